What follows belongs to an exercise in optimizing a design on an open flow for small area, a short achievable clock period and few clock cycles; a production flow would make more cautious choices.
Function was checked by simulation only, so behaviour that the tests miss may differ from the original.
Order is by start time. A run may have started before the one above it ended, and the first run may already hold edits.
The series may have gaps, and a smaller design here may also do less where the tests do not look.
No activity file was given, so power comes from the tool's default toggle rates.

`design/flow/constraint.sdc`:
```
create_clock -name core_clock -period 10.0 [get_ports {clk}]
set_input_delay 2.0000 -clock core_clock [delete_from_list [all_inputs] [get_ports {clk}]]
set_output_delay 2.0000 -clock core_clock [all_outputs]
set_load 0.01 [all_outputs]
```
`design/flow/config.mk`:
```
export PLATFORM = sky130hd
export DESIGN_NAME = e803_au
export DESIGN_NICKNAME = e803_au
export VERILOG_FILES = /design/flow/design.v
export SDC_FILE = /design/flow/constraint.sdc
export NUM_CORES = 4
export LEC_CHECK = 0
export CAP_MARGIN = 20
export CORE_MARGIN = 2
export CORE_UTILIZATION = 25
export SLEW_MARGIN = 20
```
`design/flow/run.sh`:
```
#!/bin/bash
# synth_recipe.tcl (not shown) runs the flow's synth.tcl, then flattens the netlist and writes it again
# the make line also repeats each setting of config.mk as NAME=value (left out here)
make -C /OpenROAD-flow-scripts/flow DESIGN_CONFIG=/design/flow/config.mk WORK_HOME=/design/flow/orfs CLKGATE_MAP_FILE= SYNTH_SCRIPT=/design/flow/synth_recipe.tcl finish
```
`design/flow/design.v`:
```
module e803_au (
    input             clk,
    input             rst,         
    input             in_valid,
    output            in_ready,
    input      [5:0]  in_op,       
    input      [6:0]  in_k,        
    input      [38:0] in_n,        
    output reg        out_valid,
    output reg        out_we,      
    output reg [38:0] out_wdata,   
    output reg        out_taken,   
    output reg [38:0] acc,
    output reg [37:0] ar,
    output reg        ovr
);
    localparam S_IDLE = 2'd0;
    localparam S_MUL  = 2'd1;
    localparam S_DIV  = 2'd2;
    localparam S_FIN  = 2'd3;
    reg  [1:0]  state;
    reg  [6:0]  cnt;
    reg         is_div;     
    reg         dbl;        
    reg         neg;        
    reg  [38:0] mcand;
    reg  [77:0] prod;
    reg  [38:0] dvs;
    reg  [38:0] rem;
    reg  [76:0] quo;
    assign in_ready = (state == S_IDLE);
    wire        accept = in_valid && in_ready;
    wire [2:0]  grp    = in_op[5:3];
    wire [2:0]  fn     = in_op[2:0];
    wire [38:0] a = acc;
    wire [38:0] n = in_n;
    wire [38:0] x = (grp[0]) ? n : a;    
    wire [39:0] sum_an  = {a[38], a} + {n[38], n};
    wire [39:0] dif_an  = {a[38], a} - {n[38], n};
    wire [39:0] dif_na  = {n[38], n} - {a[38], a};
    wire [39:0] inc_n   = {n[38], n} + 40'd1;
    wire [39:0] neg_x   = 40'd0 - {x[38], x};
    reg  [38:0] f_res;
    reg         f_ovf;
    always @(*) begin
        case (fn)
            3'd0: begin f_res = x;              f_ovf = 1'b0; end
            3'd1: begin f_res = neg_x[38:0];    f_ovf = neg_x[39]  != neg_x[38];  end
            3'd2: begin f_res = inc_n[38:0];    f_ovf = inc_n[39]  != inc_n[38];  end
            3'd3: begin f_res = a & n;          f_ovf = 1'b0; end
            3'd4: begin f_res = sum_an[38:0];   f_ovf = sum_an[39] != sum_an[38]; end
            3'd5: begin f_res = dif_an[38:0];   f_ovf = dif_an[39] != dif_an[38]; end
            3'd6: begin f_res = 39'd0;          f_ovf = 1'b0; end
            default: begin f_res = dif_na[38:0]; f_ovf = dif_na[39] != dif_na[38]; end
        endcase
    end
    wire [76:0]  dval = {acc, ar};                        
    wire [76:0]  dsra = $signed(dval) >>> in_k;
    wire [38:0]  srl  = acc >> in_k;
    wire [203:0] dsla_w = {{127{dval[76]}}, dval} << in_k;
    wire         dsla_ovf = !((&dsla_w[203:76]) || ~(|dsla_w[203:76]));
    wire [165:0] sla_w  = {{127{acc[38]}}, acc} << in_k;
    wire         sla_ovf  = !((&sla_w[165:38]) || ~(|sla_w[165:38]));
    wire [38:0]  a_mag = a[38] ? (39'd0 - a) : a;
    wire [38:0]  n_mag = n[38] ? (39'd0 - n) : n;
    wire [76:0]  d_mag = dval[76] ? (77'd0 - dval) : dval;
    wire [39:0]  mul_sum = {1'b0, prod[77:39]} + (prod[0] ? {1'b0, mcand} : 40'd0);
    wire [39:0]  div_t   = {rem[38:0], quo[76]};
    wire         div_ge  = div_t >= {1'b0, dvs};
    wire [39:0]  div_r   = div_ge ? (div_t - {1'b0, dvs}) : div_t;
    wire [77:0]  mag     = is_div ? {1'b0, quo} : prod;
    wire [77:0]  res     = neg ? (78'd0 - mag) : mag;
    wire         fits77  = (res[77] == res[76]);
    wire         fits39  = (&res[77:38]) || ~(|res[77:38]);
    always @(posedge clk) begin
        if (rst) begin
            state     <= S_IDLE;
            cnt       <= 7'd0;
            is_div    <= 1'b0;
            dbl       <= 1'b0;
            neg       <= 1'b0;
            out_valid <= 1'b0;
            out_we    <= 1'b0;
            out_wdata <= 39'd0;
            out_taken <= 1'b0;
            acc       <= 39'd0;
            ar        <= 38'd0;
            ovr       <= 1'b0;
        end else begin
            out_valid <= 1'b0;
            case (state)
            S_IDLE: if (accept) begin
                out_we    <= 1'b0;
                out_taken <= 1'b0;
                case (grp)
                3'd0: begin                           
                    acc       <= f_res;
                    ovr       <= ovr | f_ovf;
                    out_valid <= 1'b1;
                end
                3'd1: begin                           
                    acc       <= f_res;
                    ovr       <= ovr | f_ovf;
                    out_we    <= 1'b1;
                    out_wdata <= a;
                    out_valid <= 1'b1;
                end
                3'd2: begin                           
                    ovr       <= ovr | f_ovf;
                    out_we    <= 1'b1;
                    out_wdata <= f_res;
                    out_valid <= 1'b1;
                end
                3'd3: begin                           
                    acc       <= n;
                    ovr       <= ovr | f_ovf;
                    out_we    <= 1'b1;
                    out_wdata <= f_res;
                    out_valid <= 1'b1;
                end
                3'd4: begin                           
                    case (in_op[2:1])
                        2'd0: out_taken <= 1'b1;
                        2'd1: out_taken <= a[38];
                        2'd2: out_taken <= (a == 39'd0);
                        default: begin
                            out_taken <= ovr;
                            ovr       <= 1'b0;
                        end
                    endcase
                    out_valid <= 1'b1;
                end
                3'd5: begin
                    case (fn)
                    3'd0: begin                       
                        acc       <= dsra[76:38];
                        ar        <= dsra[37:0];
                        out_valid <= 1'b1;
                    end
                    3'd1: begin                       
                        acc       <= srl;
                        ar        <= 38'd0;
                        out_valid <= 1'b1;
                    end
                    3'd2, 3'd3: begin                 
                        mcand  <= a_mag;
                        prod   <= {39'd0, n_mag};
                        neg    <= a[38] ^ n[38];
                        dbl    <= ~fn[0];
                        is_div <= 1'b0;
                        cnt    <= 7'd39;
                        state  <= S_MUL;
                    end
                    3'd4: begin                       
                        acc       <= dsla_w[76:38];
                        ar        <= dsla_w[37:0];
                        ovr       <= ovr | dsla_ovf;
                        out_valid <= 1'b1;
                    end
                    3'd5: begin                       
                        acc       <= sla_w[38:0];
                        ar        <= 38'd0;
                        ovr       <= ovr | sla_ovf;
                        out_valid <= 1'b1;
                    end
                    3'd6: begin                       
                        if (n == 39'd0) begin
                            acc       <= 39'd0;
                            ar        <= 38'd0;
                            ovr       <= 1'b1;
                            out_valid <= 1'b1;
                        end else begin
                            dvs    <= n_mag;
                            rem    <= 39'd0;
                            quo    <= d_mag;
                            neg    <= dval[76] ^ n[38];
                            is_div <= 1'b1;
                            cnt    <= 7'd77;
                            state  <= S_DIV;
                        end
                    end
                    default: begin                    
                        acc       <= {1'b0, ar};
                        out_valid <= 1'b1;
                    end
                    endcase
                end
                default: begin                        
                    out_valid <= 1'b1;
                end
                endcase
            end
            S_MUL: begin
                prod <= {mul_sum, prod[38:1]};
                cnt  <= cnt - 7'd1;
                if (cnt == 7'd1)
                    state <= S_FIN;
            end
            S_DIV: begin
                rem <= div_r[38:0];
                quo <= {quo[75:0], div_ge};
                cnt <= cnt - 7'd1;
                if (cnt == 7'd1)
                    state <= S_FIN;
            end
            default: begin                            
                if (!is_div && dbl) begin
                    acc <= res[76:38];
                    ar  <= res[37:0];
                    ovr <= ovr | !fits77;
                end else begin
                    acc <= res[38:0];
                    ar  <= 38'd0;
                    ovr <= ovr | !fits39;
                end
                out_valid <= 1'b1;
                state     <= S_IDLE;
            end
            endcase
        end
    end
endmodule
```
==> impl_metrics.env, run 1 <==
export IMPL_cts_tree="done"
export IMPL_synth_ff_latch_count=404
export IMPL_postSynthCellCount=7552
export IMPL_numPortBuffers=175
export IMPL_irDropWorstVdd_uv=147
export IMPL_core_mm2=0.230
export IMPL_final_area_mm2=0.0655
export IMPL_final_cells=10500
export IMPL_rows=176
export IMPL_ctsRootBufferMaster="clkbuf_16"
export IMPL_start_util=0.252
export IMPL_clock_path_buffers=3
export IMPL_fin_hold_ws_ns=0.451
export IMPL_grt_max_degree=123
export IMPL_wire_per_inst_um=40.3
export IMPL_dr_wl_met3_um=57500
export IMPL_powerDensity_mw_per_mm2=208
export IMPL_power_leakage_nw=23.0
export IMPL_crit_path_start_kind="primary input"
export IMPL_worstMarginPinSlew_ns=1.40
export IMPL_syn_nets=7821
export IMPL_die_h_um=485
export IMPL_htreeDepth=2
export IMPL_clk_latency_ns=0.70
export IMPL_crit_path_cell_trace="buf_8 -> buf_4 -> mux4_2 -> mux2_2 -> a222oi_1 -> a211o_1 -> o2111ai_1 -> nor4b_1 -> o2111ai_1 -> nor4b_1 -> nand4_1 -> o211ai_1 -> o211ai_1"
export IMPL_viasPerCell=6.69
export IMPL_hold_path_class="reg2reg"
export IMPL_drt_total_wl_um=423000
export IMPL_slowest_delay_ns=1.02
export IMPL_status="no timing/DRC/antenna violations"
export IMPL_multi_input_area_mm2=0.0439
export IMPL_routed_top_layer="met5"
export IMPL_met2_length_um=167000
export IMPL_clkTransAtPathRegs_ns=0.06
export IMPL_max_cap_viol_count=0
export IMPL_synth_top_cell_area_share=0.141
export IMPL_drtIter0Drc=12700
export IMPL_path_class="in2reg"
export IMPL_syn_mean_instance_area_um2=7.67
export IMPL_synth_warnings=1
export IMPL_num_vias=70200
export IMPL_max_freq_mhz=129
export IMPL_crit_family="compound AO/OA/AOI/OAI gates"
export IMPL_hold_viol=0
export IMPL_antenna_found_initial=58
export IMPL_seq_area_mm2=0.0108
export IMPL_synth_edff_count=272
export IMPL_dieArea_mm2=0.235
export IMPL_die_x_um=485
export IMPL_async_flop_share=0
export IMPL_setup_viol_count_final=0
export IMPL_ys_flop_type="edfxtp_1"
export IMPL_overflow=0
export IMPL_final_common_cell="nand2_1"
export IMPL_ant_nets=0
export IMPL_cp_data_required_time_ns=10.49
export IMPL_worstPathMaxFanout=75
export IMPL_place_congestion=1.11
export IMPL_postCtsSetupBuffers=0
export IMPL_io_pins=176
export IMPL_path_buf_inv=2
export IMPL_gr_usage_all_layers=0.341
export IMPL_wl_met1_um=165000
export IMPL_fill_cells=24800
export IMPL_yosys_area_top_type="edfxtp_1"
export IMPL_finalPower_mw=13.6
export IMPL_ys_seq_area_frac=0.187
export IMPL_cts_sinks=404
export IMPL_area_growth_pct=13.1
export IMPL_skew_ns=0.0465
export IMPL_cp_slowest_cell="a222oi_1"
export IMPL_period_minus_slack_ns=7.75
export IMPL_end_kind="register"
export IMPL_slew_headroom=0.0575
export IMPL_dp_slack_ns=1.91
export IMPL_dpl_cell_count=10400
export IMPL_drc=0
export IMPL_numCtsBuffers=50
export IMPL_grt_pass1_wl_um=564000
export IMPL_drv_slew=0
export IMPL_grt_pass1_vias=63800
export IMPL_layout_setup_ws_ns=2.25
export IMPL_cts_resized=0
export IMPL_cts_hold_buf=0
export IMPL_rsz0062_at_grt="false"
export IMPL_drt_pass1_iterations=9
export IMPL_finalCritPeriodShare=0.775
export IMPL_final_cell_mix="795 x nand2_1, 688 x nor2_1, 564 x o21ai_0"
export IMPL_utilization=0.284
export IMPL_placed_area_mm2=0.0635
export IMPL_setup_tns_final_ns=0
export IMPL_post_route_cells_drive_above_1_share=0.122
export IMPL_fin_nets=7681
export IMPL_synthTopCellsByArea="edfxtp_1 14%, mux4_2 7.0%, mux2i_1 6.3%"
export IMPL_dp_hpwl_um=325000
export IMPL_synthDistinctLibCells=101
export IMPL_synthesis_area_mm2=0.0579
export IMPL_cp_arrival_ns=8.24
[power breakdown]
part / total [mW] / switching, mW / internal, mW
Combinational: 9.09 / 6.41 / 2.67
Clock: 2.11 / 0.906 / 1.20
Sequential: 2.43 / 0.394 / 2.04
Total: 13.6 / 7.72 / 5.92
[worst paths after layout]
check                     start       endpoint  slack [ns]  cells past startpoint
setup reg to reg         is_div            ovr        2.98                     19
hold / removal    out_wdata[16]  out_wdata[16]        0.45                      2
hold reg to reg   out_wdata[16]  out_wdata[16]        0.45                      2
setup / recovery        in_k[1]            ovr        2.25                     13
[layout make-up]
cell class | instances | area share
tap | 3026 | 0.0578
multi-input combinational | 6239 | 0.671
antenna | 21 | 0.000803
sequential | 404 | 0.165
clock inverter | 35 | 0.00776
inverter | 231 | 0.0134
clock buffer | 57 | 0.0203
timing repair buffer | 486 | 0.0637
[layer usage]
metal,up-vias,global-route usage
li1,28100,-
met1,34800,0.442
met2,5888,0.477
met3,1343,0.120
met4,50,0.216
met5,-,0
[worst reg2reg max path, stage by stage (launching register included)]
cell	delay [ns]
dfxtp_4	0.91
buf_4	0.51
mux2i_1	0.59
ha_1	0.36
o21a_1	0.26
and3_1	0.23
o2111ai_1	0.14
buf_4	0.21
or4_1	0.51
o31ai_1	0.28
xor2_1	0.38
ha_1	0.36
a21oi_1	0.16
o211ai_1	0.22
nor4_1	0.36
nand3_1	0.11
or4_1	0.55
o22a_1	0.35
a21oi_1	0.21
o211ai_1	0.11
[state kept, by name (all words and copies together) (netlist names)]
signal	count
ovr	1
out_taken	1
state	2
out_wdata	39
neg	1
is_div	1
ar	38
out_valid	1
quo	77
acc	39
prod	78
dvs	39
cnt	7
mcand	39
dbl	1
rem	39
out_we	1
[logic make-up (layout without fill, tap and decap cells)]
kind of cell	after synthesis	in the layout	synth area share
and+or+nand+nor	2492	2492	0.203
AOI/OAI and AO/OA	2432	2432	0.277
buffers and inverters	909	809	0.0614
muxes	721	721	0.167
DFF	404	404	0.187
xor gates and xnor gates	380	380	0.0575
adders and majority gates	214	214	0.0469
other	0	21	0
[cell usage after synthesis, types with 35 or more instances]
cell type  count
a211oi_1     135
a21o_1       108
a21oi_1      541
a221oi_1      82
a22oi_1       63
a31oi_1       65
and2_1       102
and3_1        49
buf_1         92
buf_2         70
clkbuf_1     503
dfxtp_1      132
edfxtp_1     272
ha_1         209
inv_1        216
mux2_2       169
mux2i_1      366
mux4_2       180
nand2_1      796
nand2b_1      74
nand3_1      139
nand4_1       75
nor2_1       701
nor2b_1       44
nor3_1       186
nor3b_1       35
nor4_1        69
o211ai_1      72
o21a_1        57
o21ai_0      570
o21ai_1       40
o21bai_1      45
o221ai_1      69
o22ai_1       99
o31ai_1       89
or2_2         37
or3_1         72
xnor2_1      280
xor2_1       100
Testbench counts, summed over its fixed seeds: cycles 224,858.
==> inputs of run 2 (changes only) <==
==> design/flow/design.v (replaced) <==
module e803_au (
    input             clk,
    input             rst,         
    input             in_valid,
    output            in_ready,
    input      [5:0]  in_op,       
    input      [6:0]  in_k,        
    input      [38:0] in_n,        
    output reg        out_valid,
    output reg        out_we,      
    output     [38:0] out_wdata,   
    output reg        out_taken,   
    output reg [38:0] acc,
    output reg [37:0] ar,
    output reg        ovr
);
    localparam S_IDLE  = 3'd0;
    localparam S_SHIFT = 3'd1;
    localparam S_MUL   = 3'd2;
    localparam S_DIV   = 3'd3;
    localparam S_CHK   = 3'd4;
    localparam S_FIN   = 3'd5;
    reg  [2:0]  state;
    reg  [2:0]  op5;        
    reg  [6:0]  cnt;
    reg         dneg;       
    reg         qneg;       
    reg         full;       
    reg         xf;         
    reg         asign;      
    reg  [38:0] w;          
    reg  [38:0] r;          
    assign in_ready  = (state == S_IDLE);
    assign out_wdata = w;
    wire        accept = in_valid && (state == S_IDLE);
    wire [2:0]  grp    = in_op[5:3];
    wire [2:0]  fn     = in_op[2:0];
    wire        g5     = (grp == 3'd5);
    wire        fin    = (state == S_FIN);
    wire        rdar   = g5 && (fn == 3'd7);
    wire        selq   = fin || rdar;
    wire [38:0] a_base = selq ? {acc[0] & fin, ar} : acc;
    wire        fin_neg = fin && (op5 == 3'd6) && qneg;
    wire        fin_cin = fin && (op5 == 3'd6) && (qneg ^ xf);
    reg         enA, invA, enB, invB, cinA;
    always @(*) begin
        enA = 1'b0; invA = 1'b0; enB = 1'b0; invB = 1'b0; cinA = 1'b0;
        if (fin) begin
            enA = 1'b1; invA = fin_neg; cinA = fin_cin;
        end else if (rdar) begin
            enA = 1'b1;
        end else begin
            case (fn)
            3'd0: begin enA = ~grp[0]; enB = grp[0]; end
            3'd1: begin enA = ~grp[0]; invA = ~grp[0]; enB = grp[0]; invB = grp[0]; cinA = 1'b1; end
            3'd2: begin enB = 1'b1; cinA = 1'b1; end
            3'd4: begin enA = 1'b1; enB = 1'b1; end
            3'd5: begin enA = 1'b1; enB = 1'b1; invB = 1'b1; cinA = 1'b1; end
            3'd7: begin enA = 1'b1; invA = 1'b1; enB = 1'b1; cinA = 1'b1; end
            default: ;
            endcase
        end
    end
    wire [39:0] opA   = ({a_base[38], a_base} & {40{enA}}) ^ {40{invA}};
    wire [39:0] opB   = ({in_n[38], in_n}     & {40{enB}}) ^ {40{invB}};
    wire [39:0] asum  = opA + opB + {39'd0, cinA};
    wire [38:0] f_res = (fn == 3'd3 && !selq) ? (acc & in_n) : asum[38:0];
    wire        f_ovf = (fn != 3'd3) && (asum[39] ^ asum[38]);
    wire        sh_op  = g5 && (fn == 3'd0 || fn == 3'd1 || fn == 3'd4 || fn == 3'd5);
    wire        sh_dbl = ~fn[0];                     
    wire [6:0]  k_cl   = sh_dbl ? ((in_k > 7'd78) ? 7'd78 : in_k)
                                : ((in_k > 7'd40) ? 7'd40 : in_k);
    wire [2:0]  cur_op = (state == S_IDLE) ? fn : op5;
    wire        sh_one = (state == S_IDLE) && k_cl[0];    
    wire        sh_left = cur_op[2];                 
    wire        sh_single = cur_op[0];               
    wire        n_zero = (in_n == 39'd0);
    wire        s_d    = acc[38];
    wire [36:0] u_hi   = {1'b0, acc[37:2] ^ {36{s_d}}};      
    wire        ci_inv = ~in_n[38];
    wire [39:0] cmp    = {3'b000, u_hi} + ({in_n[38], in_n} ^ {40{ci_inv}}) + {39'd0, ci_inv};
    wire        skip   = cmp[39];                             
    wire        m_div  = (state == S_DIV);
    wire        m_chk  = (state == S_CHK);
    wire        m_last = (state == S_MUL) && (cnt == 7'd0);
    wire        b1     = (state == S_MUL) && r[0];
    wire        b2     = (state == S_MUL) && r[1];
    wire        srl_z  = (cur_op == 3'd1);
    wire [39:0] wx     = {w[38], w};
    wire        e1     = m_div && (acc[38] ^ dneg);
    wire        e2     = acc[37] ^ dneg;
    wire        x1     = m_div && ~(r[38] ^ w[38]);
    wire        en1    = m_div || b1;
    wire [39:0] in1    = (m_div || m_chk) ? {r, e1} : {acc[38] & ~srl_z, acc};
    wire [39:0] s1     = in1 + ((wx & {40{en1}}) ^ {40{x1}}) + {39'd0, x1};
    wire        x2     = m_div ? ~(s1[38] ^ w[38]) :
                         m_chk ? (~r[38] & ~w[38]) : (b2 && m_last);
    wire        en2    = m_div || (m_chk && ~r[38]) || b2;
    wire [39:0] in2    = m_div ? {s1[38:0], e2} : {s1[39], s1[39:1]};
    wire [39:0] s2     = in2 + ((wx & {40{en2}}) ^ {40{x2}}) + {39'd0, x2};
    wire        q1     = ~s1[39];
    wire        q2     = ~s2[39];
    wire [39:0] q40    = {acc[1:0], ar};
    wire        q_hz   = (q40[39:38] == 2'b00);
    wire        q_lo1  = &q40[37:0];
    wire        q_lo0  = ~|q40[37:0];
    wire        q_lt   = q_hz && !(xf && q_lo1);                   
    wire        q_eq   = ((q40[39:38] == 2'b01) && q_lo0 && !xf) ||
                         (q_hz && q_lo1 && xf);                    
    wire        div_ovf = full || !(q_lt || (qneg && q_eq));
    wire        mul_ovf = !((&{xf, acc}) || ~(|{xf, acc}));
    wire        fin_ovf = (op5 == 3'd6) ? div_ovf : mul_ovf;
    wire        lsh_ovf = sh_one ? (acc[38] ^ acc[37])
                                 : !((&acc[38:36]) || ~(|acc[38:36]));
    always @(posedge clk) begin
        if (rst) begin
            state     <= S_IDLE;
            out_valid <= 1'b0;
            acc       <= 39'd0;
            ar        <= 38'd0;
            ovr       <= 1'b0;
        end else begin
            out_valid <= 1'b0;
            case (state)
            S_IDLE: if (in_valid) begin
                out_we    <= 1'b0;
                out_taken <= 1'b0;
                op5       <= fn;
                case (grp)
                3'd0, 3'd1, 3'd2, 3'd3: begin
                    if (grp == 3'd0 || grp == 3'd1) acc <= f_res;
                    if (grp == 3'd3)                acc <= in_n;
                    if (grp == 3'd1) w <= acc;
                    else if (grp != 3'd0) w <= f_res;
                    ovr       <= ovr | f_ovf;
                    out_we    <= (grp != 3'd0);
                    out_valid <= 1'b1;
                end
                3'd4: begin
                    case (fn[2:1])
                        2'd0: out_taken <= 1'b1;
                        2'd1: out_taken <= acc[38];
                        2'd2: out_taken <= (acc == 39'd0);
                        default: begin
                            out_taken <= ovr;
                            ovr       <= 1'b0;
                        end
                    endcase
                    out_valid <= 1'b1;
                end
                3'd5: begin
                    case (fn)
                    3'd0, 3'd1, 3'd4, 3'd5: begin         
                        if (sh_single) ar <= 38'd0;
                        if (k_cl == 7'd0) begin
                            out_valid <= 1'b1;
                        end else begin
                            if (sh_left) begin
                                if (sh_one) acc <= {acc[37:0], sh_single ? 1'b0 : ar[37]};
                                else        acc <= {acc[36:0], sh_single ? 2'b00 : ar[37:36]};
                                if (!sh_single) begin
                                    if (sh_one) ar <= {ar[36:0], 1'b0};
                                    else        ar <= {ar[35:0], 2'b00};
                                end
                                ovr <= ovr | lsh_ovf;
                            end else begin
                                if (sh_one) acc <= s2[38:0];
                                else        acc <= s2[39:1];
                                if (!sh_single) begin
                                    if (sh_one) ar <= {s1[0], ar[37:1]};
                                    else        ar <= {s2[0], s1[0], ar[37:2]};
                                end
                            end
                            cnt <= k_cl - (sh_one ? 7'd1 : 7'd2);
                            if (k_cl <= 7'd2) out_valid <= 1'b1;
                            else              state     <= S_SHIFT;
                        end
                    end
                    3'd2, 3'd3: begin                     
                        w     <= in_n;
                        r     <= {acc[37:0], 1'b0};
                        asign <= acc[38];
                        acc   <= 39'd0;
                        cnt   <= 7'd19;
                        state <= S_MUL;
                    end
                    3'd6: begin                           
                        if (n_zero) begin
                            acc       <= 39'd0;
                            ar        <= 38'd0;
                            ovr       <= 1'b1;
                            out_valid <= 1'b1;
                        end else begin
                            w    <= in_n;
                            dneg <= acc[38];
                            qneg <= acc[38] ^ in_n[38];
                            full <= ~skip;
                            xf   <= 1'b0;
                            if (skip) begin
                                r   <= {2'b00, u_hi};
                                acc <= {acc[1:0], ar[37:1]};
                                ar  <= {ar[0], ar[36:0]};
                                cnt <= 7'd19;
                            end else begin
                                r   <= 39'd0;
                                acc <= {acc[37:0], ar[37]};
                                ar  <= {ar[36:0], 1'b0};
                                cnt <= 7'd37;
                            end
                            state <= S_DIV;
                        end
                    end
                    default: begin                        
                        acc       <= f_res;
                        out_valid <= 1'b1;
                    end
                    endcase
                end
                default: begin                            
                    out_valid <= 1'b1;
                end
                endcase
            end
            S_SHIFT: begin
                if (sh_left) begin
                    acc <= {acc[36:0], sh_single ? 2'b00 : ar[37:36]};
                    if (!sh_single) ar <= {ar[35:0], 2'b00};
                    ovr <= ovr | lsh_ovf;
                end else begin
                    acc <= s2[39:1];
                    if (!sh_single) ar <= {s2[0], s1[0], ar[37:2]};
                end
                cnt <= cnt - 7'd2;
                if (cnt == 7'd2) begin
                    out_valid <= 1'b1;
                    state     <= S_IDLE;
                end
            end
            S_MUL: begin
                cnt <= cnt - 7'd1;
                if (cnt != 7'd0) begin
                    acc <= s2[39:1];
                    ar  <= {s2[0], s1[0], ar[37:2]};
                    r   <= {asign, asign, r[38:2]};
                end else begin
                    acc <= s2[38:0];
                    ar  <= {s1[0], ar[37:1]};
                    if (op5 == 3'd2) begin                
                        ovr       <= ovr | (s2[39] ^ s2[38]);
                        out_valid <= 1'b1;
                        state     <= S_IDLE;
                    end else begin
                        xf    <= s2[39];
                        state <= S_FIN;
                    end
                end
            end
            S_DIV: begin
                r   <= s2[38:0];
                acc <= {acc[36:0], ar[37:36]};
                ar  <= {ar[35:0], q1, q2};
                cnt <= cnt - 7'd1;
                if (cnt == 7'd0)
                    state <= dneg ? S_CHK : S_FIN;
            end
            S_CHK: begin
                xf    <= &s2;
                state <= S_FIN;
            end
            default: begin                                
                acc       <= f_res;
                ar        <= 38'd0;
                ovr       <= ovr | fin_ovf;
                out_valid <= 1'b1;
                state     <= S_IDLE;
            end
            endcase
        end
    end
endmodule
==> impl_metrics.env, run 2 <==
export IMPL_status="no timing/DRC/antenna violations"
export IMPL_yosysMostFrequentCell="nand2_1"
export IMPL_die_h_um=337
export IMPL_setup_tns_final_ns=0
export IMPL_fin_hold_ws_ns=0.615
export IMPL_cts_tree="done"
export IMPL_end_kind="register"
export IMPL_hold_viol=0
export IMPL_slew_headroom=0.164
export IMPL_syn_nets=4258
export IMPL_synthXorXnorAreaFrac=0.0850
export IMPL_drt_pass1_iterations=11
export IMPL_gr_usage_all_layers=0.245
export IMPL_met2_length_um=60100
export IMPL_cp_data_required_time_ns=10.34
export IMPL_switching_share=0.560
export IMPL_clk_latency_ns=0.52
export IMPL_ys_seq_area_frac=0.162
export IMPL_synthTopCellsByCount="461 x nand2_1, 447 x nor2_1, 414 x a21oi_1, 333 x clkbuf_1, 292 x o21ai_0"
export IMPL_ctsRootBufferMaster="clkbuf_16"
export IMPL_synth_mux_area_frac=0.0531
export IMPL_postSynthCellCount=4041
export IMPL_drc=0
export IMPL_syn_mean_instance_area_um2=6.87
export IMPL_worstPathMaxFanout=29
export IMPL_htreeDepth=4
export IMPL_place_congestion=0.966
export IMPL_numPortBuffers=175
export IMPL_max_cap_viol_count=0
export IMPL_num_vias=33400
export IMPL_synth_edff_count=95
export IMPL_dp_hpwl_um=106000
export IMPL_rsz0062_at_grt="false"
export IMPL_synth_top_cell_area_share=0.103
export IMPL_grt_max_degree=85
export IMPL_postCtsSetupBuffers=0
export IMPL_crit_path_start_kind="register"
export IMPL_grt_pass1_vias=30900
export IMPL_clkTransAtPathRegs_ns=0.08
export IMPL_clock_path_buffers=2
export IMPL_async_flop_share=0
export IMPL_ys_flop_type="edfxtp_1"
export IMPL_overflow=0
export IMPL_path_class="reg2reg"
export IMPL_p_clk_frac=0.128
export IMPL_antenna_found_initial=5
export IMPL_comb_power_share=0.694
export IMPL_slowest_delay_ns=0.47
export IMPL_rows=122
export IMPL_p_seq_frac=0.178
export IMPL_start_util=0.251
export IMPL_crit_family="simple AND/OR/NAND/NOR gates"
export IMPL_synth_ff_latch_count=177
export IMPL_cp_arrival_ns=9.58
export IMPL_max_freq_mhz=108
export IMPL_synthesis_area_mm2=0.0278
export IMPL_period_minus_slack_ns=9.24
export IMPL_post_route_cells_drive_above_1_share=0.0781
export IMPL_die_x_um=337
export IMPL_worstMarginPinSlew_ns=1.25
export IMPL_synth_compound_area_frac=0.327
export IMPL_numCtsBuffers=17
export IMPL_synth_warnings=1
export IMPL_skew_ns=0.0180
export IMPL_setup_viol_count_final=0
export IMPL_dieArea_mm2=0.114
export IMPL_path_buf_inv=4
export IMPL_cpMostUsedCell="ha_1"
export IMPL_core_mm2=0.111
export IMPL_cp_slowest_cell="ha_1"
export IMPL_fin_nets=4224
export IMPL_finalCritPeriodShare=0.924
export IMPL_cts_sinks=177
export IMPL_drtIter0Drc=4986
export IMPL_internal_power_mw=2.51
export IMPL_powerDensity_mw_per_mm2=179
export IMPL_dr_wl_met3_um=17800
export IMPL_reg_top3="acc x39, r x39, w x39"
export IMPL_io_pins=176
export IMPL_p_switching_mw=3.20
export IMPL_synth_simple_area_share=0.235
export IMPL_finalPower_mw=5.71
export IMPL_synthTopCellsByArea="edfxtp_1 10%, a21oi_1 7.5%, ha_1 7.1%"
export IMPL_final_cell_mix="459 x nand2_1, 442 x nor2_1, 409 x a21oi_1"
export IMPL_wire_per_inst_um=26.2
export IMPL_drt_total_wl_um=145000
export IMPL_utilization=0.288
export IMPL_placed_area_mm2=0.0312
export IMPL_area_growth_pct=14.6
export IMPL_synthDistinctLibCells=97
export IMPL_viasPerCell=6.07
export IMPL_routed_top_layer="met5"
export IMPL_wl_met1_um=59600
export IMPL_irDropWorstVdd_uv=124
export IMPL_grt_pass1_wl_um=210000
export IMPL_synth_comb_area_leader="compound AO/OA/AOI/OAI gates"
export IMPL_hold_path_class="reg2reg"
export IMPL_final_common_cell="nand2_1"
export IMPL_synthAdderAreaFrac=0.0747
export IMPL_yosys_area_top_type="edfxtp_1"
export IMPL_power_leakage_nw=12.2
export IMPL_ant_nets=0
export IMPL_final_area_mm2=0.0318
export IMPL_drv_slew=0
## run 2: cell type report
type                            count  area [µm²]
Fill cell                       12200       78700
Multi-Input combinational cell   3423       21800
Sequential cell                   177        4500
Timing Repair Buffer              330        2910
Tap cell                         1488        1860
Clock buffer                       18         429
Inverter                           58         218
Clock inverter                     14         158
Antenna cell                        4        10.0
## run 2: kinds of logic after synthesis
| group | Yosys count |
|---|---|
| simple gates | 1442 |
| compound gates | 1407 |
| buf+inv | 441 |
| xor+xnor | 268 |
| flops | 177 |
| fa+ha+maj | 163 |
| mux | 142 |
| other cells | 1 |
## run 2: worst min-delay path, stage by stage, from the launching register on
cell	delay, ns
edfxtp_1	0.36
o211ai_1	0.09
o41ai_1	0.06
## run 2: through the flow
step / cells / setup slack (ns)
after floorplan: 4041 / 0.0175
after global placement: 5475 / 0.835
after detailed placement: 5476 / 0.748
after CTS: 5508 / 0.685
after global routing: 5508 / 0.0232
final: 5512 / 0.757
## run 2: power groups by stage
stage / clock (mW) / combinational, mW / sequential (mW)
floorplan: 0 / 2.36 / 1.01
global placement: 0 / 3.76 / 1.03
detailed placement: 0 / 3.77 / 1.03
CTS: 0.728 / 3.80 / 1.01
global route: 0.751 / 4.19 / 1.02
finish: 0.730 / 3.96 / 1.02
## run 2: final timing paths
path	from	end	slack, ns	depth (start not counted)
worst max-delay path	w[38]	xf	0.76	38
worst min register to register	r[2]	r[0]	0.61	2
worst max register to register	w[38]	xf	0.76	38
worst min-delay path	r[2]	r[0]	0.61	2
## run 2: timing repair
item | CTS | global route
hold buffers | 0 | 0
resized for setup | 0 | 2
setup endpoints to repair | 0 | 1
## run 2: layer usage
layer	global-route usage	vias to the layer above
met1	0.334	15700
met4	0.103	2
met3	0.0611	456
met2	0.363	2381
met5	0.00766	-
li1	-	14900
Testbench counts for the RTL of run 2, summed over its fixed seeds: cycles 100,799.
==> inputs of run 3 (changes only) <==
==> design/flow/design.v (replaced) <==
module e803_au (
    input             clk,
    input             rst,         
    input             in_valid,
    output            in_ready,
    input      [5:0]  in_op,       
    input      [6:0]  in_k,        
    input      [38:0] in_n,        
    output reg        out_valid,
    output reg        out_we,      
    output     [38:0] out_wdata,   
    output reg        out_taken,   
    output reg [38:0] acc,
    output reg [37:0] ar,
    output reg        ovr
);
    localparam S_IDLE  = 3'd0;
    localparam S_SHIFT = 3'd1;
    localparam S_MUL   = 3'd2;
    localparam S_DIV   = 3'd3;
    localparam S_CHK   = 3'd4;
    localparam S_FIN   = 3'd5;
    reg  [2:0]  state;
    reg  [2:0]  op5;        
    reg  [6:0]  cnt;
    reg         dneg;       
    reg         qneg;       
    reg         full;       
    reg         hph;        
    reg         xf;         
    reg         mp, mz;     
    reg  [38:0] w;          
    reg  [38:0] r;          
    assign in_ready  = (state == S_IDLE);
    assign out_wdata = w;
    wire        st_idle  = (state == S_IDLE);
    wire        st_shift = (state == S_SHIFT);
    wire        st_mul   = (state == S_MUL);
    wire        st_div   = (state == S_DIV);
    wire        st_chk   = (state == S_CHK);
    wire        st_fin   = (state == S_FIN);
    wire        acpt   = st_idle && in_valid;
    wire [2:0]  grp    = in_op[5:3];
    wire [2:0]  fn     = in_op[2:0];
    wire        g5     = (grp == 3'd5);
    wire        i_alu  = ~grp[2];                        
    wire        i_jmp  = (grp == 3'd4);
    wire        i_sh   = g5 && (fn == 3'd0 || fn == 3'd1 || fn == 3'd4 || fn == 3'd5);
    wire        i_mul  = g5 && (fn == 3'd2 || fn == 3'd3);
    wire        i_div  = g5 && (fn == 3'd6);
    wire        i_rdar = g5 && (fn == 3'd7);
    wire        selq    = st_fin || (st_idle && i_rdar);
    wire        fin_div = (op5 == 3'd6);
    wire [2:0]  cur_op  = st_idle ? fn : op5;
    wire        srl_z   = (cur_op == 3'd1);
    wire        e1      = (hph ? acc[37] : ar[37]) ^ dneg;
    wire        e2      = (hph ? acc[36] : ar[36]) ^ dneg;
    wire [39:0] a_src  = (st_div || st_chk) ? {r, e1 & st_div} :
                         selq ? {1'b0, acc[0] & st_fin & (full | ~fin_div), ar} :
                                {acc[38] & ~(srl_z & (st_shift | (st_idle & i_sh))), acc};
    wire        b_w    = ~st_idle;                       
    reg         enA, invA, enB, invB, cinA;
    always @(*) begin
        enA = 1'b0; invA = 1'b0; enB = 1'b0; invB = 1'b0; cinA = 1'b0;
        if (st_fin) begin
            enA = 1'b1; invA = fin_div & qneg; cinA = fin_div & (qneg ^ xf);
        end else if (st_div) begin                       
            enA = 1'b1; enB = 1'b1; invB = ~(r[38] ^ w[38]); cinA = invB;
        end else if (st_chk) begin
            enA = 1'b1;
        end else if (st_mul) begin                       
            enA = 1'b1; enB = mp ^ mz; invB = mp; cinA = mp;
        end else if (st_shift) begin
            enA = 1'b1;
        end else if (i_rdar || i_mul || i_sh) begin
            enA = 1'b1;
        end else if (i_div) begin                        
            enA = 1'b1; invA = acc[38];
            enB = 1'b1; invB = ~in_n[38]; cinA = ~in_n[38];
        end else begin
            case (fn)
            3'd0: begin enA = ~grp[0]; enB = grp[0]; end
            3'd1: begin enA = ~grp[0]; invA = ~grp[0]; enB = grp[0]; invB = grp[0]; cinA = 1'b1; end
            3'd2: begin enB = 1'b1; cinA = 1'b1; end
            3'd4: begin enA = 1'b1; enB = 1'b1; end
            3'd5: begin enA = 1'b1; enB = 1'b1; invB = 1'b1; cinA = 1'b1; end
            3'd7: begin enA = 1'b1; invA = 1'b1; enB = 1'b1; cinA = 1'b1; end
            default: ;
            endcase
        end
    end
    wire [39:0] b_src = b_w ? {w[38], w} : {in_n[38], in_n};
    wire [39:0] opA   = (a_src & {40{enA}}) ^ {40{invA}};
    wire [39:0] opB   = (b_src & {40{enB}}) ^ {40{invB}};
    wire [39:0] s1    = opA + opB + {39'd0, cinA};
    wire        is_and = (fn == 3'd3) && !selq;
    wire [38:0] f_res = is_and ? (acc & in_n) : s1[38:0];
    wire        f_ovf = !is_and && (s1[39] ^ s1[38]);
    wire        skip  = s1[39];                          
    wire [39:0] wx     = {w[38], w};
    wire        x2     = st_div ? ~(s1[38] ^ w[38]) :
                         st_chk ? (~r[38] & ~w[38]) : (st_mul & r[0]);
    wire        en2    = st_div | (st_chk & ~r[38]) | (st_mul & (r[0] ^ mp));
    wire [39:0] in2    = st_div ? {s1[38:0], e2} : {s1[39], s1[39:1]};
    wire [39:0] s2     = in2 + ((wx & {40{en2}}) ^ {40{x2}}) + {39'd0, x2};
    wire        q1     = ~s1[39];
    wire        q2     = ~s2[39];
    wire        h_z    = ~full | ~|acc[37:0];
    wire        h_1    = full & (acc[37:0] == 38'd1);
    wire        l_1    = &ar;
    wire        l_0    = ~|ar;
    wire        q_lt   = h_z && !(xf && l_1);                      
    wire        q_eq   = (h_1 && l_0 && !xf) || (h_z && l_1 && xf);  
    wire        div_ovf = !(q_lt || (qneg && q_eq));
    wire        mul_ovf = !((&{xf, acc}) || ~(|{xf, acc}));
    wire        fin_ovf = fin_div ? div_ovf : mul_ovf;
    wire        sh_dbl = ~fn[0];                         
    wire [6:0]  k_cl   = sh_dbl ? ((in_k > 7'd78) ? 7'd78 : in_k)
                                : ((in_k > 7'd40) ? 7'd40 : in_k);
    wire        sh_go  = (acpt && i_sh && k_cl != 7'd0) || st_shift;
    wire        sh_one = st_idle && k_cl[0];             
    wire        sh_left = cur_op[2];                     
    wire        sh_sgl  = cur_op[0];                     
    wire        sh_last = st_idle ? (k_cl <= 7'd2) : (cnt == 7'd2);
    wire        lsh_ovf = sh_one ? (acc[38] ^ acc[37])
                                 : !((&acc[38:36]) || ~(|acc[38:36]));
    wire        mul_last = st_mul && (cnt == 7'd0);
    wire        div_end  = st_div && (cnt == 7'd0) && !hph;
    wire a_alu  = acpt && ((i_alu && !grp[1]) || i_rdar) || st_fin;
    wire a_inn  = acpt && (grp == 3'd3);
    wire a_shl2 = (sh_go && sh_left && !sh_one) || (st_div && hph);
    wire a_shl1 = sh_go && sh_left && sh_one;
    wire a_s2hi = (sh_go && !sh_left && !sh_one) || (st_mul && !mul_last);
    wire a_s2lo = (sh_go && !sh_left && sh_one) || mul_last;
    wire a_zero = acpt && (i_mul || (i_div && in_n == 39'd0));
    wire acc_en = rst || a_alu || a_inn || a_shl2 || a_shl1 || a_s2hi || a_s2lo || a_zero;
    wire [1:0] afill2 = st_div ? {q1, q2} : (sh_sgl ? 2'b00 : ar[37:36]);
    wire       afill1 = sh_sgl ? 1'b0 : ar[37];
    wire [38:0] acc_d = {39{!rst}} & (
                        ({39{a_alu}}  & f_res)
                      | ({39{a_inn}}  & in_n)
                      | ({39{a_shl2}} & {acc[36:0], afill2})
                      | ({39{a_shl1}} & {acc[37:0], afill1})
                      | ({39{a_s2hi}} & s2[39:1])
                      | ({39{a_s2lo}} & s2[38:0]));
    wire r_sgl  = (acpt && i_sh && sh_sgl) || (st_shift && sh_sgl);
    wire b_shl2 = (sh_go && sh_left && !sh_one && !r_sgl) || (st_div && !hph);
    wire b_shl1 = sh_go && sh_left && sh_one && !r_sgl;
    wire b_rs2  = ((sh_go && !sh_left && !sh_one) || (st_mul && !mul_last)) && !r_sgl;
    wire b_rs1  = ((sh_go && !sh_left && sh_one) || mul_last) && !r_sgl;
    wire b_zero = r_sgl || st_fin || (acpt && i_div && in_n == 39'd0);
    wire ar_en  = rst || b_shl2 || b_shl1 || b_rs2 || b_rs1 || b_zero;
    wire [1:0] bfill2 = st_div ? {q1, q2} : 2'b00;
    wire [37:0] ar_d = {38{!rst}} & (
                        ({38{b_shl2}} & {ar[35:0], bfill2})
                      | ({38{b_shl1}} & {ar[36:0], 1'b0})
                      | ({38{b_rs2}}  & {s2[0], s1[0], ar[37:2]})
                      | ({38{b_rs1}}  & {s1[0], ar[37:1]}));
    wire n_zero  = (in_n == 39'd0);
    wire r_opa   = acpt && (i_mul || (i_div && skip));
    wire r_zero  = acpt && i_div && !skip;
    wire r_s2    = st_div;
    wire r_asr   = st_mul;
    wire r_en    = r_opa || r_zero || r_s2 || r_asr;
    wire [38:0] r_d = ({39{r_opa}} & opA[38:0])
                    | ({39{r_s2}}  & s2[38:0])
                    | ({39{r_asr}} & {r[38], r[38], r[38:2]});
    wire w_acc = acpt && (grp == 3'd1);
    wire w_f   = acpt && (grp == 3'd2 || grp == 3'd3);
    wire w_inn = acpt && (i_mul || i_div);
    wire w_en  = w_acc || w_f || w_inn;
    wire [38:0] w_d = ({39{w_acc}} & acc) | ({39{w_f}} & f_res) | ({39{w_inn}} & in_n);
    always @(posedge clk) begin
        if (acc_en) acc <= acc_d;
        if (ar_en)  ar  <= ar_d;
        if (r_en)   r   <= r_d;
        if (w_en)   w   <= w_d;
    end
    always @(posedge clk) begin
        if (rst) begin
            state     <= S_IDLE;
            out_valid <= 1'b0;
            ovr       <= 1'b0;
        end else begin
            out_valid <= 1'b0;
            case (state)
            S_IDLE: if (in_valid) begin
                out_we    <= (grp == 3'd1 || grp == 3'd2 || grp == 3'd3);
                out_taken <= 1'b0;
                op5       <= fn;
                if (i_alu) begin
                    ovr       <= ovr | f_ovf;
                    out_valid <= 1'b1;
                end else if (i_jmp) begin
                    case (fn[2:1])
                        2'd0: out_taken <= 1'b1;
                        2'd1: out_taken <= acc[38];
                        2'd2: out_taken <= (acc == 39'd0);
                        default: begin
                            out_taken <= ovr;
                            ovr       <= 1'b0;
                        end
                    endcase
                    out_valid <= 1'b1;
                end else if (i_sh) begin
                    if (sh_left && k_cl != 7'd0) ovr <= ovr | lsh_ovf;
                    cnt <= k_cl - (sh_one ? 7'd1 : 7'd2);
                    if (k_cl <= 7'd2) out_valid <= 1'b1;
                    else              state     <= S_SHIFT;
                end else if (i_mul) begin
                    mp    <= 1'b0;
                    mz    <= 1'b0;
                    cnt   <= 7'd19;
                    state <= S_MUL;
                end else if (i_div) begin
                    if (n_zero) begin
                        ovr       <= 1'b1;
                        out_valid <= 1'b1;
                    end else begin
                        dneg  <= acc[38];
                        qneg  <= acc[38] ^ in_n[38];
                        full  <= ~skip;
                        hph   <= ~skip;
                        xf    <= 1'b0;
                        cnt   <= 7'd18;
                        state <= S_DIV;
                    end
                end else begin                            
                    out_valid <= 1'b1;
                end
            end
            S_SHIFT: begin
                if (sh_left) ovr <= ovr | lsh_ovf;
                cnt <= cnt - 7'd2;
                if (cnt == 7'd2) begin
                    out_valid <= 1'b1;
                    state     <= S_IDLE;
                end
            end
            S_MUL: begin
                cnt <= cnt - 7'd1;
                mz  <= r[0];
                mp  <= r[1];
                if (cnt == 7'd0) begin
                    if (op5 == 3'd2) begin                
                        ovr       <= ovr | (s2[39] ^ s2[38]);
                        out_valid <= 1'b1;
                        state     <= S_IDLE;
                    end else begin
                        xf    <= s2[39];
                        state <= S_FIN;
                    end
                end
            end
            S_DIV: begin
                cnt <= cnt - 7'd1;
                if (cnt == 7'd0) begin
                    if (hph) begin
                        hph <= 1'b0;
                        cnt <= 7'd18;
                    end else
                        state <= dneg ? S_CHK : S_FIN;
                end
            end
            S_CHK: begin
                xf    <= &s2;
                state <= S_FIN;
            end
            default: begin                                
                ovr       <= ovr | fin_ovf;
                out_valid <= 1'b1;
                state     <= S_IDLE;
            end
            endcase
        end
    end
endmodule
--- a/design/flow/config.mk
+++ b/design/flow/config.mk
@@ -7,5 +7,6 @@
 export LEC_CHECK = 0
 export CAP_MARGIN = 20
 export CORE_MARGIN = 2
-export CORE_UTILIZATION = 25
+export CORE_UTILIZATION = 45
+export SETUP_SLACK_MARGIN = 4.5
 export SLEW_MARGIN = 20
==> impl_metrics.env, run 3 <==
export IMPL_grt_pass1_wl_um=147000
export IMPL_synthDistinctLibCells=83
export IMPL_end_kind="register"
export IMPL_fin_hold_ws_ns=0.641
export IMPL_status="failed layout checks"
export IMPL_ys_flop_type="edfxtp_1"
export IMPL_area_growth_pct=52.3
export IMPL_ant_nets=0
export IMPL_worstMarginPinSlew_ns=1.24
export IMPL_post_route_cells_drive_above_1_share=0.337
export IMPL_r2r_start="state[0]"
export IMPL_synth_warnings=1
export IMPL_syn_nets=2582
export IMPL_ys_seq_area_frac=0.274
export IMPL_cts_sinks=179
export IMPL_r2r_slack_ns=-0.29
export IMPL_core_mm2=0.0429
export IMPL_num_vias=24700
export IMPL_cts_tree="done"
export IMPL_wire_per_inst_um=27.2
export IMPL_synth_top_cell_area_share=0.269
export IMPL_path_class="in2reg"
export IMPL_period_minus_slack_ns=11.26
export IMPL_drt_total_wl_um=102000
export IMPL_drv_slew=0
export IMPL_grt_max_degree=61
export IMPL_routed_top_layer="met5"
export IMPL_final_cell_mix="613 x buf_4, 294 x nand2_1, 196 x a21oi_1"
export IMPL_worstPathMaxFanout=8
export IMPL_rows=76
export IMPL_hold_viol=0
export IMPL_htreeDepth=4
export IMPL_synthTopCellsByArea="edfxtp_1 27%, a21oi_1 6.5%, nand2_1 6.0%"
export IMPL_violations="setup timing"
export IMPL_dp_hpwl_um=72400
export IMPL_dp_slack_ns=-2.54
export IMPL_numPortBuffers=175
export IMPL_clkTransAtPathRegs_ns=0.09
export IMPL_reg2reg_depth=54
export IMPL_rsz0062_at_grt="true"
export IMPL_cp_slowest_cell="a221o_1"
export IMPL_start_util=0.453
export IMPL_overflow=0
export IMPL_numCtsBuffers=17
export IMPL_fin_nets=3285
export IMPL_min_delay_path_depth=1
export IMPL_final_common_cell="buf_4"
export IMPL_drc=0
export IMPL_synth_edff_count=174
export IMPL_syn_mean_instance_area_um2=7.97
export IMPL_fill_cells=3518
export IMPL_reg_top3="acc x39, r x39, w x39"
export IMPL_setup_viol_count_final=2
export IMPL_async_flop_share=0
export IMPL_synthesis_area_mm2=0.0194
export IMPL_crit_path_start_kind="primary input"
export IMPL_cp_data_required_time_ns=10.28
export IMPL_max_freq_mhz=88.8
export IMPL_place_congestion=1.03
export IMPL_viasPerCell=6.61
export IMPL_synth_ff_latch_count=179
export IMPL_slew_headroom=0.174
export IMPL_synthTopCellsByCount="313 x nand2_1, 252 x a21oi_1, 200 x nor2_1, 174 x edfxtp_1, 147 x clkbuf_1"
export IMPL_postSynthCellCount=2439
export IMPL_clk_latency_ns=0.53
export IMPL_hold_path_class="reg2reg"
export IMPL_yosys_area_top_type="edfxtp_1"
export IMPL_grt_pass1_vias=23500
export IMPL_io_pins=176
export IMPL_cp_arrival_ns=11.54
export IMPL_ctsRootBufferMaster="clkbuf_16"
export IMPL_dieArea_mm2=0.0449
export IMPL_clock_path_buffers=2
export IMPL_finalCritPeriodShare=1.13
export IMPL_drt_pass1_iterations=7
export IMPL_layout_setup_ws_ns=-1.26
export IMPL_antenna_found_initial=4
export IMPL_drtIter0Drc=3560
export IMPL_skew_ns=0.0169
export IMPL_slowest_delay_ns=0.40
export IMPL_worstReg2RegEnd="xf"
export IMPL_die_h_um=212
export IMPL_die_x_um=212
export IMPL_gr_usage_all_layers=0.441
export IMPL_max_cap_viol_count=0
export IMPL_cpMostUsedCell="buf_4"
export IMPL_setup_tns_final_ns=-1.38
export IMPL_min_from="r[1]"
export IMPL_dr_wl_met3_um=11600
export IMPL_yosysMostFrequentCell="nand2_1"
export IMPL_hold_end="mp"
export IMPL_met2_length_um=44300
export IMPL_cts_hold_buf=0
export IMPL_wl_met1_um=38300
## run 3: worst max-delay path by stage
stage	from	to	slack (ns)	depth (start not counted)
after floorplan	in_op[4]	xf	-0.82	47
after global placement	in_op[3]	xf	-2.15	45
after detailed placement	in_op[3]	xf	-2.54	45
after CTS	in_op[4]	xf	-0.95	54
after global routing	in_op[2]	xf	-1.56	59
final	in_op[4]	xf	-1.26	54
## run 3: layer usage
metal  track usage  vias to the layer above
met5             0                        -
li1              -                    10600
met2         0.663                     1842
met4         0.288                        2
met1         0.563                    11800
met3         0.108                      487
## run 3: layout make-up
class | instances | area, µm² | area share
Clock buffer | 18 | 429 | 0.0145
Tap cell | 585 | 732 | 0.0247
Antenna cell | 3 | 7.51 | 0.000254
Inverter | 56 | 218 | 0.00735
Timing Repair Buffer | 867 | 7430 | 0.251
Clock inverter | 14 | 176 | 0.00596
Sequential cell | 179 | 5330 | 0.180
Multi-Input combinational cell | 2021 | 15300 | 0.516
## run 3: worst max-delay path, delay by kind of cell
kind	cells	cell delay, ns
AND/OR/NAND/NOR	2	0.50
buffers and inverters	24	2.91
XOR/XNOR	4	0.80
AO/OA/AOI/OAI	22	4.74
adder cells (fa/ha/maj)	2	0.55
## run 3: per-stage QoR
| stage | instance area (µm²) | cells | util |
|---|---|---|---|
| 3_5_place_dp | 26200 | 3603 | 0.610 |
| 3_3_place_gp | 26200 | 3603 | 0.610 |
| 4_1_cts | 28700 | 3707 | 0.670 |
| 6_report | 29600 | 3743 | 0.690 |
| 5_1_grt | 29600 | 3740 | 0.690 |
| 2_1_floorplan | 19800 | 2439 | - |
## run 3: logic make-up (layout without fill, tap and decap cells)
family | count (synthesis) | after routing | synth area share
multiplexers | 59 | 59 | 0.0305
buffers and inverters | 239 | 955 | 0.0470
XOR/XNOR | 208 | 208 | 0.0967
flip-flops | 179 | 179 | 0.274
AO/OA/AOI/OAI | 867 | 867 | 0.303
other | 1 | 4 | 0.000193
AND/OR/NAND/NOR | 798 | 798 | 0.190
adder cells (fa/ha/maj) | 88 | 88 | 0.0582
## run 3: what timing repair did
action,CTS,global route
endpoints found under the setup margin,196,231
pin swaps,118,130
resized for setup,317,117
setup buffers,72,32
Testbench counts for the RTL of run 3, summed over its fixed seeds: cycles 103,794.
Power of run 3 is left out: the tool's default activity adds up to more than one toggle a clock period on the data nets, which glitch-free logic cannot reach.
==> inputs of run 4 (changes only) <==
==> design/flow/design.v (replaced) <==
module e803_au (
    input             clk,
    input             rst,         
    input             in_valid,
    output            in_ready,
    input      [5:0]  in_op,       
    input      [6:0]  in_k,        
    input      [38:0] in_n,        
    output reg        out_valid,
    output reg        out_we,      
    output     [38:0] out_wdata,   
    output reg        out_taken,   
    output reg [38:0] acc,
    output reg [37:0] ar,
    output reg        ovr
);
    reg         st_idle, st_exec, st_shift, st_mul, st_div, st_chk, st_fin;
    reg  [5:0]  iop;        
    reg  [6:0]  ik;         
    reg  [6:0]  cnt;
    reg         dneg;       
    reg         qneg;       
    reg         full;       
    reg         xf;         
    reg         mz;         
    reg         b1_one, b1_two, b1_neg, b2_one, b2_two, b2_neg;    
    reg  [38:0] w;          
    reg  [38:0] r;          
    assign in_ready  = st_idle;
    assign out_wdata = w;
    wire        acpt   = st_idle && in_valid;
    wire [2:0]  grp    = iop[5:3];
    wire [2:0]  fn     = iop[2:0];
    wire        to_fin;     
    wire [2:0]  d_grp  = in_op[5:3];
    wire [2:0]  d_fn   = in_op[2:0];
    wire        d_g5   = (d_grp == 3'd5);
    wire        d_alu  = ~d_grp[2];
    wire        d_div  = d_g5 && (d_fn == 3'd6);
    wire        d_rdar = d_g5 && (d_fn == 3'd7);
    wire        d_mul  = d_g5 && (d_fn == 3'd2 || d_fn == 3'd3);
    wire        m_acpt = acpt && d_mul;                  
    reg         i_alu, i_jmp, i_sh, i_div, i_rdar, i_and;
    reg         i_aacc, i_an, i_wacc, i_wf, i_we;
    reg         c_enA, c_invA, c_enB, c_invB, c_cin;
    reg         n_zero;     
    always @(posedge clk) n_zero <= (in_n == 39'd0);
    wire        fin_div = (fn == 3'd6);
    wire        k_dbl   = ~in_op[0];                     
    wire [6:0]  k_cl    = k_dbl ? ((in_k > 7'd78) ? 7'd78 : in_k)
                                : ((in_k > 7'd40) ? 7'd40 : in_k);
    wire        sh_left = fn[2];                         
    wire        sh_sgl  = fn[0];                         
    wire [6:0]  sh_rem  = st_exec ? ik : cnt;
    wire        sh_go   = (i_sh && ik != 7'd0) || st_shift;
    wire        sh_1    = sh_rem[0];
    wire        sh_2    = !sh_rem[0] && (sh_left || sh_rem[1]);
    wire        sh_4    = !sh_rem[0] && !sh_left && !sh_rem[1];
    wire [6:0]  sh_next = sh_rem - (sh_1 ? 7'd1 : sh_2 ? 7'd2 : 7'd4);
    wire        lsh_ovf = sh_1 ? (acc[38] ^ acc[37])
                               : !((&acc[38:36]) || ~(|acc[38:36]));
    wire        rsh_go  = sh_go && !sh_left;
    wire        srl_z   = (fn == 3'd1);
    wire        sg     = r[38];                          
    wire        e1     = acc[37] ^ dneg;
    wire        e2     = acc[36] ^ dneg;
    wire [40:0] xd     = {r, e1, e2};                    
    wire        selq   = st_fin || i_rdar;
    wire [40:0] a_src  = st_div ? xd :
                         selq   ? {2'b00, acc[0] & st_fin, ar} :
                                  {{2{acc[38]}}, acc};
    wire        r_eq   = (r == ~w) || (&r);              
    wire        cfix   = fin_div & xf;
    wire        enA  = c_enA | st_div;
    wire        invA = c_invA;
    wire        enB  = c_enB | st_div;
    wire        invB = c_invB | (st_div & sg);
    wire        cinA = c_cin | (st_div & sg);
    wire [40:0] opA   = (a_src & {41{enA}}) ^ {41{invA}};
    wire [40:0] opB   = ({{2{w[38]}}, w} & {41{enB}}) ^ {41{invB}};
    wire [41:0] s1x   = {opA, 1'b1} + {opB, cinA};      
    wire [40:0] s1    = s1x[41:1];
    wire        is_and = i_and;
    wire [38:0] f_res = is_and ? (acc & w) : s1[38:0];
    wire        f_ovf = !is_and && (s1[39] ^ s1[38]);
    wire [36:0] u_hi  = {1'b0, acc[37:2] ^ {36{acc[38]}}};    
    wire [40:0] k_a   = st_div ? {r[38], r, e1} : {4'd0, u_hi};
    wire [41:0] k_s   = {k_a, 1'b1} + {opB, cinA};
    wire        k_neg = k_s[41];
    wire        skip  = k_neg;                           
    wire        m_div = st_div;
    wire        x_div = i_div && !n_zero;                
    wire [42:0] w43   = {{4{w[38]}}, w};
    wire [38:0] e_lo  = {acc[0], ar} ^ {39{acc[38]}};    
    wire        one1  = b1_one | m_div;
    wire        neg1  = b1_neg | (m_div & ~sg);
    wire        one2  = b2_one | m_div;
    wire        neg2  = b2_neg | (m_div & sg);
    wire [42:0] cu    = m_div ? {{2{r[38]}}, xd} :
                        x_div ? {4'd0, e_lo} : {{4{acc[38]}}, acc};
    wire [42:0] cv    = ((w43 & {43{one1}}) | ({w43[41:0], 1'b0} & {43{b1_two}})) ^ {43{neg1}};
    wire [42:0] cx    = {(({w43[40:0]} & {41{one2}}) | ({w43[39:0], 1'b0} & {41{b2_two}}))
                         ^ {41{neg2}}, neg2, neg2};
    wire [42:0] cs_s  = cu ^ cv ^ cx;
    wire [42:0] cs_c  = {(cu[41:0] & cv[41:0]) | (cu[41:0] & cx[41:0]) | (cv[41:0] & cx[41:0]),
                         neg1};
    wire [43:0] s3x   = {cs_s, 1'b1} + {cs_c, neg2};
    wire [42:0] s3    = s3x[43:1];
    wire [3:0]  bm    = st_idle ? acc[3:0] : r[7:4];
    wire        bz    = st_idle ? 1'b0 : r[3];
    wire        mul_go = m_acpt || (st_mul && cnt != 7'd0);
    wire        qzero  = s3[42] && (acc[38:1] == {38{acc[38]}});
    wire        pick_c = (k_neg == sg);
    wire [38:0] r_new  = pick_c ? s3[38:0] : s1[38:0];
    wire        q1     = ~k_neg;
    wire        q2     = ~r_new[38];
    wire        l_1    = &ar;
    wire        l_0    = ~|ar;
    wire [1:0]  qh     = acc[1:0];                                   
    wire        q_lt   = (qh == 2'b00) && !(cfix && l_1);            
    wire        q_eq   = ((qh == 2'b01) && l_0 && !cfix) ||
                         ((qh == 2'b00) && l_1 && cfix);             
    wire        div_ovf = full || !(q_lt || (qneg && q_eq));
    wire        mul_ovf = !((&{xf, acc}) || ~(|{xf, acc}));
    wire        fin_ovf = fin_div ? div_ovf : mul_ovf;
    wire        mul_last = st_mul && (cnt == 7'd0);
    assign      to_fin   = (mul_last && fn != 3'd2) || (st_div && cnt == 7'd0 && !dneg) || st_chk ||
                           (x_div && qzero && !acc[38]);
    wire        qneg_now = st_exec ? (acc[38] ^ w[38]) : qneg;
    always @(posedge clk) begin
        i_alu  <= acpt && d_alu;
        i_jmp  <= acpt && (d_grp == 3'd4);
        i_sh   <= acpt && d_g5 && (d_fn == 3'd0 || d_fn == 3'd1 || d_fn == 3'd4 || d_fn == 3'd5);
        i_div  <= acpt && d_div;
        i_rdar <= acpt && d_rdar;
        i_and  <= acpt && d_alu && (d_fn == 3'd3);
        i_aacc <= acpt && ((d_alu && !d_grp[1]) || d_rdar);
        i_an   <= acpt && (d_grp == 3'd3);
        i_wacc <= acpt && (d_grp == 3'd1);
        i_wf   <= acpt && (d_grp == 3'd2 || d_grp == 3'd3 || d_div);
        i_we   <= acpt && (d_grp == 3'd1 || d_grp == 3'd2 || d_grp == 3'd3);
        c_enA  <= 1'b0; c_invA <= 1'b0; c_enB <= 1'b0; c_invB <= 1'b0; c_cin <= 1'b0;
        if (to_fin) begin                                
            c_enA  <= 1'b1;
            c_invA <= fin_div & qneg_now;
            c_cin  <= fin_div & (qneg_now ^ (st_chk & r_eq));
        end
        if (acpt) begin
            if (d_div) begin                             
                c_enB <= 1'b1; c_invB <= ~in_n[38]; c_cin <= ~in_n[38];
            end else if (d_rdar || !d_alu) begin
                c_enA <= 1'b1;
            end else begin
                case (d_fn)
                3'd0: begin c_enA <= ~d_grp[0]; c_enB <= d_grp[0]; end
                3'd1: begin c_enA <= ~d_grp[0]; c_invA <= ~d_grp[0]; c_enB <= d_grp[0];
                            c_invB <= d_grp[0]; c_cin <= 1'b1; end
                3'd2: begin c_enB <= 1'b1; c_cin <= 1'b1; end
                3'd4: begin c_enA <= 1'b1; c_enB <= 1'b1; end
                3'd5: begin c_enA <= 1'b1; c_enB <= 1'b1; c_invB <= 1'b1; c_cin <= 1'b1; end
                3'd7: begin c_enA <= 1'b1; c_invA <= 1'b1; c_enB <= 1'b1; c_cin <= 1'b1; end
                default: ;
                endcase
            end
        end
    end
    wire        srl_m  = rsh_go && srl_z;                
    wire a_alu  = i_aacc || st_fin;
    wire a_n    = i_an;
    wire a_shl2 = (sh_go && sh_left && sh_2) || st_div;
    wire a_shl1 = sh_go && sh_left && sh_1;
    wire a_shr1 = rsh_go && sh_1;
    wire a_s3hi = (rsh_go && sh_4) || (st_mul && !mul_last);
    wire a_s3lo = (rsh_go && sh_2) || mul_last;
    wire a_rew  = x_div && skip && !qzero;
    wire a_zero = m_acpt || (i_div && n_zero) || (x_div && qzero);
    wire acc_en = rst || a_alu || a_n || a_shl2 || a_shl1 || a_shr1 || a_s3hi || a_s3lo || a_rew || a_zero;
    wire [1:0] afill2 = sh_sgl ? 2'b00 : ar[37:36];
    wire       afill1 = sh_sgl ? 1'b0 : ar[37];
    wire [38:0] acc_d = {39{!rst}} & (
                        ({39{a_alu}}  & f_res)
                      | ({39{a_n}}    & w)
                      | ({39{a_shl2}} & {acc[36:0], afill2})
                      | ({39{a_shl1}} & {acc[37:0], afill1})
                      | ({39{a_shr1}} & {acc[38] & ~srl_z, acc[38:1]})
                      | ({39{a_s3hi}} & {s3[42:39] & {4{~srl_m}}, s3[38:4]})
                      | ({39{a_s3lo}} & {s3[40:39] & {2{~srl_m}}, s3[38:2]})
                      | ({39{a_rew}}  & {1'b0, acc[1:0], ar[37:2]}));
    wire r_sgl  = (i_sh && sh_sgl) || (st_shift && sh_sgl);
    wire b_shl2 = (sh_go && sh_left && sh_2 && !r_sgl) || st_div;
    wire b_shl1 = sh_go && sh_left && sh_1 && !r_sgl;
    wire b_shr1 = rsh_go && sh_1 && !r_sgl;
    wire b_rs4  = ((rsh_go && sh_4) || (st_mul && !mul_last)) && !r_sgl;
    wire b_rs2  = ((rsh_go && sh_2) || mul_last) && !r_sgl;
    wire b_rew  = a_rew;
    wire b_zero = r_sgl || st_fin || (i_div && n_zero) || (x_div && qzero);
    wire ar_en  = rst || b_shl2 || b_shl1 || b_shr1 || b_rs4 || b_rs2 || b_rew || b_zero;
    wire [1:0] bfill2 = st_div ? {q1, q2} : 2'b00;
    wire [37:0] ar_d = {38{!rst}} & (
                        ({38{b_shl2}} & {ar[35:0], bfill2})
                      | ({38{b_shl1}} & {ar[36:0], 1'b0})
                      | ({38{b_shr1}} & {acc[0], ar[37:1]})
                      | ({38{b_rs4}}  & {s3[3:0], ar[37:4]})
                      | ({38{b_rs2}}  & {s3[1:0], ar[37:2]})
                      | ({38{b_rew}}  & {ar[1:0], ar[35:0]}));
    wire r_acc   = m_acpt;
    wire r_uhi   = x_div && skip && !qzero;
    wire r_elo   = x_div && qzero;
    wire r_zero  = x_div && !skip;
    wire r_new_s = st_div;
    wire r_asr   = st_mul;
    wire r_en    = r_acc || r_uhi || r_elo || r_zero || r_new_s || r_asr;
    wire [38:0] r_d = ({39{r_acc}}   & acc)
                    | ({39{r_elo}}   & e_lo)
                    | ({39{r_uhi}}   & {2'b00, u_hi})
                    | ({39{r_new_s}} & r_new)
                    | ({39{r_asr}}   & {{4{r[38]}}, r[38:4]});
    wire w_n   = acpt;
    wire w_acc = i_wacc;
    wire w_f   = i_wf;
    wire w_en  = w_n || w_acc || w_f;
    wire [38:0] w_d = ({39{w_n}} & in_n) | ({39{w_acc}} & acc) | ({39{w_f}} & f_res);
    always @(posedge clk) begin
        acc <= acc_d | ({39{~acc_en}} & acc);
        ar  <= ar_d  | ({38{~ar_en}}  & ar);
        r   <= r_d   | ({39{~r_en}}   & r);
        w   <= w_d   | ({39{~w_en}}   & w);
    end
    always @(posedge clk) begin
        if (acpt) begin
            iop <= in_op;
            ik  <= k_cl;
        end
        if (mul_go) begin
            b1_one <= bm[0] ^ bz;
            b1_two <= (bm[1] & ~bm[0] & ~bz) | (~bm[1] & bm[0] & bz);
            b1_neg <= bm[1];
            b2_one <= bm[2] ^ bm[1];
            b2_two <= (bm[3] & ~bm[2] & ~bm[1]) | (~bm[3] & bm[2] & bm[1]);
            b2_neg <= bm[3];
        end else if (acpt && d_div) begin                
            b1_one <= 1'b1; b1_two <= 1'b0; b1_neg <= ~in_n[38];
            b2_one <= 1'b0; b2_two <= 1'b0; b2_neg <= 1'b0;
        end else begin
            b1_one <= 1'b0; b1_two <= 1'b0; b1_neg <= 1'b0;
            b2_one <= 1'b0; b2_two <= 1'b0; b2_neg <= 1'b0;
        end
        if (rst) begin
            st_idle   <= 1'b1;
            st_exec   <= 1'b0;
            st_shift  <= 1'b0;
            st_mul    <= 1'b0;
            st_div    <= 1'b0;
            st_chk    <= 1'b0;
            st_fin    <= 1'b0;
            out_valid <= 1'b0;
            ovr       <= 1'b0;
        end else begin
            out_valid <= 1'b0;
            if (acpt) begin
                st_idle <= 1'b0;
                if (d_mul) begin
                    st_mul    <= 1'b1;
                    cnt       <= 7'd9;
                    out_we    <= 1'b0;
                    out_taken <= 1'b0;
                end else
                    st_exec <= 1'b1;
            end
            if (st_exec) begin
                st_exec   <= 1'b0;
                out_we    <= i_we;
                out_taken <= 1'b0;
                if (i_alu) begin
                    ovr       <= ovr | f_ovf;
                    out_valid <= 1'b1;
                    st_idle   <= 1'b1;
                end else if (i_jmp) begin
                    case (fn[2:1])
                        2'd0: out_taken <= 1'b1;
                        2'd1: out_taken <= acc[38];
                        2'd2: out_taken <= (acc == 39'd0);
                        default: begin
                            out_taken <= ovr;
                            ovr       <= 1'b0;
                        end
                    endcase
                    out_valid <= 1'b1;
                    st_idle   <= 1'b1;
                end else if (i_sh) begin
                    if (sh_left && ik != 7'd0) ovr <= ovr | lsh_ovf;
                    cnt <= sh_next;
                    if (ik == 7'd0 || sh_next == 7'd0) begin
                        out_valid <= 1'b1;
                        st_idle   <= 1'b1;
                    end else
                        st_shift <= 1'b1;
                end else if (i_div) begin
                    if (n_zero) begin
                        ovr       <= 1'b1;
                        out_valid <= 1'b1;
                        st_idle   <= 1'b1;
                    end else begin
                        dneg   <= acc[38];
                        qneg   <= acc[38] ^ w[38];
                        full   <= ~skip;
                        xf     <= 1'b0;
                        cnt    <= skip ? 7'd19 : 7'd37;
                        if (!qzero)      st_div <= 1'b1;
                        else if (acc[38]) st_chk <= 1'b1;
                        else             st_fin <= 1'b1;
                    end
                end else begin                            
                    out_valid <= 1'b1;
                    st_idle   <= 1'b1;
                end
            end
            if (st_shift) begin
                if (sh_left) ovr <= ovr | lsh_ovf;
                cnt <= sh_next;
                if (sh_next == 7'd0) begin
                    out_valid <= 1'b1;
                    st_shift  <= 1'b0;
                    st_idle   <= 1'b1;
                end
            end
            if (st_mul) begin
                cnt <= cnt - 7'd1;
                mz  <= r[3];
                if (cnt == 7'd0) begin
                    st_mul <= 1'b0;
                    if (fn == 3'd2) begin                 
                        ovr       <= ovr | (s3[41] ^ s3[40]);
                        out_valid <= 1'b1;
                        st_idle   <= 1'b1;
                    end else begin
                        xf     <= s3[41];
                        st_fin <= 1'b1;
                    end
                end
            end
            if (st_div) begin
                cnt <= cnt - 7'd1;
                if (cnt == 7'd0) begin
                    st_div <= 1'b0;
                    if (dneg) st_chk <= 1'b1;
                    else      st_fin <= 1'b1;
                end
            end
            if (st_chk) begin
                xf     <= r_eq;
                st_chk <= 1'b0;
                st_fin <= 1'b1;
            end
            if (st_fin) begin
                ovr       <= ovr | fin_ovf;
                out_valid <= 1'b1;
                st_fin    <= 1'b0;
                st_idle   <= 1'b1;
            end
        end
    end
endmodule
--- a/design/flow/config.mk
+++ b/design/flow/config.mk
@@ -7,6 +7,6 @@
 export LEC_CHECK = 0
 export CAP_MARGIN = 20
 export CORE_MARGIN = 2
-export CORE_UTILIZATION = 45
-export SETUP_SLACK_MARGIN = 4.5
+export CORE_UTILIZATION = 60
+export SETUP_SLACK_MARGIN = 5
 export SLEW_MARGIN = 20
==> impl_metrics.env, run 4 <==
export IMPL_status="aborted with a tool error"
export IMPL_haltStage="global routing (5_1_grt)"
export IMPL_error_line="[ERROR GRT-0232] Routing congestion too high. Check the congestion heatmap in the GUI."
export IMPL_die_x_um=213
export IMPL_synthXorXnorAreaFrac=0.124
export IMPL_synthesis_area_mm2=0.0263
export IMPL_synth_compound_area_frac=0.338
export IMPL_grt_max_degree=59
export IMPL_synth_warnings=1
export IMPL_syn_nets=3800
export IMPL_synthAdderAreaFrac=0.0935
export IMPL_synth_edff_count=23
export IMPL_postSynthCellCount=3574
export IMPL_yosys_area_top_type="dfxtp_1"
export IMPL_start_util=0.610
export IMPL_place_congestion=1.10
export IMPL_htreeDepth=1
export IMPL_cts_hold_buf=0
export IMPL_gr_usage_all_layers=0.659
export IMPL_dp_hpwl_um=91800
export IMPL_syn_mean_instance_area_um2=7.37
export IMPL_ys_seq_area_frac=0.168
export IMPL_synthTopCellsByArea="dfxtp_1 14%, xnor2_1 6.7%, ha_1 6.1%"
export IMPL_async_flop_share=0
export IMPL_synth_comb_area_leader="compound AO/OA/AOI/OAI gates"
export IMPL_numCtsBuffers=28
export IMPL_rows=76
export IMPL_synth_simple_area_share=0.169
export IMPL_numPortBuffers=175
export IMPL_ctsRootBufferMaster="clkbuf_16"
export IMPL_cts_sinks=210
export IMPL_die_h_um=213
export IMPL_synthDistinctLibCells=91
export IMPL_overflow=1
export IMPL_ys_flop_type="dfxtp_1"
export IMPL_yosysMostFrequentCell="nand2_1"
export IMPL_synth_ff_latch_count=210
export IMPL_synth_top_cell_area_share=0.142
export IMPL_io_pins=176
export IMPL_synth_mux_area_frac=0.0270
export IMPL_clock_path_buffers=3
export IMPL_synthTopCellsByCount="407 x nand2_1, 284 x clkbuf_1, 225 x o21ai_0, 211 x nor2_1, 207 x a21oi_1"
-- run 4: cell count changes after synthesis, sizes merged, moves of 74 or more --
| cell | previous run | this run |
|---|---|---|
| dfxtp | 5 | 187 |
| edfxtp | 174 | 23 |
| clkbuf | 147 | 285 |
| a222oi | 11 | 147 |
| o21ai | 139 | 262 |
| xnor2 | 93 | 201 |
| nand2 | 314 | 407 |
| inv | 56 | 131 |
| buf | 36 | 110 |
-- run 4: worst max path at each step --
| stage | to | depth (start not counted) | from | slack, ns |
|---|---|---|---|---|
| 4_1_cts | acc[27] | 22 | n_zero | 5.01 |
| 3_5_place_dp | ar[0] | 16 | r[38] | 2.78 |
| 3_3_place_gp | ar[0] | 16 | r[38] | 2.72 |
| 2_1_floorplan | acc[35] | 19 | st_div | 5.05 |
-- run 4: metal layers --
layer,track usage,GRT overflow
met5,0.256,0
met2,0.840,1
met3,0.457,0
met4,0.551,0
met1,0.712,0
-- run 4: kinds of logic after synthesis --
kind of cell	after synthesis
buf+inv	529
flops	210
mux	70
fa+ha+maj	171
simple gates	971
compound gates	1249
xor+xnor	374
-- run 4: what timing repair did --
item,4_1_cts
cloned,15
endpoints found under the setup margin,159
pin swaps,38
resized for setup,147
setup buffers,49
endpoints found under the hold margin,0
-- run 4: through the flow --
stage | util | std cells | instance area, µm² | hold slack, ns | setup slack [ns]
2_1_floorplan | - | 3574 | 26300 | 0.434 | 5.05
3_3_place_gp | 0.651 | 4037 | 28100 | 0.463 | 2.72
3_5_place_dp | 0.651 | 4037 | 28100 | 0.465 | 2.78
4_1_cts | 0.708 | 4152 | 30500 | 0.473 | 5.01
Testbench counts for the RTL of run 4, summed over its fixed seeds: cycles 79,031.
==> inputs of run 5 (changes only) <==
--- a/design/flow/design.v
+++ b/design/flow/design.v
@@ -15,8 +15,7 @@
     output reg        ovr
 );
     reg         st_idle, st_exec, st_shift, st_mul, st_div, st_chk, st_fin;
-    reg  [5:0]  iop;        
-    reg  [6:0]  ik;         
+    reg  [2:0]  fn;         
     reg  [6:0]  cnt;
     reg         dneg;       
     reg         qneg;       
@@ -29,8 +28,6 @@
     assign in_ready  = st_idle;
     assign out_wdata = w;
     wire        acpt   = st_idle && in_valid;
-    wire [2:0]  grp    = iop[5:3];
-    wire [2:0]  fn     = iop[2:0];
     wire        to_fin;     
     wire [2:0]  d_grp  = in_op[5:3];
     wire [2:0]  d_fn   = in_op[2:0];
@@ -40,7 +37,7 @@
     wire        d_rdar = d_g5 && (d_fn == 3'd7);
     wire        d_mul  = d_g5 && (d_fn == 3'd2 || d_fn == 3'd3);
     wire        m_acpt = acpt && d_mul;                  
-    reg         i_alu, i_jmp, i_sh, i_div, i_rdar, i_and;
+    reg         i_alu, i_sh, i_div, i_rdar, i_and;
     reg         i_aacc, i_an, i_wacc, i_wf, i_we;
     reg         c_enA, c_invA, c_enB, c_invB, c_cin;
     reg         n_zero;     
@@ -51,8 +48,8 @@
                                 : ((in_k > 7'd40) ? 7'd40 : in_k);
     wire        sh_left = fn[2];                         
     wire        sh_sgl  = fn[0];                         
-    wire [6:0]  sh_rem  = st_exec ? ik : cnt;
-    wire        sh_go   = (i_sh && ik != 7'd0) || st_shift;
+    wire [6:0]  sh_rem  = cnt;                       
+    wire        sh_go   = (i_sh && cnt != 7'd0) || st_shift;
     wire        sh_1    = sh_rem[0];
     wire        sh_2    = !sh_rem[0] && (sh_left || sh_rem[1]);
     wire        sh_4    = !sh_rem[0] && !sh_left && !sh_rem[1];
@@ -71,11 +68,11 @@
                                   {{2{acc[38]}}, acc};
     wire        r_eq   = (r == ~w) || (&r);              
     wire        cfix   = fin_div & xf;
-    wire        enA  = c_enA | st_div;
+    wire        enA  = c_enA;
     wire        invA = c_invA;
-    wire        enB  = c_enB | st_div;
-    wire        invB = c_invB | (st_div & sg);
-    wire        cinA = c_cin | (st_div & sg);
+    wire        enB  = c_enB;
+    wire        invB = c_invB;
+    wire        cinA = c_cin;
     wire [40:0] opA   = (a_src & {41{enA}}) ^ {41{invA}};
     wire [40:0] opB   = ({{2{w[38]}}, w} & {41{enB}}) ^ {41{invB}};
     wire [41:0] s1x   = {opA, 1'b1} + {opB, cinA};      
@@ -92,10 +89,10 @@
     wire        x_div = i_div && !n_zero;                
     wire [42:0] w43   = {{4{w[38]}}, w};
     wire [38:0] e_lo  = {acc[0], ar} ^ {39{acc[38]}};    
-    wire        one1  = b1_one | m_div;
-    wire        neg1  = b1_neg | (m_div & ~sg);
-    wire        one2  = b2_one | m_div;
-    wire        neg2  = b2_neg | (m_div & sg);
+    wire        one1  = b1_one;                      
+    wire        neg1  = b1_neg;
+    wire        one2  = b2_one;
+    wire        neg2  = b2_neg;
     wire [42:0] cu    = m_div ? {{2{r[38]}}, xd} :
                         x_div ? {4'd0, e_lo} : {{4{acc[38]}}, acc};
     wire [42:0] cv    = ((w43 & {43{one1}}) | ({w43[41:0], 1'b0} & {43{b1_two}})) ^ {43{neg1}};
@@ -127,9 +124,10 @@
     assign      to_fin   = (mul_last && fn != 3'd2) || (st_div && cnt == 7'd0 && !dneg) || st_chk ||
                            (x_div && qzero && !acc[38]);
     wire        qneg_now = st_exec ? (acc[38] ^ w[38]) : qneg;
+    wire        nx_div   = (x_div && !qzero) || (st_div && cnt != 7'd0);
+    wire        sg_next  = st_div & r_new[38];
     always @(posedge clk) begin
         i_alu  <= acpt && d_alu;
-        i_jmp  <= acpt && (d_grp == 3'd4);
         i_sh   <= acpt && d_g5 && (d_fn == 3'd0 || d_fn == 3'd1 || d_fn == 3'd4 || d_fn == 3'd5);
         i_div  <= acpt && d_div;
         i_rdar <= acpt && d_rdar;
@@ -140,6 +138,12 @@
         i_wf   <= acpt && (d_grp == 3'd2 || d_grp == 3'd3 || d_div);
         i_we   <= acpt && (d_grp == 3'd1 || d_grp == 3'd2 || d_grp == 3'd3);
         c_enA  <= 1'b0; c_invA <= 1'b0; c_enB <= 1'b0; c_invB <= 1'b0; c_cin <= 1'b0;
+        if (nx_div) begin                                
+            c_enA  <= 1'b1;
+            c_enB  <= 1'b1;
+            c_invB <= sg_next;
+            c_cin  <= sg_next;
+        end
         if (to_fin) begin                                
             c_enA  <= 1'b1;
             c_invA <= fin_div & qneg_now;
@@ -228,8 +232,7 @@
     end
     always @(posedge clk) begin
         if (acpt) begin
-            iop <= in_op;
-            ik  <= k_cl;
+            fn  <= in_op[2:0];
         end
         if (mul_go) begin
             b1_one <= bm[0] ^ bz;
@@ -238,6 +241,9 @@
             b2_one <= bm[2] ^ bm[1];
             b2_two <= (bm[3] & ~bm[2] & ~bm[1]) | (~bm[3] & bm[2] & bm[1]);
             b2_neg <= bm[3];
+        end else if (nx_div) begin                       
+            b1_one <= 1'b1; b1_two <= 1'b0; b1_neg <= ~sg_next;
+            b2_one <= 1'b1; b2_two <= 1'b0; b2_neg <= sg_next;
         end else if (acpt && d_div) begin                
             b1_one <= 1'b1; b1_two <= 1'b0; b1_neg <= ~in_n[38];
             b2_one <= 1'b0; b2_two <= 1'b0; b2_neg <= 1'b0;
@@ -258,14 +264,31 @@
         end else begin
             out_valid <= 1'b0;
             if (acpt) begin
-                st_idle <= 1'b0;
-                if (d_mul) begin
+                cnt <= k_cl;
+                if (d_grp == 3'd4 || d_grp[2:1] == 2'b11) begin
+                    out_valid <= 1'b1;
+                    out_we    <= 1'b0;
+                    out_taken <= 1'b0;
+                    if (d_grp == 3'd4)
+                        case (d_fn[2:1])
+                            2'd0: out_taken <= 1'b1;
+                            2'd1: out_taken <= acc[38];
+                            2'd2: out_taken <= (acc == 39'd0);
+                            default: begin
+                                out_taken <= ovr;
+                                ovr       <= 1'b0;
+                            end
+                        endcase
+                end else if (d_mul) begin
+                    st_idle   <= 1'b0;
                     st_mul    <= 1'b1;
                     cnt       <= 7'd9;
                     out_we    <= 1'b0;
                     out_taken <= 1'b0;
-                end else
+                end else begin
+                    st_idle <= 1'b0;
                     st_exec <= 1'b1;
+                end
             end
             if (st_exec) begin
                 st_exec   <= 1'b0;
@@ -275,22 +298,10 @@
                     ovr       <= ovr | f_ovf;
                     out_valid <= 1'b1;
                     st_idle   <= 1'b1;
-                end else if (i_jmp) begin
-                    case (fn[2:1])
-                        2'd0: out_taken <= 1'b1;
-                        2'd1: out_taken <= acc[38];
-                        2'd2: out_taken <= (acc == 39'd0);
-                        default: begin
-                            out_taken <= ovr;
-                            ovr       <= 1'b0;
-                        end
-                    endcase
-                    out_valid <= 1'b1;
-                    st_idle   <= 1'b1;
                 end else if (i_sh) begin
-                    if (sh_left && ik != 7'd0) ovr <= ovr | lsh_ovf;
+                    if (sh_left && cnt != 7'd0) ovr <= ovr | lsh_ovf;
                     cnt <= sh_next;
-                    if (ik == 7'd0 || sh_next == 7'd0) begin
+                    if (cnt == 7'd0 || sh_next == 7'd0) begin
                         out_valid <= 1'b1;
                         st_idle   <= 1'b1;
                     end else
--- a/design/flow/config.mk
+++ b/design/flow/config.mk
@@ -7,6 +7,6 @@
 export LEC_CHECK = 0
 export CAP_MARGIN = 20
 export CORE_MARGIN = 2
-export CORE_UTILIZATION = 60
+export CORE_UTILIZATION = 45
 export SETUP_SLACK_MARGIN = 5
 export SLEW_MARGIN = 20
==> impl_metrics.env, run 5 <==
export IMPL_start_util=0.455
export IMPL_grt_pass1_wl_um=225000
export IMPL_cp_arrival_ns=5.51
export IMPL_viasPerCell=7.66
export IMPL_async_flop_share=0
export IMPL_setup_tns_final_ns=0
export IMPL_path_class="reg2reg"
export IMPL_grt_pass1_vias=30500
export IMPL_die_x_um=246
export IMPL_multi_input_area_mm2=0.0210
export IMPL_setup_viol_count_final=0
export IMPL_drt_total_wl_um=162000
export IMPL_synth_edff_count=16
export IMPL_die_h_um=246
export IMPL_worstMarginPinSlew_ns=1.28
export IMPL_htreeDepth=1
export IMPL_fill_cells=5600
export IMPL_drc=0
export IMPL_synthDistinctLibCells=94
export IMPL_seq_area_mm2=0.00425
export IMPL_post_route_cells_drive_above_1_share=0.134
export IMPL_hold_path_class="reg2reg"
export IMPL_skew_ns=0.0211
export IMPL_min_from="st_chk"
export IMPL_final_cell_mix="328 x nand2_1, 228 x xnor2_1, 213 x a21oi_1"
export IMPL_final_area_mm2=0.0313
export IMPL_grt_max_degree=61
export IMPL_dieArea_mm2=0.0604
export IMPL_r2r_slack_ns=4.97
export IMPL_status="no timing/DRC/antenna violations"
export IMPL_yosysMostFrequentCell="nand2_1"
export IMPL_end_kind="register"
export IMPL_utilization=0.541
export IMPL_powerDensity_mw_per_mm2=126
export IMPL_ys_flop_type="dfxtp_1"
export IMPL_max_freq_mhz=199
export IMPL_drt_pass1_iterations=22
export IMPL_cp_slowest_cell="fa_1"
export IMPL_cts_sinks=202
export IMPL_worstPathMaxFanout=34
export IMPL_reg2reg_depth=17
export IMPL_ant_nets=0
export IMPL_synthesis_area_mm2=0.0263
export IMPL_syn_nets=3806
export IMPL_crit_family="simple AND/OR/NAND/NOR gates"
export IMPL_min_delay_path_depth=1
export IMPL_rows=88
export IMPL_syn_mean_instance_area_um2=7.35
export IMPL_max_cap_viol_count=0
export IMPL_cpMostUsedCell="nand2_1"
export IMPL_clk_latency_ns=0.61
export IMPL_cp_data_required_time_ns=10.48
export IMPL_core_mm2=0.0578
export IMPL_antenna_found_initial=9
export IMPL_synth_top_cell_area_share=0.141
export IMPL_slew_headroom=0.139
export IMPL_ctsRootBufferMaster="clkbuf_16"
export IMPL_numCtsBuffers=28
export IMPL_irDropWorstVdd_uv=121
export IMPL_slowest_delay_ns=0.52
export IMPL_postSynthCellCount=3580
export IMPL_power_leakage_nw=12.1
export IMPL_fin_nets=3794
export IMPL_reg_top3="acc x39, r x39, w x39"
export IMPL_path_buf_inv=4
export IMPL_io_pins=176
export IMPL_synthTopCellsByArea="dfxtp_1 14%, xnor2_1 8.0%, ha_1 6.1%"
export IMPL_final_common_cell="nand2_1"
export IMPL_numPortBuffers=175
export IMPL_yosys_area_top_type="dfxtp_1"
export IMPL_drtIter0Drc=6867
export IMPL_place_congestion=1.16
export IMPL_hold_viol=0
export IMPL_dp_slack_ns=3.43
export IMPL_hold_end="st_chk"
export IMPL_layout_setup_ws_ns=4.97
export IMPL_placed_area_mm2=0.0285
export IMPL_rsz0062_at_grt="true"
export IMPL_crit_path_start_kind="register"
export IMPL_worstReg2RegEnd="ar[0]"
export IMPL_overflow=0
export IMPL_wire_per_inst_um=37.1
export IMPL_r2r_start="st_div"
export IMPL_dp_hpwl_um=108000
export IMPL_drv_slew=0
export IMPL_clkTransAtPathRegs_ns=0.06
export IMPL_synthTopCellsByCount="334 x nand2_1, 329 x clkbuf_1, 239 x xnor2_1, 234 x a21oi_1, 210 x o21ai_0"
export IMPL_area_growth_pct=18.8
export IMPL_finalCritPeriodShare=0.503
export IMPL_ys_seq_area_frac=0.160
export IMPL_synth_warnings=1
export IMPL_num_vias=33400
export IMPL_cts_tree="done"
export IMPL_synth_ff_latch_count=202
export IMPL_crit_path_cell_trace="clkinv_1 -> buf_6 -> nand2_1 -> o21bai_2 -> fa_1 -> ha_1 -> and3_1 -> a221o_1 -> nand2_1 -> o311a_4 -> nand4_1 -> nand4_2 -> buf_12 -> nor2_4 -> buf_4 -> or2_4 -> a22o_1"
export IMPL_clock_path_buffers=3
export IMPL_period_minus_slack_ns=5.03
export IMPL_gr_usage_all_layers=0.510
run 5: cell types whose count changed after synthesis, sizes merged, moves of 33 or more:
cell and delta:
clkbuf +45, o211ai +33, xor2 -48, o21ai -46
nand2b +34, o31a -33, mux2i -47, nand2 -72
xnor2 +39
run 5: worst reg2reg max path, cell delays in order (launching register included):
cell,delay (ns)
dfxtp_4,0.46
clkinv_1,0.12
buf_6,0.33
nand2_1,0.32
o21bai_2,0.28
fa_1,0.52
ha_1,0.41
and3_1,0.25
a221o_1,0.35
nand2_1,0.16
o311a_4,0.24
nand4_1,0.21
nand4_2,0.25
buf_12,0.17
nor2_4,0.07
buf_4,0.21
or2_4,0.31
a22o_1,0.26
run 5: final cells by class:
type                       count  area share
antenna                        7    0.000560
clock buffer                  33      0.0236
clock inverter                19     0.00688
inverter                     133      0.0160
multi-input combinational   2843       0.671
sequential                   202       0.136
tap                          765      0.0306
timing repair buffer         360       0.115
run 5: worst max path at each step:
stage / start / endpoint / slack (ns) / cells after the start
detailed placement: i_div / c_invB / 3.43 / 18
floorplan: acc[38] / ar[10] / 5.08 / 22
global route: i_div / ar[0] / 4.93 / 22
CTS: i_div / c_invB / 4.98 / 21
finish: st_div / ar[0] / 4.97 / 17
global placement: i_div / c_invB / 3.41 / 18
run 5: repair_timing:
action | in CTS | in global routing
gates resized for setup | 101 | 139
pin swaps | 18 | 30
hold buffers | 0 | 0
setup buffers | 25 | 25
gates cloned | 10 | 6
setup endpoints to repair | 149 | 136
run 5: where the power goes:
part | total, mW | internal (mW) | switching, mW | leakage (nW)
clock | 1.09 | 0.632 | 0.462 | 0.471
sequential | 1.41 | 0.942 | 0.472 | 1.69
combinational | 1.42 | 0.551 | 0.871 | 9.94
run 5: metal layers:
layer | GRT usage | share of wire
met1 | 0.599 | 0.34
met2 | 0.718 | 0.39
met3 | 0.221 | 0.16
met4 | 0.412 | 0.11
met5 | 0.0106 | 0.00096
run 5: per-stage QoR:
stage | total power [mW] | std cells | hold WS (ns)
2_1_floorplan | 1.96 | 3580 | 0.443
3_5_place_dp | 2.62 | 4236 | 0.479
3_3_place_gp | 2.61 | 4236 | 0.467
4_1_cts | 3.72 | 4323 | 0.488
5_1_grt | 3.95 | 4358 | 0.498
6_report | 3.93 | 4362 | 0.500
run 5: logic make-up after synthesis:
family / after synthesis / synth area share
AO/OA/AOI/OAI: 1287 / 0.349
AND/OR/NAND/NOR: 961 / 0.174
buffers and inverters: 541 / 0.0805
XOR/XNOR: 365 / 0.122
flip-flops: 202 / 0.160
adder cells (fa/ha/maj): 171 / 0.0936
multiplexers: 53 / 0.0221
Testbench counts for the RTL of run 5, summed over its fixed seeds: cycles 78,082.
==> inputs of run 6 (changes only) <==
--- a/design/flow/design.v
+++ b/design/flow/design.v
@@ -22,6 +22,8 @@
     reg         full;       
     reg         xf;         
     reg         mz;         
+    reg         qz;         
+    reg         mshort;     
     reg         b1_one, b1_two, b1_neg, b2_one, b2_two, b2_neg;    
     reg  [38:0] w;          
     reg  [38:0] r;          
@@ -40,8 +42,12 @@
     reg         i_alu, i_sh, i_div, i_rdar, i_and;
     reg         i_aacc, i_an, i_wacc, i_wf, i_we;
     reg         c_enA, c_invA, c_enB, c_invB, c_cin;
-    reg         n_zero;     
-    always @(posedge clk) n_zero <= (in_n == 39'd0);
+    reg         x_div;      
+    reg         x_dz;       
+    always @(posedge clk) begin
+        x_div <= acpt && d_div && (in_n != 39'd0);
+        x_dz  <= acpt && d_div && (in_n == 39'd0);
+    end
     wire        fin_div = (fn == 3'd6);
     wire        k_dbl   = ~in_op[0];                     
     wire [6:0]  k_cl    = k_dbl ? ((in_k > 7'd78) ? 7'd78 : in_k)
@@ -86,7 +92,6 @@
     wire        k_neg = k_s[41];
     wire        skip  = k_neg;                           
     wire        m_div = st_div;
-    wire        x_div = i_div && !n_zero;                
     wire [42:0] w43   = {{4{w[38]}}, w};
     wire [38:0] e_lo  = {acc[0], ar} ^ {39{acc[38]}};    
     wire        one1  = b1_one;                      
@@ -103,10 +108,13 @@
                          neg1};
     wire [43:0] s3x   = {cs_s, 1'b1} + {cs_c, neg2};
     wire [42:0] s3    = s3x[43:1];
-    wire [3:0]  bm    = st_idle ? acc[3:0] : r[7:4];
+    wire        a_sh   = (acc[38:3] == {36{acc[38]}});
+    wire        n_sh   = (in_n[38:3] == {36{in_n[38]}});
+    wire        m_swap = !a_sh && n_sh;                  
+    wire [3:0]  bm    = st_idle ? (m_swap ? in_n[3:0] : acc[3:0]) : r[7:4];
     wire        bz    = st_idle ? 1'b0 : r[3];
     wire        mul_go = m_acpt || (st_mul && cnt != 7'd0);
-    wire        qzero  = s3[42] && (acc[38:1] == {38{acc[38]}});
+    wire        qzero  = s3[42] && (acc[38:1] == 38'd0);
     wire        pick_c = (k_neg == sg);
     wire [38:0] r_new  = pick_c ? s3[38:0] : s1[38:0];
     wire        q1     = ~k_neg;
@@ -117,12 +125,13 @@
     wire        q_lt   = (qh == 2'b00) && !(cfix && l_1);            
     wire        q_eq   = ((qh == 2'b01) && l_0 && !cfix) ||
                          ((qh == 2'b00) && l_1 && cfix);             
-    wire        div_ovf = full || !(q_lt || (qneg && q_eq));
+    wire        div_ovf = !qz && (full || !(q_lt || (qneg && q_eq)));
     wire        mul_ovf = !((&{xf, acc}) || ~(|{xf, acc}));
     wire        fin_ovf = fin_div ? div_ovf : mul_ovf;
     wire        mul_last = st_mul && (cnt == 7'd0);
     assign      to_fin   = (mul_last && fn != 3'd2) || (st_div && cnt == 7'd0 && !dneg) || st_chk ||
-                           (x_div && qzero && !acc[38]);
+                           (x_div && qzero);
+    wire        cfix_now = st_chk && r_eq;
     wire        qneg_now = st_exec ? (acc[38] ^ w[38]) : qneg;
     wire        nx_div   = (x_div && !qzero) || (st_div && cnt != 7'd0);
     wire        sg_next  = st_div & r_new[38];
@@ -145,9 +154,9 @@
             c_cin  <= sg_next;
         end
         if (to_fin) begin                                
-            c_enA  <= 1'b1;
+            c_enA  <= !st_exec;                          
             c_invA <= fin_div & qneg_now;
-            c_cin  <= fin_div & (qneg_now ^ (st_chk & r_eq));
+            c_cin  <= fin_div & (qneg_now ^ cfix_now);
         end
         if (acpt) begin
             if (d_div) begin                             
@@ -175,10 +184,11 @@
     wire a_shl1 = sh_go && sh_left && sh_1;
     wire a_shr1 = rsh_go && sh_1;
     wire a_s3hi = (rsh_go && sh_4) || (st_mul && !mul_last);
-    wire a_s3lo = (rsh_go && sh_2) || mul_last;
-    wire a_rew  = x_div && skip && !qzero;
-    wire a_zero = m_acpt || (i_div && n_zero) || (x_div && qzero);
-    wire acc_en = rst || a_alu || a_n || a_shl2 || a_shl1 || a_shr1 || a_s3hi || a_s3lo || a_rew || a_zero;
+    wire a_s3lo = (rsh_go && sh_2) || (mul_last && !mshort);
+    wire a_s3sx = mul_last && mshort;                    
+    wire a_rew  = x_div && skip;
+    wire a_zero = m_acpt || x_dz;
+    wire acc_en = rst || a_alu || a_n || a_shl2 || a_shl1 || a_shr1 || a_s3hi || a_s3lo || a_s3sx || a_rew || a_zero;
     wire [1:0] afill2 = sh_sgl ? 2'b00 : ar[37:36];
     wire       afill1 = sh_sgl ? 1'b0 : ar[37];
     wire [38:0] acc_d = {39{!rst}} & (
@@ -189,16 +199,18 @@
                       | ({39{a_shr1}} & {acc[38] & ~srl_z, acc[38:1]})
                       | ({39{a_s3hi}} & {s3[42:39] & {4{~srl_m}}, s3[38:4]})
                       | ({39{a_s3lo}} & {s3[40:39] & {2{~srl_m}}, s3[38:2]})
+                      | ({39{a_s3sx}} & {{34{s3[42]}}, s3[42:38]})
                       | ({39{a_rew}}  & {1'b0, acc[1:0], ar[37:2]}));
     wire r_sgl  = (i_sh && sh_sgl) || (st_shift && sh_sgl);
     wire b_shl2 = (sh_go && sh_left && sh_2 && !r_sgl) || st_div;
     wire b_shl1 = sh_go && sh_left && sh_1 && !r_sgl;
     wire b_shr1 = rsh_go && sh_1 && !r_sgl;
     wire b_rs4  = ((rsh_go && sh_4) || (st_mul && !mul_last)) && !r_sgl;
-    wire b_rs2  = ((rsh_go && sh_2) || mul_last) && !r_sgl;
+    wire b_rs2  = ((rsh_go && sh_2) || (mul_last && !mshort)) && !r_sgl;
+    wire b_s3   = mul_last && mshort;                    
     wire b_rew  = a_rew;
-    wire b_zero = r_sgl || st_fin || (i_div && n_zero) || (x_div && qzero);
-    wire ar_en  = rst || b_shl2 || b_shl1 || b_shr1 || b_rs4 || b_rs2 || b_rew || b_zero;
+    wire b_zero = r_sgl || st_fin || x_dz;
+    wire ar_en  = rst || b_shl2 || b_shl1 || b_shr1 || b_rs4 || b_rs2 || b_s3 || b_rew || b_zero;
     wire [1:0] bfill2 = st_div ? {q1, q2} : 2'b00;
     wire [37:0] ar_d = {38{!rst}} & (
                         ({38{b_shl2}} & {ar[35:0], bfill2})
@@ -206,21 +218,22 @@
                       | ({38{b_shr1}} & {acc[0], ar[37:1]})
                       | ({38{b_rs4}}  & {s3[3:0], ar[37:4]})
                       | ({38{b_rs2}}  & {s3[1:0], ar[37:2]})
+                      | ({38{b_s3}}   & s3[37:0])
                       | ({38{b_rew}}  & {ar[1:0], ar[35:0]}));
-    wire r_acc   = m_acpt;
-    wire r_uhi   = x_div && skip && !qzero;
-    wire r_elo   = x_div && qzero;
+    wire r_acc   = m_acpt && !m_swap;
+    wire r_inn   = m_acpt && m_swap;
+    wire r_uhi   = x_div && skip;
     wire r_zero  = x_div && !skip;
     wire r_new_s = st_div;
     wire r_asr   = st_mul;
-    wire r_en    = r_acc || r_uhi || r_elo || r_zero || r_new_s || r_asr;
+    wire r_en    = r_acc || r_inn || r_uhi || r_zero || r_new_s || r_asr;
     wire [38:0] r_d = ({39{r_acc}}   & acc)
-                    | ({39{r_elo}}   & e_lo)
+                    | ({39{r_inn}}   & in_n)
                     | ({39{r_uhi}}   & {2'b00, u_hi})
                     | ({39{r_new_s}} & r_new)
                     | ({39{r_asr}}   & {{4{r[38]}}, r[38:4]});
-    wire w_n   = acpt;
-    wire w_acc = i_wacc;
+    wire w_n   = acpt && !(m_acpt && m_swap);
+    wire w_acc = i_wacc || (m_acpt && m_swap);
     wire w_f   = i_wf;
     wire w_en  = w_n || w_acc || w_f;
     wire [38:0] w_d = ({39{w_n}} & in_n) | ({39{w_acc}} & acc) | ({39{w_f}} & f_res);
@@ -282,7 +295,8 @@
                 end else if (d_mul) begin
                     st_idle   <= 1'b0;
                     st_mul    <= 1'b1;
-                    cnt       <= 7'd9;
+                    mshort    <= a_sh || n_sh;
+                    cnt       <= (a_sh || n_sh) ? 7'd0 : 7'd9;
                     out_we    <= 1'b0;
                     out_taken <= 1'b0;
                 end else begin
@@ -307,7 +321,7 @@
                     end else
                         st_shift <= 1'b1;
                 end else if (i_div) begin
-                    if (n_zero) begin
+                    if (x_dz) begin
                         ovr       <= 1'b1;
                         out_valid <= 1'b1;
                         st_idle   <= 1'b1;
@@ -316,10 +330,10 @@
                         qneg   <= acc[38] ^ w[38];
                         full   <= ~skip;
                         xf     <= 1'b0;
+                        qz     <= qzero;
                         cnt    <= skip ? 7'd19 : 7'd37;
-                        if (!qzero)      st_div <= 1'b1;
-                        else if (acc[38]) st_chk <= 1'b1;
-                        else             st_fin <= 1'b1;
+                        if (!qzero) st_div <= 1'b1;
+                        else        st_fin <= 1'b1;
                     end
                 end else begin                            
                     out_valid <= 1'b1;
@@ -341,11 +355,11 @@
                 if (cnt == 7'd0) begin
                     st_mul <= 1'b0;
                     if (fn == 3'd2) begin                 
-                        ovr       <= ovr | (s3[41] ^ s3[40]);
+                        if (!mshort) ovr <= ovr | (s3[41] ^ s3[40]);
                         out_valid <= 1'b1;
                         st_idle   <= 1'b1;
                     end else begin
-                        xf     <= s3[41];
+                        xf     <= mshort ? s3[42] : s3[41];
                         st_fin <= 1'b1;
                     end
                 end
==> impl_metrics.env, run 6 <==
export IMPL_cp_slowest_cell="and3_1"
export IMPL_drt_total_wl_um=172000
export IMPL_synthTopCellsByArea="dfxtp_1 14%, xnor2_1 7.0%, ha_1 6.0%"
export IMPL_post_route_cells_drive_above_1_share=0.155
export IMPL_drv_slew=0
export IMPL_rows=89
export IMPL_numCtsBuffers=28
export IMPL_hold_path_class="reg2reg"
export IMPL_place_congestion=1.13
export IMPL_viasPerCell=7.64
export IMPL_area_growth_pct=21.4
export IMPL_synth_mux_area_frac=0.0311
export IMPL_synthTopCellsByCount="386 x nand2_1, 307 x clkbuf_1, 258 x a21oi_1, 233 x o21ai_0, 216 x xnor2_1"
export IMPL_path_class="reg2reg"
export IMPL_utilization=0.552
export IMPL_reg_top3="acc x39, r x39, w x39"
export IMPL_final_cell_mix="379 x nand2_1, 236 x a21oi_1, 214 x o21ai_0"
export IMPL_syn_nets=3872
export IMPL_dp_hpwl_um=117000
export IMPL_grt_pass1_vias=31600
export IMPL_max_cap_viol_count=0
export IMPL_fin_hold_ws_ns=0.518
export IMPL_synth_comb_area_leader="compound AO/OA/AOI/OAI gates"
export IMPL_async_flop_share=0
export IMPL_cp_arrival_ns=5.62
export IMPL_synth_edff_count=18
export IMPL_hold_viol=0
export IMPL_placed_area_mm2=0.0290
export IMPL_period_minus_slack_ns=5.09
export IMPL_power_leakage_nw=12.8
export IMPL_synthDistinctLibCells=103
export IMPL_end_kind="register"
export IMPL_gr_usage_all_layers=0.539
export IMPL_clk_latency_ns=0.66
export IMPL_cts_sinks=205
export IMPL_final_common_cell="nand2_1"
export IMPL_fin_nets=3900
export IMPL_grt_pass1_wl_um=238000
export IMPL_ys_seq_area_frac=0.160
export IMPL_ctsRootBufferMaster="clkbuf_16"
export IMPL_die_h_um=248
export IMPL_synth_compound_area_frac=0.339
export IMPL_crit_path_cell_trace="buf_12 -> buf_4 -> xor2_1 -> fa_1 -> inv_1 -> ha_2 -> nand4_4 -> nor3_4 -> nand4_1 -> nor2_2 -> o211ai_1 -> o211ai_2 -> buf_6 -> and3_1 -> a21oi_1 -> o21ai_0"
export IMPL_overflow=0
export IMPL_synthXorXnorAreaFrac=0.121
export IMPL_yosysMostFrequentCell="nand2_1"
export IMPL_synth_warnings=1
export IMPL_num_vias=34200
export IMPL_max_freq_mhz=196
export IMPL_synth_top_cell_area_share=0.139
export IMPL_postSynthCellCount=3645
export IMPL_ys_flop_type="dfxtp_1"
export IMPL_core_mm2=0.0590
export IMPL_irDropWorstVdd_uv=137
export IMPL_fill_cells=5670
export IMPL_rsz0062_at_grt="true"
export IMPL_setup_viol_count_final=0
export IMPL_setup_tns_final_ns=0
export IMPL_synth_simple_area_share=0.176
export IMPL_slowest_delay_ns=0.78
export IMPL_cp_data_required_time_ns=10.52
export IMPL_worstMarginPinSlew_ns=1.31
export IMPL_worstPathMaxFanout=23
export IMPL_crit_path_start_kind="register"
export IMPL_slew_headroom=0.126
export IMPL_final_area_mm2=0.0326
export IMPL_status="no timing/DRC/antenna violations"
export IMPL_io_pins=176
export IMPL_htreeDepth=1
export IMPL_drc=0
export IMPL_clkTransAtPathRegs_ns=0.07
export IMPL_powerDensity_mw_per_mm2=122
export IMPL_syn_mean_instance_area_um2=7.36
export IMPL_finalCritPeriodShare=0.509
export IMPL_clock_path_buffers=3
export IMPL_yosys_area_top_type="dfxtp_1"
export IMPL_start_util=0.455
export IMPL_synthesis_area_mm2=0.0268
export IMPL_cts_tree="done"
export IMPL_wire_per_inst_um=38.5
export IMPL_numPortBuffers=175
export IMPL_ant_nets=0
export IMPL_drtIter0Drc=6908
export IMPL_skew_ns=0.0592
export IMPL_dieArea_mm2=0.0616
export IMPL_grt_max_degree=81
export IMPL_synthAdderAreaFrac=0.0922
export IMPL_die_x_um=248
export IMPL_synth_ff_latch_count=205
export IMPL_drt_pass1_iterations=14
export IMPL_antenna_found_initial=21
export IMPL_cts_hold_buf=0
## run 6: worst max-delay path: cells and delay by family, from the launching register on
family | cells | cell delay [ns]
and+or+nand+nor | 5 | 1.66
buffers and inverters | 4 | 0.85
AOI/OAI and AO/OA | 4 | 0.70
DFF | 1 | 0.58
adders and majority gates | 2 | 1.02
xor gates and xnor gates | 1 | 0.12
## run 6: cell type report
class / instances / area [µm²] / area share
multi-input cells: 2915 / 21600 / 0.664
flip-flops and latches: 205 / 4350 / 0.133
repair buffers: 399 / 4130 / 0.127
well taps: 773 / 967 / 0.0297
clock buffers: 40 / 848 / 0.0260
inverters: 124 / 480 / 0.0147
clock inverters: 12 / 144 / 0.00442
diodes: 9 / 22.5 / 0.000691
## run 6: timing repair
| item | 4_1_cts | 5_1_grt |
|---|---|---|
| pin swaps | 7 | 32 |
| setup buffers | 32 | 43 |
| endpoints found under the setup margin | 176 | 131 |
| gates cloned | 10 | 3 |
| resized for setup | 144 | 173 |
## run 6: path summary, 6_finish.rpt
check	endpoint	cells past startpoint	slack [ns]	from
worst min-delay path	out_we	1	0.52	i_we
worst max-delay path	acc[25]	16	4.91	b1_neg
worst max register to register	acc[25]	16	4.91	b1_neg
worst min register to register	out_we	1	0.52	i_we
## run 6: cell families (layout without fill, tap and decap cells)
kind of cell / count (synthesis) / in the layout
AOI/OAI and AO/OA: 1298 / 1298
xor gates and xnor gates: 370 / 370
adders and majority gates: 172 / 172
buffers and inverters: 527 / 575
DFF: 205 / 205
muxes: 78 / 78
other: 0 / 9
and+or+nand+nor: 995 / 997
## run 6: stage by stage
step	setup WS, ns	std cells	total power [mW]
after CTS	4.89	4420	3.75
final	4.91	4477	3.98
after floorplan	5.03	3645	1.93
after global routing	4.88	4470	4.00
after global placement	3.56	4326	2.58
after detailed placement	3.48	4326	2.59
## run 6: metal layers
metal | vias to the layer above | global-route usage | part of all wire | wire length (µm)
met3 | 1033 | 0.245 | 0.17 | 29100
met5 | - | 0.0215 | 0.0018 | 305
met1 | 16100 | 0.643 | 0.34 | 58400
met4 | 14 | 0.457 | 0.11 | 18700
li1 | 13600 | - | - | -
met2 | 3460 | 0.726 | 0.38 | 65900
## run 6: report_power, final
group	internal [mW]	switching, mW	leakage (nW)
clock network	0.643	0.495	0.485
registers	0.943	0.412	1.72
logic	0.574	0.912	10.6
total	2.16	1.82	12.8
Testbench counts for the RTL of run 6, summed over its fixed seeds: cycles 71,197.

[static timing again, ports no longer ideal]
In the flow no input, the clock included, has a driving cell. The finished layouts below were timed again as built, in two steps.
Step 1: set_driving_cell puts a clkbuf_16 on clk and a buf_2 on each other input, an assumption about the parent block.
Step 2 adds t to the input delays and takes it off the output delays; t is the mean of the earliest and latest rising clock arrival at the registers after step 1. Input paths then give back, and output paths get back, about the clock's delay inside the block.
Slacks: ideal / step 1 / step 2; pairs: ideal / step 1.
| run | t, ns | setup WS [ns] | worst setup path after step 2 |
|---|---|---|---|
| run 1 | 0.762 | 2.255 / 2.261 / 1.499 | input to register |
| run 2 | 0.570 | 0.757 / 0.757 / 0.757 | register to register |
| run 3 | 0.578 | -1.261 / -1.241 / -1.819 | input to register |
| run 5 | 0.659 | 4.972 / 4.972 / 4.376 | input to register |
| run 6 | 0.700 | 4.907 / 4.907 / 4.295 | input to register |
For run 1, which loses most, drivers alone change the setup slack by +0.006 ns; drivers and shift together by -0.756 ns.
